From an optimization exercise on the open Yosys and OpenROAD flow, aimed at small area, a short achievable clock period and few clock cycles per item; shortcuts taken in it are not production practice. In this exercise RTL edits were held to simulation tests only and were not proved equivalent to the original. Runs are listed by start time; runs that overlapped did not see each other's results, and the first one shown may already differ from the original design. Some runs may be left out. An edit can pass the tests and still lose a function that they never use. No activity file was given, so power comes from the tool's default toggle rates.

## config.mk

```make
export PLATFORM = sky130hd
export DESIGN_NAME = tdal3_core
export DESIGN_NICKNAME = tdal3_core
export VERILOG_FILES = /design/flow/design.v
export SDC_FILE = /design/flow/constraint.sdc
export NUM_CORES = 4
export LEC_CHECK = 0
export CAP_MARGIN = 20
export CORE_MARGIN = 2
export CORE_UTILIZATION = 40
export SLEW_MARGIN = 20
```

## constraint.sdc

```tcl
create_clock -name core_clock -period 8.0 [get_ports {clk}]
set_input_delay 1.6000 -clock core_clock [delete_from_list [all_inputs] [get_ports {clk}]]
set_output_delay 1.6000 -clock core_clock [all_outputs]
set_load 0.01 [all_outputs]
```

## design.v

```verilog
module tdal3_core #(
    parameter [15:0] RESET_PC        = 16'h3000,
    parameter [15:0] RESET_SP_ACTIVE = 16'hFE00,
    parameter [15:0] RESET_SP_SAVED  = 16'h3000,
    parameter [2:0]  RESET_NZP       = 3'b010,      
    parameter [15:0] RESET_PSR       = 16'h0002,
    parameter [15:0] HALT_PC         = 16'hFFFF
) (
    input  wire        clk,
    input  wire        rst,
    output reg         mem_req,
    output reg         mem_we,
    output reg  [15:0] mem_addr,
    output reg  [15:0] mem_wdata,
    input  wire        mem_ready,
    input  wire [15:0] mem_rdata,
    input  wire        irq,
    input  wire [15:0] irq_vector,
    output reg         commit_valid,
    output reg         commit_irq,
    output reg         commit_unrec,
    output reg  [15:0] commit_pc,
    output reg  [15:0] commit_next_pc,
    output reg         commit_reg_we,
    output reg  [2:0]  commit_reg_idx,
    output reg  [15:0] commit_reg_data,
    output reg  [2:0]  commit_nzp,
    output reg         commit_rd_valid,
    output reg  [15:0] commit_rd,
    output wire        halted,
    output wire        fault
);
    localparam [3:0] OP_BR   = 4'h0, OP_ADD = 4'h1, OP_LD  = 4'h2, OP_ST  = 4'h3,
                     OP_JSR  = 4'h4, OP_AND = 4'h5, OP_LDR = 4'h6, OP_STR = 4'h7,
                     OP_RTI  = 4'h8, OP_NOT = 4'h9, OP_LDI = 4'hA, OP_STI = 4'hB,
                     OP_JMP  = 4'hC, OP_RES = 4'hD, OP_LEA = 4'hE, OP_TRAP = 4'hF;
    localparam [3:0] S_BOUND   = 4'd0,    
                     S_FETCHW  = 4'd1,    
                     S_EXEC    = 4'd2,    
                     S_RD1     = 4'd3,    
                     S_RD1W    = 4'd4,    
                     S_RD2     = 4'd5,    
                     S_RD2W    = 4'd6,    
                     S_WR      = 4'd7,    
                     S_IRQ_W1  = 4'd8,    
                     S_IRQ_W2  = 4'd9,    
                     S_IRQ_RD  = 4'd10,   
                     S_IRQ_RDW = 4'd11,   
                     S_HALT    = 4'd12,
                     S_FAULT   = 4'd13;
    reg [3:0]  state;
    reg [15:0] regs [0:7];
    reg [15:0] pc;
    reg [2:0]  nzp;
    reg [15:0] psr;
    reg [15:0] ssp_saved;
    reg [15:0] ir;
    reg [15:0] mar;       
    reg [15:0] tmp;       
    reg [15:0] vec;       
    assign halted = (state == S_HALT);
    assign fault  = (state == S_FAULT);
    wire [3:0]  opc   = ir[15:12];
    wire [2:0]  f_dr  = ir[11:9];
    wire [2:0]  f_sr1 = ir[8:6];
    wire [2:0]  f_sr2 = ir[2:0];
    wire [15:0] sext5  = {{11{ir[4]}},  ir[4:0]};
    wire [15:0] sext6  = {{10{ir[5]}},  ir[5:0]};
    wire [15:0] sext9  = {{7{ir[8]}},   ir[8:0]};
    wire [15:0] sext11 = {{5{ir[10]}},  ir[10:0]};
    wire [15:0] pc_inc  = pc + 16'd1;           
    wire [15:0] rv_dr   = regs[f_dr];
    wire [15:0] rv_sr1  = regs[f_sr1];
    wire [15:0] rv_sr2  = regs[f_sr2];
    wire [15:0] rv_sp   = regs[6];
    wire [15:0] alu_b   = ir[5] ? sext5 : rv_sr2;
    wire [15:0] pc_rel9 = pc_inc + sext9;
    wire [15:0] pc_rel11= pc_inc + sext11;
    wire [15:0] base6   = rv_sr1 + sext6;
    wire        br_take = (ir[11] & nzp[2]) | (ir[10] & nzp[1]) | (ir[9] & nzp[0]);
    function [2:0] cc;
        input [15:0] v;
        begin
            if (v == 16'h0000)  cc = 3'b010;
            else if (v[15])     cc = 3'b100;
            else                cc = 3'b001;
        end
    endfunction
    integer i;
    always @(posedge clk) begin
        if (rst) begin
            state        <= S_BOUND;
            pc           <= RESET_PC;
            for (i = 0; i < 8; i = i + 1)
                regs[i]  <= 16'h0000;
            regs[6]      <= RESET_SP_ACTIVE;
            ssp_saved    <= RESET_SP_SAVED;
            nzp          <= RESET_NZP;
            psr          <= RESET_PSR;
            ir           <= 16'h0000;
            mar          <= 16'h0000;
            tmp          <= 16'h0000;
            vec          <= 16'h0000;
            mem_req      <= 1'b0;
            mem_we       <= 1'b0;
            mem_addr     <= 16'h0000;
            mem_wdata    <= 16'h0000;
            commit_valid    <= 1'b0;
            commit_irq      <= 1'b0;
            commit_unrec    <= 1'b0;
            commit_pc       <= 16'h0000;
            commit_next_pc  <= 16'h0000;
            commit_reg_we   <= 1'b0;
            commit_reg_idx  <= 3'd0;
            commit_reg_data <= 16'h0000;
            commit_nzp      <= 3'b000;
            commit_rd_valid <= 1'b0;
            commit_rd       <= 16'h0000;
        end else begin
            commit_valid <= 1'b0;
            case (state)
            S_BOUND, S_HALT, S_FAULT: begin
                if (irq) begin
                    vec       <= irq_vector;
                    ssp_saved <= regs[6];
                    regs[6]   <= ssp_saved - 16'd2;
                    mem_req   <= 1'b1;
                    mem_we    <= 1'b1;
                    mem_addr  <= ssp_saved - 16'd2;
                    mem_wdata <= pc;
                    state     <= S_IRQ_W1;
                end else if (state == S_BOUND) begin
                    if (pc == HALT_PC) begin
                        state <= S_HALT;
                    end else begin
                        mem_req  <= 1'b1;
                        mem_we   <= 1'b0;
                        mem_addr <= pc;
                        state    <= S_FETCHW;
                    end
                end
            end
            S_FETCHW: begin
                if (mem_req) begin
                    if (mem_ready) mem_req <= 1'b0;
                end else begin
                    ir    <= mem_rdata;
                    state <= S_EXEC;
                end
            end
            S_EXEC: begin
                commit_pc       <= pc;
                commit_irq      <= 1'b0;
                commit_unrec    <= 1'b0;
                commit_reg_we   <= 1'b0;
                commit_reg_idx  <= f_dr;
                commit_reg_data <= 16'h0000;
                commit_rd_valid <= 1'b0;
                commit_rd       <= 16'h0000;
                commit_nzp      <= nzp;
                commit_next_pc  <= pc_inc;
                case (opc)
                OP_ADD, OP_AND, OP_NOT, OP_LEA: begin : alu
                    reg [15:0] r;
                    case (opc)
                        OP_ADD:  r = rv_sr1 + alu_b;
                        OP_AND:  r = rv_sr1 & alu_b;
                        OP_NOT:  r = ~rv_sr1;
                        default: r = pc_rel9;
                    endcase
                    regs[f_dr]      <= r;
                    nzp             <= cc(r);
                    pc              <= pc_inc;
                    commit_valid    <= 1'b1;
                    commit_reg_we   <= 1'b1;
                    commit_reg_data <= r;
                    commit_nzp      <= cc(r);
                    state           <= S_BOUND;
                end
                OP_BR: begin
                    pc             <= br_take ? pc_rel9 : pc_inc;
                    commit_next_pc <= br_take ? pc_rel9 : pc_inc;
                    commit_valid   <= 1'b1;
                    state          <= S_BOUND;
                end
                OP_JMP: begin
                    pc             <= rv_sr1;
                    commit_next_pc <= rv_sr1;
                    commit_valid   <= 1'b1;
                    state          <= S_BOUND;
                end
                OP_JSR: begin : jsr
                    reg [15:0] t;
                    if (ir[11])            t = pc_rel11;
                    else if (f_sr1 == 3'd7) t = pc_inc;
                    else                   t = rv_sr1;
                    regs[7]         <= pc_inc;
                    pc              <= t;
                    commit_next_pc  <= t;
                    commit_reg_we   <= 1'b1;
                    commit_reg_idx  <= 3'd7;
                    commit_reg_data <= pc_inc;
                    commit_valid    <= 1'b1;
                    state           <= S_BOUND;
                end
                OP_LD, OP_LDI, OP_STI: begin
                    mar   <= pc_rel9;
                    state <= S_RD1;
                end
                OP_LDR: begin
                    mar   <= base6;
                    state <= S_RD1;
                end
                OP_TRAP: begin
                    mar   <= {8'h00, ir[7:0]};
                    state <= S_RD1;
                end
                OP_RTI: begin
                    mar   <= rv_sp;
                    state <= S_RD1;
                end
                OP_ST: begin
                    mar   <= pc_rel9;
                    state <= S_WR;
                end
                OP_STR: begin
                    mar   <= base6;
                    state <= S_WR;
                end
                default: begin  
                    commit_unrec <= 1'b1;
                    commit_next_pc <= pc;
                    commit_valid <= 1'b1;
                    state        <= S_FAULT;
                end
                endcase
            end
            S_RD1: begin
                mem_req  <= 1'b1;
                mem_we   <= 1'b0;
                mem_addr <= mar;
                state    <= S_RD1W;
            end
            S_RD1W: begin
                if (mem_req) begin
                    if (mem_ready) mem_req <= 1'b0;
                end else begin
                    tmp <= mem_rdata;
                    case (opc)
                    OP_LD, OP_LDR: begin
                        regs[f_dr]      <= mem_rdata;
                        nzp             <= cc(mem_rdata);
                        pc              <= pc_inc;
                        commit_reg_we   <= 1'b1;
                        commit_reg_data <= mem_rdata;
                        commit_nzp      <= cc(mem_rdata);
                        commit_rd_valid <= 1'b1;
                        commit_rd       <= mar;
                        commit_valid    <= 1'b1;
                        state           <= S_BOUND;
                    end
                    OP_TRAP: begin
                        regs[7]         <= pc_inc;
                        pc              <= mem_rdata;
                        commit_next_pc  <= mem_rdata;
                        commit_reg_we   <= 1'b1;
                        commit_reg_idx  <= 3'd7;
                        commit_reg_data <= pc_inc;
                        commit_valid    <= 1'b1;
                        state           <= S_BOUND;
                    end
                    OP_RTI: begin
                        mar   <= mar + 16'd1;
                        state <= S_RD2;
                    end
                    OP_LDI: begin
                        mar   <= mem_rdata;
                        state <= S_RD2;
                    end
                    default: begin  
                        mar   <= mem_rdata;
                        state <= S_WR;
                    end
                    endcase
                end
            end
            S_RD2: begin
                mem_req  <= 1'b1;
                mem_we   <= 1'b0;
                mem_addr <= mar;
                state    <= S_RD2W;
            end
            S_RD2W: begin
                if (mem_req) begin
                    if (mem_ready) mem_req <= 1'b0;
                end else begin
                    if (opc == OP_RTI) begin
                        psr             <= mem_rdata;
                        regs[6]         <= mar + 16'd1;
                        pc              <= tmp;
                        commit_next_pc  <= tmp;
                        commit_reg_we   <= 1'b1;
                        commit_reg_idx  <= 3'd6;
                        commit_reg_data <= mar + 16'd1;
                    end else begin  
                        regs[f_dr]      <= mem_rdata;
                        nzp             <= cc(mem_rdata);
                        pc              <= pc_inc;
                        commit_reg_we   <= 1'b1;
                        commit_reg_data <= mem_rdata;
                        commit_nzp      <= cc(mem_rdata);
                        commit_rd_valid <= 1'b1;
                        commit_rd       <= mar;
                    end
                    commit_valid <= 1'b1;
                    state        <= S_BOUND;
                end
            end
            S_WR: begin
                if (!mem_req) begin
                    mem_req   <= 1'b1;
                    mem_we    <= 1'b1;
                    mem_addr  <= mar;
                    mem_wdata <= rv_dr;
                end else if (mem_ready) begin
                    mem_req      <= 1'b0;
                    mem_we       <= 1'b0;
                    pc           <= pc_inc;
                    commit_valid <= 1'b1;
                    state        <= S_BOUND;
                end
            end
            S_IRQ_W1: begin
                if (mem_ready) begin
                    mem_addr  <= mem_addr + 16'd1;
                    mem_wdata <= psr;
                    state     <= S_IRQ_W2;
                end
            end
            S_IRQ_W2: begin
                if (mem_ready) begin
                    mem_we   <= 1'b0;
                    mem_addr <= vec;
                    state    <= S_IRQ_RDW;
                end
            end
            S_IRQ_RDW: begin
                if (mem_req) begin
                    if (mem_ready) mem_req <= 1'b0;
                end else begin
                    commit_pc       <= pc;
                    commit_next_pc  <= mem_rdata;
                    commit_irq      <= 1'b1;
                    commit_unrec    <= 1'b0;
                    commit_reg_we   <= 1'b1;
                    commit_reg_idx  <= 3'd6;
                    commit_reg_data <= regs[6];
                    commit_nzp      <= nzp;
                    commit_rd_valid <= 1'b0;
                    commit_rd       <= 16'h0000;
                    commit_valid    <= 1'b1;
                    pc              <= mem_rdata;
                    state           <= S_BOUND;
                end
            end
            default: state <= S_BOUND;
            endcase
        end
    end
endmodule
```

## run.sh

```bash
#!/bin/bash
# synth_recipe.tcl (not shown) runs the flow's synth.tcl, then flattens the netlist and writes it again
# the make line also repeats each setting of config.mk as NAME=value (left out here)
make -C /OpenROAD-flow-scripts/flow DESIGN_CONFIG=/design/flow/config.mk WORK_HOME=/design/flow/orfs CLKGATE_MAP_FILE= SYNTH_SCRIPT=/design/flow/synth_recipe.tcl finish
```

==> impl_metrics.py, run 1 <==
metrics = {
    "power_and_ir_drop": {
        "max-vdd-ir-drop_mv": 0.223,
        "leakage_dissipation_nw": 9.81,
        "design_power_total_mw": 10.2,
        "power.density_cell_area_nw_per_um2": 361,
    },
    "global_route": {
        "grt.total_usage_pct": 38.1,
        "globalRouteOverflowTotal": 0,
        "antenna_violations_before_repair": 5,
        "grt_start_max_net_pins": 94,
        "vias_in_the_first_global_route": 24000,
        "grt_pass1_wl_um": 174000,
    },
    "outcome": {
        "outcome": "complete, no violations",
    },
    "setup_path": {
        "timing.critical_path.to_type": "flip-flop",
        "cp_max_fo": 17,
        "reg2reg_depth": 14,
        "worst-endpoint-required_ns": 8.29,
        "crit_arrival_ns": 6.60,
        "path_class": "reg -> reg",
        "crit_path_start_kind": "flip-flop",
    },
    "clock_network": {
        "numCtsBuffers": 43,
        "setup_bufs_post_cts": 0,
        "cts.sinks": 365,
        "h-tree-depth": 2,
        "cts_repair_resize_count": 0,
        "worst_skew_pair.late_latency_ns": 0.60,
        "cts.hold.buffers_added": 0,
        "max-clock-path-buffers": 3,
        "cts.reportedPaths.clkPinSlew_ns": 0.06,
        "ctsRootBufferMaster": "sky130_fd_sc_hd__clkbuf_16",
        "cts_tree": "built",
    },
    "hold_path": {
        "worst_hold_path.num_cells": 2,
        "hold_path_class": "reg -> reg",
    },
    "placed_design": {
        "placedInstanceArea_um2": 26800,
        "hpwl_um": 89900,
        "gp_routability_congestion": 1.04,
        "placed_cells": 3688,
        "portBuffers": 146,
    },
    "routing": {
        "postRouteAntennaNets": 0,
        "detail_route.wirelength_um": 124000,
        "total_number_of_vias": 26000,
        "detail_route.first_pass.iterations": 9,
        "drcViolationCount": 0,
        "avgViaCountPerCell": 6.91,
        "detailedRoute.firstIterationViolations": 3713,
        "wl_per_cell_um": 33.0,
    },
    "synthesis": {
        "syn-instance-count": 2907,
        "synth.top_cell.area_share_pct": 19.3,
        "synth_flop_cell": "sky130_fd_sc_hd__dfxtp_1",
        "async_reset_ff_share_pct": 0,
        "synth_seq_cells": 365,
        "synthesis.area_per_instance_um2": 8.45,
        "synth_area_leader_cell": "sky130_fd_sc_hd__dfxtp_1",
        "ys.warnings.count": 1,
        "syn-num-nets": 3002,
        "yosys.cell_types.count": 92,
        "synth.top_cells.by_area": "sky130_fd_sc_hd__dfxtp_1, sky130_fd_sc_hd__edfxtp_1, sky130_fd_sc_hd__mux4_2, sky130_fd_sc_hd__nand2_1, sky130_fd_sc_hd__a21oi_1",
        "post_synth_edffs": 128,
        "post_synth_instance_area_um2": 24600,
        "share_of_the_yosys_chip_area_belonging_to_registers_pct": 35.0,
    },
    "timing": {
        "report.final.slew_viol_count": 0,
        "slew-limit-headroom_pct": 14.7,
        "finalClockSkew_ns": 0.0210,
        "fmax_mhz": 159,
        "layout_worst_path_cycle_share_pct": 78.8,
        "fin_crit_ns": 6.30,
        "tightest_slew_ns": 1.27,
        "final-setup-viol-count": 0,
        "rsz_0062_raised_after_global_routing": "no",
        "timing.setup.tns_ns": 0,
        "timing_hold_violations_final": 0,
    },
    "floorplanning": {
        "io-pin-count": 147,
        "die-width_um": 252,
        "rows": 90,
        "core_area_um2": 60600,
        "die_height_um": 252,
        "initial_util_pct": 40.5,
        "design.die.area_um2": 63400,
    },
    "layout": {
        "final_cells": 3767,
        "fillerInstances": 5956,
        "largest_reg_flops": 128,
        "final_layout_size_suffix_gt1_share_pct": 10.5,
        "design.final.nets": 3047,
        "syn_to_final_growth_pct": 14.9,
        "stdcell_area_um2": 28200,
        "largest-register": "regs",
    },
    "flow_run": {
        "maxCapViolCount": 0,
    },
}
synthesized netlist by cell type, types with 16 or more instances:
cell type / count
sky130_fd_sc_hd__edfxtp_1: 128
sky130_fd_sc_hd__nand3_1: 76
sky130_fd_sc_hd__mux2i_1: 66
sky130_fd_sc_hd__a221oi_1: 63
sky130_fd_sc_hd__a211oi_1: 39
sky130_fd_sc_hd__xnor2_1: 49
sky130_fd_sc_hd__o21ai_0: 187
sky130_fd_sc_hd__inv_1: 55
sky130_fd_sc_hd__and2_1: 16
sky130_fd_sc_hd__nand2_1: 404
sky130_fd_sc_hd__ha_1: 56
sky130_fd_sc_hd__a22oi_1: 30
sky130_fd_sc_hd__nor3_1: 46
sky130_fd_sc_hd__o22ai_1: 34
sky130_fd_sc_hd__nand4_1: 19
sky130_fd_sc_hd__o211ai_1: 33
sky130_fd_sc_hd__nor2b_1: 17
sky130_fd_sc_hd__o221ai_1: 26
sky130_fd_sc_hd__nor2_1: 335
sky130_fd_sc_hd__dfxtp_1: 237
sky130_fd_sc_hd__a31oi_1: 25
sky130_fd_sc_hd__clkbuf_1: 197
sky130_fd_sc_hd__a21oi_1: 294
sky130_fd_sc_hd__a21o_1: 16
sky130_fd_sc_hd__a222oi_1: 18
sky130_fd_sc_hd__mux4_2: 96
sky130_fd_sc_hd__nand2b_1: 26
sky130_fd_sc_hd__xor2_1: 30
sky130_fd_sc_hd__buf_1: 19
sky130_fd_sc_hd__and3_1: 19
area by class of cell:
type	count	area (um^2)	area share, %
inverters	57	214	0.758
multi-input cells	2250	14900	52.8
clock buffers	55	1210	4.27
flip-flops and latches	365	8590	30.5
well taps	782	978	3.47
repair buffers	235	2140	7.58
diodes	2	5.00	0.0177
clock inverters	21	185	0.656
worst max-delay path: stages, from the launching register on:
cell and delay, ns:
sky130_fd_sc_hd__dfxtp_2 0.72, sky130_fd_sc_hd__buf_4 0.42, sky130_fd_sc_hd__mux4_2 0.55, sky130_fd_sc_hd__mux2i_1 0.64, sky130_fd_sc_hd__inv_1 0.18, sky130_fd_sc_hd__ha_1 0.31, sky130_fd_sc_hd__a211o_1 0.36, sky130_fd_sc_hd__a2111oi_4 0.40
sky130_fd_sc_hd__o311ai_0 0.19, sky130_fd_sc_hd__a21oi_1 0.20, sky130_fd_sc_hd__mux2_2 0.40, sky130_fd_sc_hd__o32ai_1 0.73, sky130_fd_sc_hd__nor2_1 0.09, sky130_fd_sc_hd__a21oi_1 0.64, sky130_fd_sc_hd__o22ai_1 0.16
cell usage in the layout, fill, tap and decap left out, types with 62 or more instances in the layout:
master and count:
sky130_fd_sc_hd__a21oi_1 294, sky130_fd_sc_hd__a221oi_1 62, sky130_fd_sc_hd__buf_4 87, sky130_fd_sc_hd__clkdlybuf4s50_1 145, sky130_fd_sc_hd__dfxtp_1 233, sky130_fd_sc_hd__edfxtp_1 128
sky130_fd_sc_hd__mux2i_1 64, sky130_fd_sc_hd__mux4_2 96, sky130_fd_sc_hd__nand2_1 404, sky130_fd_sc_hd__nand3_1 76, sky130_fd_sc_hd__nor2_1 333, sky130_fd_sc_hd__o21ai_0 184
routing by layer:
layer / track usage (%) / up-vias / share of wire (%)
li1: - / 11000 / -
met4: 22.1 / 6 / 6.8
met3: 10.9 / 399 / 13
met5: 0 / - / 0.068
met1: 50.4 / 12700 / 38
met2: 55.3 / 1991 / 42
power breakdown:
part | switching, mW | total [mW] | internal [mW]
combinational | 3.63 | 5.40 | 1.77
sequential | 0.543 | 2.81 | 2.27
clock | 0.854 | 1.99 | 1.13
stage by stage:
step / utilization [%] / setup WS [ns] / hold slack [ns]
final: 46.6 / 1.70 / 0.452
after global routing: 46.6 / 1.50 / 0.467
after CTS: 46.5 / 1.82 / 0.456
after detailed placement: 44.2 / 1.87 / 0.448
after global placement: 44.2 / 1.96 / 0.442
after floorplan: - / 3.12 / 0.436
worst paths after layout:
path	startpoint	end	slack, ns
worst max-delay path	flip-flop	regs[7][14]	1.70
worst min-delay path	commit_pc[12]	commit_pc[12]	0.45
worst max register to register	flip-flop	regs[7][14]	1.70
worst min register to register	commit_pc[12]	commit_pc[12]	0.45
cell families after synthesis:
group / synth area share [%]
simple gates: 18.6
compound gates: 24.1
flops: 35.0
buf+inv: 4.62
mux: 11.8
xor+xnor: 2.82
fa+ha+maj: 3.10
Testbench counts, summed over its fixed seeds: cycles 218,185, instrs 47,263.
==> run 2: changes to the inputs <==
==> design.v (replaced) <==
module tdal3_core #(
    parameter [15:0] RESET_PC        = 16'h3000,
    parameter [15:0] RESET_SP_ACTIVE = 16'hFE00,
    parameter [15:0] RESET_SP_SAVED  = 16'h3000,
    parameter [2:0]  RESET_NZP       = 3'b010,      
    parameter [15:0] RESET_PSR       = 16'h0002,
    parameter [15:0] HALT_PC         = 16'hFFFF
) (
    input  wire        clk,
    input  wire        rst,
    output reg         mem_req,
    output reg         mem_we,
    output reg  [15:0] mem_addr,
    output reg  [15:0] mem_wdata,
    input  wire        mem_ready,
    input  wire [15:0] mem_rdata,
    input  wire        irq,
    input  wire [15:0] irq_vector,
    output reg         commit_valid,
    output reg         commit_irq,
    output reg         commit_unrec,
    output reg  [15:0] commit_pc,
    output wire [15:0] commit_next_pc,
    output reg         commit_reg_we,
    output reg  [2:0]  commit_reg_idx,
    output reg  [15:0] commit_reg_data,
    output wire [2:0]  commit_nzp,
    output reg         commit_rd_valid,
    output wire [15:0] commit_rd,
    output wire        halted,
    output wire        fault
);
    localparam [3:0] OP_BR   = 4'h0, OP_ADD = 4'h1, OP_LD  = 4'h2, OP_ST  = 4'h3,
                     OP_JSR  = 4'h4, OP_AND = 4'h5, OP_LDR = 4'h6, OP_STR = 4'h7,
                     OP_RTI  = 4'h8, OP_NOT = 4'h9, OP_LDI = 4'hA, OP_STI = 4'hB,
                     OP_JMP  = 4'hC, OP_RES = 4'hD, OP_LEA = 4'hE, OP_TRAP = 4'hF;
    localparam [3:0] S_EXEC  = 4'd0,    
                     S_FETCH = 4'd1,    
                     S_RD1   = 4'd2,    
                     S_RD1W  = 4'd3,    
                     S_RD2   = 4'd4,    
                     S_RD2W  = 4'd5,    
                     S_WR    = 4'd6,    
                     S_WRD   = 4'd7,    
                     S_IRQ1  = 4'd8,    
                     S_IRQ2  = 4'd9,    
                     S_IRQ3  = 4'd10,   
                     S_IRQ3W = 4'd11,   
                     S_HALT  = 4'd12,
                     S_FAULT = 4'd13;
    reg [3:0]  state;
    reg [15:0] regs [0:7];
    reg [15:0] pc;           
    reg [2:0]  nzp;
    reg [15:0] psr;
    reg [15:0] ssp_saved;
    reg [3:0]  ir_op;        
    reg [2:0]  ir_dr;        
    reg [15:0] mar;          
    assign halted = (state == S_HALT);
    assign fault  = (state == S_FAULT);
    wire s_exec = (state == S_EXEC);
    wire [15:0] w     = mem_rdata;
    wire [3:0]  opc   = w[15:12];
    function [2:0] cc;
        input [15:0] v;
        begin
            if (v == 16'h0000)  cc = 3'b010;
            else if (v[15])     cc = 3'b100;
            else                cc = 3'b001;
        end
    endfunction
    wire [2:0]  rb_idx = s_exec ? (w[13] ? w[11:9] : w[2:0]) : ir_dr;
    wire [15:0] ra     = regs[w[8:6]];
    wire [15:0] rb     = regs[rb_idx];
    wire [15:0] r6     = regs[6];
    wire [15:0] pc_inc = pc + 16'd1;
    wire        off11  = (w[15:13] == 3'b010);
    wire [15:0] pc_off = off11 ? {{5{w[10]}}, w[10:0]} : {{7{w[8]}}, w[8:0]};
    wire [15:0] pc_rel = pc_inc + pc_off;
    wire [15:0] alu_b  = w[5] ? {{11{w[4]}}, w[4:0]} : rb;
    wire [15:0] r_add  = ra + alu_b;
    wire [15:0] a_base = ra + {{10{w[5]}}, w[5:0]};
    wire        br_take = (w[11] & nzp[2]) | (w[10] & nzp[1]) | (w[9] & nzp[0]);
    wire        second = (state == S_RD2W);
    wire [15:0] sp_up  = r6 + {14'd0, second, ~second};
    wire        push2  = (state == S_IRQ2);
    wire [15:0] ssp_dn = ssp_saved - {14'd0, ~push2, push2};
    reg         fin;         
    reg         we;          
    reg  [2:0]  widx;
    reg  [15:0] wd;
    reg  [2:0]  nzp_n;
    reg         c_irq, c_unrec, c_rdv;
    reg  [3:0]  acc_state;   
    reg  [3:0]  wait_state;  
    reg         mar_ld;
    reg  [15:0] mar_d;
    always @* begin
        fin        = 1'b0;
        we         = 1'b0;
        widx       = w[11:9];
        wd         = r_add;
        nzp_n      = nzp;
        mem_req    = 1'b1;
        mem_we     = 1'b0;
        mem_addr   = pc_inc;
        mem_wdata  = rb;
        acc_state  = S_EXEC;
        wait_state = S_FETCH;
        mar_ld     = 1'b0;
        mar_d      = mem_rdata;
        c_irq      = 1'b0;
        c_unrec    = 1'b0;
        c_rdv      = 1'b0;
        case (state)
        S_EXEC: begin
            case (opc)
            OP_ADD, OP_AND, OP_NOT, OP_LEA: begin
                case (opc)
                    OP_ADD:  wd = r_add;
                    OP_AND:  wd = ra & alu_b;
                    OP_NOT:  wd = ~ra;
                    default: wd = pc_rel;
                endcase
                fin   = 1'b1;
                we    = 1'b1;
                nzp_n = cc(wd);
            end
            OP_BR: begin
                fin      = 1'b1;
                mem_addr = br_take ? pc_rel : pc_inc;
            end
            OP_JMP: begin
                fin      = 1'b1;
                mem_addr = ra;
            end
            OP_JSR: begin
                fin  = 1'b1;
                we   = 1'b1;
                widx = 3'd7;
                wd   = pc_inc;
                if (w[11])              mem_addr = pc_rel;
                else if (w[8:6] == 3'd7) mem_addr = pc_inc;
                else                    mem_addr = ra;
            end
            OP_LD, OP_LDI, OP_STI: begin
                mem_addr   = pc_rel;
                acc_state  = S_RD1W;
                wait_state = S_RD1;
                mar_ld     = 1'b1;
                mar_d      = pc_rel;
            end
            OP_LDR: begin
                mem_addr   = a_base;
                acc_state  = S_RD1W;
                wait_state = S_RD1;
                mar_ld     = 1'b1;
                mar_d      = a_base;
            end
            OP_TRAP: begin
                mem_addr   = {8'h00, w[7:0]};
                acc_state  = S_RD1W;
                wait_state = S_RD1;
                mar_ld     = 1'b1;
                mar_d      = {8'h00, w[7:0]};
            end
            OP_RTI: begin
                mem_addr   = r6;
                acc_state  = S_RD1W;
                wait_state = S_RD1;
                mar_ld     = 1'b1;
                mar_d      = r6;
            end
            OP_ST: begin
                mem_we     = 1'b1;
                mem_addr   = pc_rel;
                acc_state  = S_WRD;
                wait_state = S_WR;
                mar_ld     = 1'b1;
                mar_d      = pc_rel;
            end
            OP_STR: begin
                mem_we     = 1'b1;
                mem_addr   = a_base;
                acc_state  = S_WRD;
                wait_state = S_WR;
                mar_ld     = 1'b1;
                mar_d      = a_base;
            end
            default: begin  
                fin          = 1'b1;
                c_unrec      = 1'b1;
                mem_req      = 1'b0;
                mem_addr     = pc;
            end
            endcase
        end
        S_FETCH: begin
            mem_addr = pc;
        end
        S_RD1: begin
            mem_addr   = mar;
            acc_state  = S_RD1W;
            wait_state = S_RD1;
        end
        S_RD1W: begin
            case (ir_op)
            OP_LDI: begin
                mem_addr   = mem_rdata;
                acc_state  = S_RD2W;
                wait_state = S_RD2;
                mar_ld     = 1'b1;
            end
            OP_STI: begin
                mem_we     = 1'b1;
                mem_addr   = mem_rdata;
                acc_state  = S_WRD;
                wait_state = S_WR;
                mar_ld     = 1'b1;
            end
            OP_RTI: begin
                mem_addr   = sp_up;
                acc_state  = S_RD2W;
                wait_state = S_RD2;
                mar_ld     = 1'b1;    
            end
            OP_TRAP: begin
                fin      = 1'b1;
                we       = 1'b1;
                widx     = 3'd7;
                wd       = pc_inc;
                mem_addr = mem_rdata;
            end
            default: begin  
                fin             = 1'b1;
                we              = 1'b1;
                widx            = ir_dr;
                wd              = mem_rdata;
                nzp_n           = cc(mem_rdata);
                c_rdv           = 1'b1;
            end
            endcase
        end
        S_RD2: begin
            mem_addr   = (ir_op == OP_RTI) ? sp_up : mar;
            acc_state  = S_RD2W;
            wait_state = S_RD2;
        end
        S_RD2W: begin
            fin = 1'b1;
            we  = 1'b1;
            if (ir_op == OP_RTI) begin
                widx     = 3'd6;
                wd       = sp_up;
                mem_addr = mar;
            end else begin  
                widx            = ir_dr;
                wd              = mem_rdata;
                nzp_n           = cc(mem_rdata);
                c_rdv           = 1'b1;
            end
        end
        S_WR: begin
            mem_we     = 1'b1;
            mem_addr   = mar;
            acc_state  = S_WRD;
            wait_state = S_WR;
        end
        S_WRD: begin
            fin = 1'b1;
        end
        S_IRQ1: begin
            mem_we     = 1'b1;
            mem_addr   = ssp_dn;
            mem_wdata  = pc;
            acc_state  = S_IRQ2;
            wait_state = S_IRQ1;
        end
        S_IRQ2: begin
            mem_we     = 1'b1;
            mem_addr   = ssp_dn;
            mem_wdata  = psr;
            acc_state  = S_IRQ3;
            wait_state = S_IRQ2;
        end
        S_IRQ3: begin
            mem_addr   = irq_vector;
            acc_state  = S_IRQ3W;
            wait_state = S_IRQ3;
        end
        S_IRQ3W: begin
            fin        = 1'b1;
            we         = 1'b1;
            widx       = 3'd6;
            wd         = ssp_dn;
            mem_addr   = mem_rdata;
            c_irq      = 1'b1;
        end
        default: begin  
            mem_req  = 1'b0;
            mem_addr = pc;
        end
        endcase
        if (rst) mem_req = 1'b0;
    end
    assign commit_next_pc = pc;
    assign commit_nzp     = nzp;
    assign commit_rd      = mar;
    always @(posedge clk) begin
        commit_valid    <= fin & ~rst;
        commit_irq      <= c_irq;
        commit_unrec    <= c_unrec;
        commit_rd_valid <= c_rdv;
        commit_reg_we   <= we;
        commit_reg_idx  <= widx;
        commit_reg_data <= wd;
        commit_pc       <= pc;
    end
    reg [3:0] state_n;
    always @* begin
        if (fin) begin
            if (c_unrec)                      state_n = S_FAULT;
            else if (irq & ~c_irq)            state_n = S_IRQ1;
            else if (mem_addr == HALT_PC)     state_n = S_HALT;
            else if (mem_ready)               state_n = S_EXEC;
            else                              state_n = S_FETCH;
        end else if (state == S_HALT || state == S_FAULT) begin
            state_n = irq ? S_IRQ1 : state;
        end else begin
            state_n = mem_ready ? acc_state : wait_state;
        end
    end
    wire [15:0] wd_r = rst ? 16'h0000 : wd;
    wire [15:0] wd_6 = rst ? RESET_SP_ACTIVE : wd;
    integer i;
    always @(posedge clk)
        for (i = 0; i < 8; i = i + 1)
            if (rst | (we & (widx == i)))
                regs[i] <= (i == 6) ? wd_6 : wd_r;
    always @(posedge clk) begin
        if (rst) begin
            state     <= S_FETCH;
            pc        <= RESET_PC;
            nzp       <= RESET_NZP;
            psr       <= RESET_PSR;
            ssp_saved <= RESET_SP_SAVED;
        end else begin
            state <= state_n;
            if (fin) begin
                pc  <= mem_addr;
                nzp <= nzp_n;
            end
            if (second & (ir_op == OP_RTI))
                psr <= mem_rdata;
            if (state == S_IRQ3W)
                ssp_saved <= r6;
        end
    end
    always @(posedge clk) begin
        if (s_exec) begin
            ir_op <= opc;
            ir_dr <= w[11:9];
        end
        if (mar_ld)
            mar <= mar_d;
    end
endmodule
==> run 2 against run 1 <==
Die area down 22%. Final area down 17%. Combinational power decreased by 15%. Critical path type is now in -> out. Still clean on timing, DRC and antenna. Non-clock buffer count is 167 higher. Core utilization rose by 2.8 points. Total power shrank 23%. Sequential power down 28%. Critical path depth rose by 2. Clock power down 37%.
==> impl_metrics.py, run 2 <==
metrics = {
    "layout": {
        "largest_reg_flops": 128,
        "final_layout_size_suffix_gt1_share_pct": 15.4,
        "design.final.nets": 2674,
        "mostFrequentLayoutCell": "sky130_fd_sc_hd__nand2_1",
        "layout_common_cells": "sky130_fd_sc_hd__nand2_1, sky130_fd_sc_hd__buf_4, sky130_fd_sc_hd__a21oi_1, sky130_fd_sc_hd__nor2_1, sky130_fd_sc_hd__edfxtp_1",
        "syn_to_final_growth_pct": 22.6,
        "final_cells": 3217,
        "largest-register": "regs",
    },
    "routing": {
        "detailedRoute.firstIterationViolations": 3458,
        "avgViaCountPerCell": 6.71,
        "route.met2.wl_um": 43800,
        "drcViolationCount": 0,
        "maxUsedRoutingLayer": "met5",
        "detail_route.first_pass.iterations": 8,
        "detailroute.wirelength.met3_um": 12700,
        "m1WireLength_um": 40100,
        "postRouteAntennaNets": 0,
        "total_number_of_vias": 21600,
        "detail_route.wirelength_um": 106000,
        "wl_per_cell_um": 32.9,
    },
    "timing": {
        "timing_hold_violations_final": 0,
        "report.final.slew_viol_count": 0,
        "fmax_mhz": 127,
        "slew-limit-headroom_pct": 27.4,
        "finalClockSkew_ns": 0.0159,
        "tightest_slew_ns": 1.06,
        "final-setup-viol-count": 0,
        "rsz_0062_raised_after_global_routing": "no",
        "layout_worst_path_cycle_share_pct": 98.5,
        "finalWorstSetupSlack_ns": 0.119,
        "fin_crit_ns": 7.88,
    },
    "synthesis": {
        "ys.warnings.count": 2,
        "synth_area_leader_cell": "sky130_fd_sc_hd__edfxtp_1",
        "syn-instance-count": 2321,
        "post_synth_edffs": 151,
        "yosys.cell_types.count": 119,
        "synth_seq_cells": 246,
        "post_synth_instance_area_um2": 19200,
        "synth.top_cell.area_share_pct": 23.7,
        "synth.top_cells.by_area": "sky130_fd_sc_hd__edfxtp_1, sky130_fd_sc_hd__dfxtp_1, sky130_fd_sc_hd__nand2_1, sky130_fd_sc_hd__a21oi_1, sky130_fd_sc_hd__nor2_1",
        "share_of_the_yosys_chip_area_belonging_to_registers_pct": 33.6,
        "async_reset_ff_share_pct": 0,
        "syn-num-nets": 2417,
        "synth_flop_cell": "sky130_fd_sc_hd__edfxtp_1",
        "synth.most_common_cell": "sky130_fd_sc_hd__nand2_1",
        "synthesis.area_per_instance_um2": 8.25,
        "post_synth_most_frequent_cells": "sky130_fd_sc_hd__nand2_1, sky130_fd_sc_hd__a21oi_1, sky130_fd_sc_hd__nor2_1, sky130_fd_sc_hd__edfxtp_1, sky130_fd_sc_hd__o21ai_0",
    },
    "clock_network": {
        "max-clock-path-buffers": 3,
        "cts_tree": "built",
        "cts.reportedPaths.clkPinSlew_ns": 0.06,
        "cts.sinks": 246,
        "worst_skew_pair.late_latency_ns": 0.59,
        "ctsRootBufferMaster": "sky130_fd_sc_hd__clkbuf_16",
        "cts.hold.buffers_added": 0,
        "numCtsBuffers": 27,
        "h-tree-depth": 1,
    },
    "global_route": {
        "grt.total_usage_pct": 41.5,
        "vias_in_the_first_global_route": 20300,
        "globalRouteOverflowTotal": 0,
        "grt_start_max_net_pins": 65,
        "grt_pass1_wl_um": 148000,
        "antenna_violations_before_repair": 5,
    },
    "setup_path": {
        "worstSetupEndpoint": "mem_addr[13]",
        "timing.critical_path.to_type": "primary output",
        "timing.critical_path.cells": "buf_2 -> buf_12 -> nor2b_1 -> a221oi_2 -> o22ai_1 -> inv_1 -> ha_1 -> a21oi_1 -> a211oi_1 -> or4_1 -> a31oi_1 -> xnor2_1 -> a222oi_1 -> buf_4 -> a31oi_1 -> clkdlybuf4s50_1",
        "r2r_setup_slack_ns": 0.73,
        "worstPathBufferInverterCount": 5,
        "slowest_delay_ns": 0.65,
        "crit_path_start": "mem_rdata[7]",
        "worst_r2r_endpoint": "regs[5][13]",
        "dominant_delay_contributor_by_cell_family_on_the_critical_path": "compound AO/OA/AOI/OAI gates",
        "critical_path.most_common_cell": "sky130_fd_sc_hd__a31oi_1",
        "total_number_of_cells_along_the_worst_setup_path": 16,
        "worst-endpoint-required_ns": 6.40,
        "path_class": "in -> out",
        "crit_arrival_ns": 6.28,
        "cpMaxStageDelayCell": "sky130_fd_sc_hd__clkdlybuf4s50_1",
        "reg2reg_from": "state[3]",
        "crit_path_start_kind": "input port",
        "reg2reg_depth": 20,
        "cp_max_fo": 28,
    },
    "flow_run": {
        "maxCapViolCount": 0,
    },
    "power_and_ir_drop": {
        "design_power_total_mw": 7.86,
        "max-vdd-ir-drop_mv": 0.247,
        "netSwitchingPower_mw": 3.63,
        "power.switching_fraction_pct": 46.1,
        "internal-power_mw": 4.23,
        "leakage_dissipation_nw": 9.11,
        "clock_power_share_pct": 15.9,
        "gate_power_share_pct": 58.5,
        "power.density_cell_area_nw_per_um2": 335,
        "reg_power_share_pct": 25.7,
    },
    "placed_design": {
        "placed_cells": 3162,
        "gp_routability_congestion": 1.11,
        "placement.setup.worst_slack_ns": -0.0307,
        "portBuffers": 146,
        "hpwl_um": 82100,
    },
    "floorplanning": {
        "initial_util_pct": 40.3,
        "io-pin-count": 147,
        "design.die.area_um2": 49700,
        "core_area_um2": 47500,
        "rows": 80,
        "die-width_um": 223,
        "die_height_um": 223,
    },
    "hold_path": {
        "worst_hold_path.num_cells": 2,
        "hold_path_class": "reg -> reg",
    },
    "outcome": {
        "outcome": "complete, no violations",
    },
}
## run 2: cell count changes in the layout (fill, tap and decap cells not counted), sizes merged, moves of 21 or more
cell,delta
a21oi,-82
a221oi,-23
buf,+171
clkbuf,-21
dfxtp,-142
edfxtp,+23
inv,+30
mux4,-86
nand2,-96
nand3,-21
nor2,-149
nor2b,+27
o21ai,-46
## run 2: cell families after synthesis
logic type,count (synthesis),synth area share (%)
mux,77,4.76
fa+ha+maj,60,4.12
simple gates,834,21.2
buf+inv,261,5.74
xor+xnor,65,2.97
compound gates,778,27.6
flops,246,33.6
## run 2: area by class of cell
type,instances,area [um^2]
clock buffers,33,729
inverters,87,327
fillers,4608,24100
repair buffers,402,3390
flip-flops and latches,246,6440
well taps,615,769
diodes,3,7.51
clock inverters,17,150
multi-input cells,1814,11700
## run 2: worst min path at each step
stage                               to    start
final                           psr[0]   psr[0]
after global routing           psr[12]  psr[12]
after CTS                       psr[0]   psr[0]
after detailed placement        psr[0]   psr[0]
after global placement          psr[0]   psr[0]
after floorplan           commit_pc[2]    pc[2]
## run 2: power groups by stage
stage / clock [mW] / sequential [mW] / combinational (mW)
2_1_floorplan: 0 / 1.93 / 2.10
3_3_place_gp: 0 / 2.03 / 4.39
3_5_place_dp: 0 / 2.02 / 4.40
4_1_cts: 1.26 / 2.00 / 4.42
5_1_grt: 1.30 / 2.03 / 4.75
6_report: 1.25 / 2.02 / 4.60
## run 2: tightest hold or removal path, stage by stage, from the launching register on
cell and delay, ns:
sky130_fd_sc_hd__dfxtp_1 0.31, sky130_fd_sc_hd__nand2_1 0.05, sky130_fd_sc_hd__a21oi_1 0.05
## run 2: per-stage QoR
stage | hold slack [ns] | util, % | area [um^2] | setup TNS [ns]
after global routing | 0.473 | 49.4 | 23500 | 0
final | 0.456 | 49.4 | 23500 | 0
after CTS | 0.455 | 49.3 | 23400 | 0
after floorplan | 0.390 | - | 19200 | 0
after global placement | 0.443 | 47.4 | 22600 | 0
after detailed placement | 0.447 | 47.4 | 22600 | -0.214
## run 2: repair_timing
item | in CTS | in global routing
gates resized for setup | 0 | 5
setup buffers | 0 | 1
setup endpoints to repair | 0 | 5
## run 2: metal layers
metal	vias to the layer above	global-route usage, %
met5	-	0
met4	2	28.8
met3	386	10.2
met2	1630	61.3
met1	10300	53.3
li1	9234	-
Testbench counts for the RTL of run 2, summed over its fixed seeds: cycles 58,189, instrs 47,263.
==> run 3: changes to the inputs <==
--- a/config.mk
+++ b/config.mk
@@ -8,4 +8,5 @@
 export CAP_MARGIN = 20
 export CORE_MARGIN = 2
 export CORE_UTILIZATION = 40
+export SETUP_SLACK_MARGIN = 2.0
 export SLEW_MARGIN = 20
==> run 3 against run 2 <==
Clock power grew 6%. Routed wire length up 6.7%. Sequential power about the same. Core utilization rose by 6.8 points. Still clean. Hold slack better by 0.0033 ns. Combinational power is about 20% higher.
==> impl_metrics.py, run 3 <==
metrics = {
    "outcome": {
        "outcome": "complete, no violations",
    },
    "timing": {
        "timing.setup.tns_ns": 0,
        "rsz_0062_raised_after_global_routing": "yes",
        "tightest_slew_ns": 1.09,
        "fmax_mhz": 148,
        "report.final.slew_viol_count": 0,
        "final-setup-viol-count": 0,
        "finalClockSkew_ns": 0.0198,
        "timing_hold_violations_final": 0,
        "layout_worst_path_cycle_share_pct": 84.6,
        "slew-limit-headroom_pct": 27.4,
        "fin_crit_ns": 6.77,
    },
    "layout": {
        "largest-register": "regs",
        "syn_to_final_growth_pct": 39.5,
        "fillerInstances": 4262,
        "design.final.nets": 2790,
        "layout_common_cells": "sky130_fd_sc_hd__buf_4, sky130_fd_sc_hd__nand2_1, sky130_fd_sc_hd__a21oi_1, sky130_fd_sc_hd__nor2_1, sky130_fd_sc_hd__edfxtp_1",
        "largest_reg_flops": 128,
        "final_layout_size_suffix_gt1_share_pct": 28.9,
        "mostFrequentLayoutCell": "sky130_fd_sc_hd__buf_4",
        "final_core_util_pct": 56.2,
    },
    "placed_design": {
        "hpwl_um": 83200,
        "portBuffers": 146,
        "gp_routability_congestion": 1.07,
    },
    "synthesis": {
        "share_of_the_yosys_chip_area_belonging_to_registers_pct": 33.6,
        "synth.most_common_cell": "sky130_fd_sc_hd__nand2_1",
        "synth_simple_gate_area_share_pct": 21.2,
        "synth-xor-area-share_pct": 2.97,
        "yosys.cell_types.count": 119,
        "ys.warnings.count": 2,
        "synth.top_cells.by_area": "sky130_fd_sc_hd__edfxtp_1, sky130_fd_sc_hd__dfxtp_1, sky130_fd_sc_hd__nand2_1, sky130_fd_sc_hd__a21oi_1, sky130_fd_sc_hd__nor2_1",
        "synth.top_cell.area_share_pct": 23.7,
        "syn-num-nets": 2417,
        "synthMuxAreaShare_pct": 4.76,
        "largest_family_of_logic_cells_by_synthesized_area": "compound AO/OA/AOI/OAI gates",
        "synth_adder_area_share_pct": 4.12,
        "synth_compound_area_share_pct": 27.6,
        "post_synth_instance_area_um2": 19200,
        "synth_flop_cell": "sky130_fd_sc_hd__edfxtp_1",
        "syn-instance-count": 2321,
        "post_synth_most_frequent_cells": "sky130_fd_sc_hd__nand2_1, sky130_fd_sc_hd__a21oi_1, sky130_fd_sc_hd__nor2_1, sky130_fd_sc_hd__edfxtp_1, sky130_fd_sc_hd__o21ai_0",
        "synth_area_leader_cell": "sky130_fd_sc_hd__edfxtp_1",
        "post_synth_edffs": 151,
        "synth_seq_cells": 246,
        "async_reset_ff_share_pct": 0,
        "synthesis.area_per_instance_um2": 8.25,
    },
    "hold_path": {
        "hold_path_class": "reg -> reg",
    },
    "routing": {
        "detail_route.wirelength_um": 113000,
        "detailroute.wirelength.met3_um": 13300,
        "detail_route.first_pass.iterations": 6,
        "route.met2.wl_um": 47800,
        "total_number_of_vias": 22700,
        "wl_per_cell_um": 33.9,
        "drcViolationCount": 0,
        "avgViaCountPerCell": 6.81,
        "maxUsedRoutingLayer": "met5",
        "m1WireLength_um": 41400,
        "postRouteAntennaNets": 0,
        "detailedRoute.firstIterationViolations": 3555,
    },
    "floorplanning": {
        "die_height_um": 223,
        "die-width_um": 223,
        "design.die.area_um2": 49700,
        "core_area_um2": 47500,
        "io-pin-count": 147,
        "rows": 80,
        "initial_util_pct": 40.3,
    },
    "clock_network": {
        "cts_tree": "built",
        "ctsRootBufferMaster": "sky130_fd_sc_hd__clkbuf_16",
        "worst_skew_pair.late_latency_ns": 0.61,
        "h-tree-depth": 1,
        "cts.sinks": 246,
        "numCtsBuffers": 27,
        "cts.hold.buffers_added": 0,
        "max-clock-path-buffers": 3,
        "cts.reportedPaths.clkPinSlew_ns": 0.06,
    },
    "global_route": {
        "globalRouteOverflowTotal": 0,
        "grt.total_usage_pct": 44.1,
        "vias_in_the_first_global_route": 21300,
        "grt_pass1_wl_um": 157000,
        "antenna_violations_before_repair": 5,
        "grt_start_max_net_pins": 64,
    },
    "setup_path": {
        "crit_arrival_ns": 5.17,
        "worst-endpoint-required_ns": 6.40,
        "path_class": "in -> out",
        "timing.critical_path.to_type": "primary output",
        "cp_max_fo": 8,
        "crit_path_start_kind": "input port",
    },
    "power_and_ir_drop": {
        "leakage_dissipation_nw": 10.3,
        "max-vdd-ir-drop_mv": 0.277,
        "power.density_cell_area_nw_per_um2": 333,
    },
    "flow_run": {
        "maxCapViolCount": 0,
    },
}
==> run 3: cell count changes in the layout (fill, tap and decap cells not counted), moves of 18 or more <==
cell / before / now
sky130_fd_sc_hd__ha_1: 55 / 30
sky130_fd_sc_hd__nor2_1: 185 / 167
sky130_fd_sc_hd__a21oi_1: 206 / 181
sky130_fd_sc_hd__buf_4: 253 / 314
sky130_fd_sc_hd__inv_1: 84 / 65
sky130_fd_sc_hd__o21ai_0: 136 / 116
sky130_fd_sc_hd__ha_4: 0 / 19
sky130_fd_sc_hd__buf_6: 0 / 41
sky130_fd_sc_hd__clkdlybuf4s50_1: 140 / 110
==> run 3: routing by layer <==
layer  vias up  track usage (%)
met3       505             9.97
met4         6             32.2
met2      1817             66.5
li1       9467                -
met1     10900             55.4
met5         -                0
==> run 3: final timing paths <==
path | from | endpoint | slack, ns | cells past startpoint
setup / recovery | mem_rdata[8] | mem_addr[11] | 1.23 | 18
hold / removal | psr[7] | psr[7] | 0.46 | 2
hold reg to reg | psr[7] | psr[7] | 0.46 | 2
setup reg to reg | state[3] | regs[6][15] | 1.93 | 28
==> run 3: worst max-delay path, stage by stage <==
cell and delay [ns]:
sky130_fd_sc_hd__buf_12 0.12, sky130_fd_sc_hd__buf_12 0.11, sky130_fd_sc_hd__buf_16 0.11, sky130_fd_sc_hd__mux2i_1 0.24, sky130_fd_sc_hd__o32a_1 0.18, sky130_fd_sc_hd__o31a_1 0.26
sky130_fd_sc_hd__or2_4 0.20, sky130_fd_sc_hd__inv_4 0.05, sky130_fd_sc_hd__ha_4 0.28, sky130_fd_sc_hd__nand4_1 0.20, sky130_fd_sc_hd__a211oi_4 0.27, sky130_fd_sc_hd__nor2_2 0.06
sky130_fd_sc_hd__a21oi_1 0.16, sky130_fd_sc_hd__xnor2_1 0.12, sky130_fd_sc_hd__o211ai_1 0.74, sky130_fd_sc_hd__a2111oi_4 0.20, sky130_fd_sc_hd__inv_1 0.09, sky130_fd_sc_hd__buf_2 0.13
==> run 3: stage by stage <==
step	power (mW)	cell area [um^2]	std cells	worst slack [ns]	hold slack, ns
finish	8.89	26700	3333	1.23	0.459
global route	9.10	26700	3330	1.17	0.471
CTS	8.33	25800	3286	1.36	0.460
detailed placement	6.40	22500	3123	0.202	0.451
global placement	6.40	22500	3123	0.0811	0.444
floorplan	4.11	19500	2321	1.76	0.390
==> run 3: kinds of logic (layout without fill, tap and decap cells) <==
kind of cell | Yosys count | in the layout
other | 0 | 3
and+or+nand+nor | 834 | 834
AOI/OAI and AO/OA | 778 | 778
DFF | 246 | 246
muxes | 77 | 77
xor gates and xnor gates | 65 | 65
adders and majority gates | 60 | 60
buffers and inverters | 261 | 655
==> run 3: area by class of cell <==
class	count	area, um^2	area share, %
antenna	3	7.51	0.0281
clock buffer	32	704	2.64
clock inverter	18	219	0.819
inverter	87	348	1.30
multi-input combinational	1814	13500	50.5
sequential	246	6450	24.1
tap	615	769	2.88
timing repair buffer	518	4730	17.7
==> run 3: report_power, final <==
group	switching [mW]	leakage (nW)	internal, mW	total [mW]
clock	0.569	0.448	0.764	1.33
combinational	3.22	7.60	2.32	5.53
sequential	0.267	2.29	1.76	2.03
total	4.05	10.3	4.84	8.89
==> run 3: what timing repair did <==
item | CTS | global route
gates cloned | 10 | 0
resized for setup | 387 | 125
pin swaps | 137 | 95
setup endpoints to repair | 168 | 113
setup buffers | 103 | 43
==> run 4: changes to the inputs <==
==> flow/run.sh (new file) <==
#!/bin/bash
# Layout: the standard flow (standard.sh), with plain buf_1 cells as the
# port buffers in place of the delay buffers buffer_ports picks by itself.
set -euo pipefail
cd "$(dirname "$0")/.."
export BUFFER_PORTS_ARGS="-buffer_cell sky130_fd_sc_hd__buf_1"
bash standard.sh finish > standard.log 2>&1
==> standard.sh (new file) <==
#!/bin/bash
# synth_recipe.tcl (not shown) runs the flow's synth.tcl, then flattens the netlist and writes it again
# the make line also repeats each setting of config.mk as NAME=value (left out here)
make -C /OpenROAD-flow-scripts/flow DESIGN_CONFIG=/design/flow/config.mk WORK_HOME=/design/flow/orfs CLKGATE_MAP_FILE= SYNTH_SCRIPT=/design/flow/synth_recipe.tcl "${@:-finish}"
--- a/config.mk
+++ b/config.mk
@@ -8,5 +8,4 @@
 export CAP_MARGIN = 20
 export CORE_MARGIN = 2
 export CORE_UTILIZATION = 40
-export SETUP_SLACK_MARGIN = 2.0
 export SLEW_MARGIN = 20
removed: run.sh
==> run 4 against run 3 <==
Global-route usage is 1.9 points lower. Combinational power shrank 24%. Flip-flop and latch count is the same. Sequential share of layout area is 5.0 points higher. Highest routed layer unchanged. Clock skew is 0.0025 ns lower. Hold slack lost 0.0031 ns. Synthesized cell count unchanged.
==> impl_metrics.py, run 4 <==
metrics = {
    "outcome": {
        "outcome": "complete, no violations",
    },
    "layout": {
        "largest-register": "regs",
        "layout_common_cells": "sky130_fd_sc_hd__nand2_1, sky130_fd_sc_hd__a21oi_1, sky130_fd_sc_hd__nor2_1, sky130_fd_sc_hd__buf_4, sky130_fd_sc_hd__edfxtp_1",
        "largest_reg_flops": 128,
        "mostFrequentLayoutCell": "sky130_fd_sc_hd__nand2_1",
        "final_layout_size_suffix_gt1_share_pct": 13.0,
        "design.final.nets": 2603,
        "syn_to_final_growth_pct": 15.3,
        "final_cells": 3145,
        "stdcell_area_um2": 22100,
    },
    "power_and_ir_drop": {
        "leakage_dissipation_nw": 8.42,
        "max-vdd-ir-drop_mv": 0.243,
        "power.density_cell_area_nw_per_um2": 340,
    },
    "global_route": {
        "grt_pass1_wl_um": 149000,
        "antenna_violations_before_repair": 9,
        "grt.total_usage_pct": 42.2,
        "vias_in_the_first_global_route": 19700,
        "globalRouteOverflowTotal": 0,
        "grt_start_max_net_pins": 56,
    },
    "clock_network": {
        "cts.reportedPaths.clkPinSlew_ns": 0.06,
        "h-tree-depth": 1,
        "ctsRootBufferMaster": "sky130_fd_sc_hd__clkbuf_16",
        "numCtsBuffers": 27,
        "max-clock-path-buffers": 3,
        "cts_repair_resize_count": 0,
        "worst_skew_pair.late_latency_ns": 0.60,
        "cts.sinks": 246,
        "cts.hold.buffers_added": 0,
        "setup_bufs_post_cts": 0,
        "cts_tree": "built",
    },
    "synthesis": {
        "yosys.cell_types.count": 119,
        "async_reset_ff_share_pct": 0,
        "post_synth_instance_area_um2": 19200,
        "synth.most_common_cell": "sky130_fd_sc_hd__nand2_1",
        "ys.warnings.count": 2,
        "post_synth_most_frequent_cells": "sky130_fd_sc_hd__nand2_1, sky130_fd_sc_hd__a21oi_1, sky130_fd_sc_hd__nor2_1, sky130_fd_sc_hd__edfxtp_1, sky130_fd_sc_hd__o21ai_0",
        "synth_adder_area_share_pct": 4.12,
        "syn-instance-count": 2321,
        "synth-xor-area-share_pct": 2.97,
        "syn-num-nets": 2417,
        "synth_seq_cells": 246,
        "synthesis.area_per_instance_um2": 8.25,
        "synth_area_leader_cell": "sky130_fd_sc_hd__edfxtp_1",
        "synth.top_cells.by_area": "sky130_fd_sc_hd__edfxtp_1, sky130_fd_sc_hd__dfxtp_1, sky130_fd_sc_hd__nand2_1, sky130_fd_sc_hd__a21oi_1, sky130_fd_sc_hd__nor2_1",
        "post_synth_edffs": 151,
        "synthMuxAreaShare_pct": 4.76,
        "synth_compound_area_share_pct": 27.6,
        "synth_simple_gate_area_share_pct": 21.2,
        "share_of_the_yosys_chip_area_belonging_to_registers_pct": 33.6,
        "synth_flop_cell": "sky130_fd_sc_hd__edfxtp_1",
        "largest_family_of_logic_cells_by_synthesized_area": "compound AO/OA/AOI/OAI gates",
        "synth.top_cell.area_share_pct": 23.7,
    },
    "floorplanning": {
        "io-pin-count": 147,
        "design.die.area_um2": 49700,
        "die-width_um": 223,
        "rows": 80,
        "die_height_um": 223,
        "initial_util_pct": 40.3,
        "core_area_um2": 47500,
    },
    "timing": {
        "worst_hold_slack_ns": 0.456,
        "finalClockSkew_ns": 0.0174,
        "fmax_mhz": 127,
        "timing.setup.tns_ns": 0,
        "fin_crit_ns": 7.85,
        "timing_hold_violations_final": 0,
        "report.final.slew_viol_count": 0,
        "layout_worst_path_cycle_share_pct": 98.1,
        "tightest_slew_ns": 1.02,
        "rsz_0062_raised_after_global_routing": "no",
        "final-setup-viol-count": 0,
        "finalWorstSetupSlack_ns": 0.150,
        "slew-limit-headroom_pct": 31.7,
    },
    "setup_path": {
        "cp_max_fo": 21,
        "worst-endpoint-required_ns": 6.40,
        "critical_path.most_common_cell": "sky130_fd_sc_hd__a21oi_1",
        "path_class": "in -> out",
        "dominant_delay_contributor_by_cell_family_on_the_critical_path": "compound AO/OA/AOI/OAI gates",
        "timing.critical_path.to_type": "primary output",
        "worstPathBufferInverterCount": 3,
        "crit_path_start_kind": "input port",
        "crit_arrival_ns": 6.25,
        "timing.critical_path.cells": "clkbuf_2 -> nor2b_1 -> a221oi_2 -> o22ai_1 -> inv_1 -> ha_1 -> a21oi_1 -> a21oi_1 -> o21a_1 -> o31ai_1 -> a211oi_1 -> o21ai_0 -> o22a_1 -> buf_1",
        "slowest_delay_ns": 0.65,
        "cpMaxStageDelayCell": "sky130_fd_sc_hd__o31ai_1",
    },
    "routing": {
        "detail_route.wirelength_um": 108000,
        "detail_route.first_pass.iterations": 8,
        "postRouteAntennaNets": 0,
        "drcViolationCount": 0,
        "detailedRoute.firstIterationViolations": 3081,
        "wl_per_cell_um": 34.4,
        "total_number_of_vias": 21200,
        "avgViaCountPerCell": 6.75,
    },
    "placed_design": {
        "hpwl_um": 83500,
        "portBuffers": 146,
        "placedInstanceArea_um2": 21200,
        "placed_cells": 3093,
        "gp_routability_congestion": 1.06,
        "placement.setup.worst_slack_ns": 0.313,
    },
    "hold_path": {
        "hold_path_class": "reg -> reg",
    },
    "flow_run": {
        "maxCapViolCount": 0,
    },
}
==> run 4: changes by cell type in the layout (fill, tap and decap cells not counted), sizes merged, moves of 4 or more <==
cell / delta
inv: +4
bufbuf: -7
clkbuf: +10
dlygate4sd2: -5
clkdlybuf4s50: -110
dlymetal6s2s: -4
buf: -66
==> run 4: final cells by class <==
class	count	area, um^2
Antenna cell	2	5.00
Clock inverter	15	170
Inverter	87	327
Fill cell	4693	25500
Timing Repair Buffer	331	2000
Tap cell	615	769
Sequential cell	246	6440
Multi-Input combinational cell	1814	11600
Clock buffer	35	726
==> run 4: worst paths after layout <==
kind / slack, ns / cells past startpoint / end / startpoint
max: 0.15 / 14 / mem_addr[5] / mem_rdata[7]
min: 0.46 / 2 / psr[2] / psr[2]
max reg2reg: 0.75 / 24 / regs[3][15] / state[3]
min reg2reg: 0.46 / 2 / psr[2] / psr[2]
==> run 4: kinds of logic (layout without fill, tap and decap cells) <==
group / Yosys count / after routing
other: 0 / 2
buffers and inverters: 261 / 468
and+or+nand+nor: 834 / 834
DFF: 246 / 246
muxes: 77 / 77
AOI/OAI and AO/OA: 778 / 778
xor gates and xnor gates: 65 / 65
adders and majority gates: 60 / 60
==> run 4: worst register-to-register path: cells and delay by family, from the launching register on <==
kind,cells,cell delay (ns)
AOI/OAI and AO/OA,12,3.02
and+or+nand+nor,5,1.62
DFF,1,0.31
adders and majority gates,1,0.32
buffers and inverters,6,1.64
==> run 4: stage by stage <==
step | util (%) | total power [mW]
floorplan | - | 4.03
global placement | 44.5 | 6.06
detailed placement | 44.5 | 6.05
CTS | 46.4 | 7.35
global route | 46.4 | 7.70
finish | 46.4 | 7.50
==> run 4: per-layer routing <==
metal	vias to the layer above	GRT usage, %	share of wire [%]
met5	-	0	0.035
met4	6	27.2	7.6
met3	327	9.67	10
met2	1424	64.5	43
met1	10400	53.7	39
li1	9096	-	-
==> run 4: report_power, final <==
group / switching, mW / internal, mW
Combinational: 2.76 / 1.42
Sequential: 0.265 / 1.76
Clock: 0.575 / 0.719
Total: 3.60 / 3.90
==> run 5: changes to the inputs <==
--- a/config.mk
+++ b/config.mk
@@ -8,4 +8,5 @@
 export CAP_MARGIN = 20
 export CORE_MARGIN = 2
 export CORE_UTILIZATION = 40
+export SETUP_SLACK_MARGIN = 1.0
 export SLEW_MARGIN = 20
==> run 5 against run 4 <==
Via count up 0.61%. Global-route usage up 0.16 points. Hold slack worse by 0.00094 ns. Area after synthesis unchanged. Core utilization up 0.96 points. First-iteration DRC count down 6.7%. Final area up 2.1%. Highest routed layer unchanged. Non-clock buffer count up 6. Clock power about the same. Sequential power about the same. Sequential share of layout area down 0.57 points. Clock skew up 0.0020 ns.
==> impl_metrics.py, run 5 <==
metrics = {
    "timing": {
        "finalWorstSetupSlack_ns": 1.03,
        "finalClockSkew_ns": 0.0194,
        "timing.setup.tns_ns": 0,
        "fmax_mhz": 143,
        "final-setup-viol-count": 0,
        "report.final.slew_viol_count": 0,
        "timing_hold_violations_final": 0,
        "rsz_0062_raised_after_global_routing": "yes",
        "fin_crit_ns": 6.97,
        "tightest_slew_ns": 1.02,
        "worst_hold_slack_ns": 0.455,
        "slew-limit-headroom_pct": 32.0,
        "layout_worst_path_cycle_share_pct": 87.1,
    },
    "power_and_ir_drop": {
        "leakage_dissipation_nw": 8.54,
        "max-vdd-ir-drop_mv": 0.243,
        "reg_power_share_pct": 26.7,
        "internal-power_mw": 3.94,
        "netSwitchingPower_mw": 3.65,
        "power.switching_fraction_pct": 48.1,
        "power.density_cell_area_nw_per_um2": 337,
        "gate_power_share_pct": 56.3,
        "design_power_total_mw": 7.59,
        "clock_power_share_pct": 17.1,
    },
    "layout": {
        "largest-register": "regs",
        "mostFrequentLayoutCell": "sky130_fd_sc_hd__nand2_1",
        "stdcell_area_um2": 22500,
        "design.final.nets": 2609,
        "final_core_util_pct": 47.4,
        "layout_common_cells": "sky130_fd_sc_hd__nand2_1, sky130_fd_sc_hd__a21oi_1, sky130_fd_sc_hd__nor2_1, sky130_fd_sc_hd__buf_4, sky130_fd_sc_hd__edfxtp_1",
        "syn_to_final_growth_pct": 17.6,
        "final_cells": 3155,
        "final_layout_size_suffix_gt1_share_pct": 15.2,
        "largest_reg_flops": 128,
    },
    "hold_path": {
        "hold_path_class": "reg -> reg",
    },
    "floorplanning": {
        "initial_util_pct": 40.3,
        "core_area_um2": 47500,
        "die-width_um": 223,
        "rows": 80,
        "design.die.area_um2": 49700,
        "io-pin-count": 147,
        "die_height_um": 223,
    },
    "synthesis": {
        "post_synth_edffs": 151,
        "synth.top_cells.by_area": "sky130_fd_sc_hd__edfxtp_1, sky130_fd_sc_hd__dfxtp_1, sky130_fd_sc_hd__nand2_1, sky130_fd_sc_hd__a21oi_1, sky130_fd_sc_hd__nor2_1",
        "synth_seq_cells": 246,
        "share_of_the_yosys_chip_area_belonging_to_registers_pct": 33.6,
        "post_synth_instance_area_um2": 19200,
        "post_synth_most_frequent_cells": "sky130_fd_sc_hd__nand2_1, sky130_fd_sc_hd__a21oi_1, sky130_fd_sc_hd__nor2_1, sky130_fd_sc_hd__edfxtp_1, sky130_fd_sc_hd__o21ai_0",
        "synth.top_cell.area_share_pct": 23.7,
        "syn-instance-count": 2321,
        "synth.most_common_cell": "sky130_fd_sc_hd__nand2_1",
        "synthesis.area_per_instance_um2": 8.25,
        "ys.warnings.count": 2,
        "yosys.cell_types.count": 119,
        "syn-num-nets": 2417,
        "synth_flop_cell": "sky130_fd_sc_hd__edfxtp_1",
        "synth_area_leader_cell": "sky130_fd_sc_hd__edfxtp_1",
        "async_reset_ff_share_pct": 0,
    },
    "setup_path": {
        "timing.critical_path.to_type": "primary output",
        "crit_arrival_ns": 5.37,
        "crit_path_start_kind": "input port",
        "cp_max_fo": 15,
        "slowest_delay_ns": 0.46,
        "cpMaxStageDelayCell": "sky130_fd_sc_hd__ha_2",
        "path_class": "in -> out",
        "timing.critical_path.cells": "clkbuf_8 -> or3_1 -> buf_6 -> o22ai_2 -> inv_1 -> ha_2 -> nand2_1 -> a211oi_4 -> nor2_1 -> a2111o_1 -> a21oi_1 -> o21ai_2 -> a41o_2 -> a21oi_2 -> buf_1",
        "worst-endpoint-required_ns": 6.40,
    },
    "placed_design": {
        "placedInstanceArea_um2": 21200,
        "placement.setup.worst_slack_ns": 0.313,
        "hpwl_um": 83500,
        "gp_routability_congestion": 1.06,
        "placed_cells": 3093,
        "portBuffers": 146,
    },
    "outcome": {
        "outcome": "complete, no violations",
    },
    "routing": {
        "wl_per_cell_um": 34.6,
        "total_number_of_vias": 21400,
        "postRouteAntennaNets": 0,
        "avgViaCountPerCell": 6.77,
        "detailedRoute.firstIterationViolations": 2876,
        "drcViolationCount": 0,
        "detail_route.first_pass.iterations": 6,
        "detail_route.wirelength_um": 109000,
    },
    "global_route": {
        "grt_start_max_net_pins": 56,
        "vias_in_the_first_global_route": 19800,
        "grt.total_usage_pct": 42.4,
        "globalRouteOverflowTotal": 0,
        "antenna_violations_before_repair": 9,
        "grt_pass1_wl_um": 150000,
    },
    "clock_network": {
        "numCtsBuffers": 27,
        "cts.reportedPaths.clkPinSlew_ns": 0.08,
        "cts_tree": "built",
        "ctsRootBufferMaster": "sky130_fd_sc_hd__clkbuf_16",
        "cts.sinks": 246,
        "worst_skew_pair.late_latency_ns": 0.60,
        "cts.hold.buffers_added": 0,
        "max-clock-path-buffers": 3,
        "h-tree-depth": 1,
    },
    "flow_run": {
        "maxCapViolCount": 0,
    },
}
==> run 5: cell counts after synthesis <==
No cell type changed its count.
==> run 5: worst paths after layout <==
kind | start | to | slack, ns | cells past startpoint
hold reg to reg | pc[6] | commit_pc[6] | 0.46 | 0
setup reg to reg | state[3] | regs[3][15] | 1.34 | 24
setup / recovery | mem_rdata[6] | mem_addr[15] | 1.03 | 15
hold / removal | pc[6] | commit_pc[6] | 0.46 | 0
==> run 5: area by class of cell <==
class                   instances  area (um^2)
flip-flops and latches        246         6440
clock inverters                15          170
diodes                          6         15.0
multi-input cells            1814        11900
repair buffers                337         2140
clock buffers                  35          726
fillers                      4698        25000
inverters                      87          333
well taps                     615          769
==> run 5: cell families after synthesis <==
group | Yosys count | synth area share, %
AND/OR/NAND/NOR | 834 | 21.2
AO/OA/AOI/OAI | 778 | 27.6
flip-flops | 246 | 33.6
buffers and inverters | 261 | 5.74
adder cells (fa/ha/maj) | 60 | 4.12
multiplexers | 77 | 4.76
XOR/XNOR | 65 | 2.97
==> run 5: timing repair <==
action / CTS / global route
pin swaps: 6 / 12
setup buffers: 2 / 3
setup endpoints to repair: 21 / 57
endpoints found under the hold margin: 0 / 0
cloned: 1 / 0
gates resized for setup: 43 / 41
==> run 5: power groups by stage <==
stage / combinational (mW) / sequential, mW / clock [mW]
after floorplan: 2.10 / 1.93 / 0
after global placement: 4.02 / 2.03 / 0
after detailed placement: 4.02 / 2.03 / 0
after CTS: 4.07 / 2.01 / 1.30
after global routing: 4.41 / 2.04 / 1.34
final: 4.27 / 2.02 / 1.30
==> run 5: worst max-delay path, delay by kind of cell <==
kind            cells  cell delay [ns]
compound gates      7             1.89
buf+inv             4             0.72
fa+ha+maj           1             0.46
simple gates        3             0.68
==> run 5: layer usage <==
metal  vias to the layer above  share of wire (%)  GRT usage (%)
met4                         2                8.1           27.7
met5                         -              0.012              0
met1                     10300                 38           52.8
met3                       378                 11           11.3
li1                       9123                  -              -
met2                      1537                 43           64.6
==> run 6: changes to the inputs <==
--- a/design.v
+++ b/design.v
@@ -158,19 +158,12 @@
                 mar_ld     = 1'b1;
                 mar_d      = a_base;
             end
-            OP_TRAP: begin
-                mem_addr   = {8'h00, w[7:0]};
-                acc_state  = S_RD1W;
-                wait_state = S_RD1;
-                mar_ld     = 1'b1;
-                mar_d      = {8'h00, w[7:0]};
-            end
-            OP_RTI: begin
-                mem_addr   = r6;
-                acc_state  = S_RD1W;
+            OP_TRAP, OP_RTI: begin
+                mem_req    = 1'b0;
+                acc_state  = S_RD1;
                 wait_state = S_RD1;
                 mar_ld     = 1'b1;
-                mar_d      = r6;
+                mar_d      = (opc == OP_TRAP) ? {8'h00, w[7:0]} : r6;
             end
             OP_ST: begin
                 mem_we     = 1'b1;
@@ -192,7 +185,6 @@
                 fin          = 1'b1;
                 c_unrec      = 1'b1;
                 mem_req      = 1'b0;
-                mem_addr     = pc;
             end
             endcase
         end
@@ -347,10 +339,10 @@
             ssp_saved <= RESET_SP_SAVED;
         end else begin
             state <= state_n;
-            if (fin) begin
+            if (fin & ~c_unrec)
                 pc  <= mem_addr;
+            if (fin)
                 nzp <= nzp_n;
-            end
             if (second & (ir_op == OP_RTI))
                 psr <= mem_rdata;
             if (state == S_IRQ3W)
==> run 6 against run 5 <==
Worst setup slack worse by 0.0021 ns. Die area decreased by 0.97%. Global-route usage down 1.7 points. Final area shrank 3.0%. Highest routed layer unchanged.
==> impl_metrics.py, run 6 <==
metrics = {
    "clock_network": {
        "cts.sinks": 246,
        "cts.reportedPaths.clkPinSlew_ns": 0.08,
        "worst_skew_pair.late_latency_ns": 0.61,
        "cts.hold.buffers_added": 0,
        "max-clock-path-buffers": 3,
        "ctsRootBufferMaster": "sky130_fd_sc_hd__clkbuf_16",
        "numCtsBuffers": 28,
        "h-tree-depth": 1,
        "cts_tree": "built",
    },
    "global_route": {
        "grt_start_max_net_pins": 47,
        "busiest_metal_layer_after_global_routing": "met2",
        "grt.total_usage_pct": 40.7,
        "global_route.usage.met2_pct": 58.6,
        "vias_in_the_first_global_route": 19200,
        "globalRouteOverflowTotal": 0,
        "use_met3_pct": 8.04,
        "met1_usage_pct": 55.4,
        "grt_pass1_wl_um": 145000,
        "antenna_violations_before_repair": 2,
    },
    "timing": {
        "rsz_0062_raised_after_global_routing": "no",
        "slew-limit-headroom_pct": 16.8,
        "fin_crit_ns": 6.97,
        "worst_hold_slack_ns": 0.453,
        "report.final.slew_viol_count": 0,
        "tightest_slew_ns": 1.22,
        "timing.setup.tns_ns": 0,
        "final-setup-viol-count": 0,
        "finalClockSkew_ns": 0.0332,
        "timing_hold_violations_final": 0,
        "fmax_mhz": 143,
        "finalWorstSetupSlack_ns": 1.03,
        "layout_worst_path_cycle_share_pct": 87.1,
    },
    "power_and_ir_drop": {
        "power.switching_fraction_pct": 55.3,
        "design_power_total_mw": 12.8,
        "gate_power_share_pct": 68.7,
        "max-vdd-ir-drop_mv": 0.321,
        "netSwitchingPower_mw": 7.07,
        "clock_power_share_pct": 10.3,
        "internal-power_mw": 5.73,
        "leakage_dissipation_nw": 8.06,
        "power.density_cell_area_nw_per_um2": 586,
        "reg_power_share_pct": 20.9,
    },
    "outcome": {
        "outcome": "complete, no violations",
    },
    "routing": {
        "total_number_of_vias": 20800,
        "detail_route.wirelength_um": 103000,
        "drcViolationCount": 0,
        "avgViaCountPerCell": 6.86,
        "detailedRoute.firstIterationViolations": 3419,
        "detail_route.first_pass.iterations": 17,
        "wl_per_cell_um": 33.9,
        "postRouteAntennaNets": 0,
    },
    "setup_path": {
        "cpMaxStageDelayCell": "sky130_fd_sc_hd__o21ai_0",
        "cp_max_fo": 19,
        "crit_path_start_kind": "input port",
        "slowest_delay_ns": 0.81,
        "crit_arrival_ns": 5.37,
        "r2r_setup_slack_ns": 1.30,
        "worst_r2r_endpoint": "regs[0][10]",
        "path_class": "in -> out",
        "reg2reg_depth": 20,
        "reg2reg_from": "state[0]",
        "worst-endpoint-required_ns": 6.40,
        "timing.critical_path.cells": "buf_6 -> clkinvlp_4 -> o21ai_0 -> nand2_1 -> nand2_2 -> ha_1 -> nand2_1 -> nor2_1 -> a211oi_1 -> and2_1 -> a2111o_1 -> nand3_2 -> a221oi_4 -> inv_1 -> buf_1",
        "critical_path.most_common_cell": "sky130_fd_sc_hd__nand2_1",
        "timing.critical_path.to_type": "primary output",
    },
    "floorplanning": {
        "die_height_um": 222,
        "core_area_um2": 46700,
        "io-pin-count": 147,
        "design.die.area_um2": 49200,
        "die-width_um": 222,
        "rows": 79,
        "initial_util_pct": 40.7,
    },
    "synthesis": {
        "post_synth_instance_area_um2": 19000,
        "async_reset_ff_share_pct": 0,
        "post_synth_most_frequent_cells": "sky130_fd_sc_hd__nand2_1, sky130_fd_sc_hd__a21oi_1, sky130_fd_sc_hd__nor2_1, sky130_fd_sc_hd__edfxtp_1, sky130_fd_sc_hd__o21ai_0",
        "share_of_the_yosys_chip_area_belonging_to_registers_pct": 33.9,
        "synth.top_cells.by_area": "sky130_fd_sc_hd__edfxtp_1, sky130_fd_sc_hd__dfxtp_1, sky130_fd_sc_hd__nand2_1, sky130_fd_sc_hd__a21oi_1, sky130_fd_sc_hd__o21ai_0",
        "post_synth_edffs": 151,
        "synth_flop_cell": "sky130_fd_sc_hd__edfxtp_1",
        "synth_area_leader_cell": "sky130_fd_sc_hd__edfxtp_1",
        "synth.top_cell.area_share_pct": 23.9,
        "synth.most_common_cell": "sky130_fd_sc_hd__nand2_1",
        "synth_seq_cells": 246,
        "synthesis.area_per_instance_um2": 8.41,
        "syn-num-nets": 2350,
        "yosys.cell_types.count": 116,
        "ys.warnings.count": 2,
        "syn-instance-count": 2254,
    },
    "hold_path": {
        "worstHoldEndpoint": "commit_pc[0]",
        "hold_path_class": "reg -> reg",
        "hold_start": "pc[0]",
        "worst_hold_path.num_cells": 0,
    },
    "placed_design": {
        "hpwl_um": 79100,
        "placed_cells": 2975,
        "placedInstanceArea_um2": 20500,
        "portBuffers": 146,
        "gp_routability_congestion": 1.10,
        "placement.setup.worst_slack_ns": 0.176,
    },
    "layout": {
        "syn_to_final_growth_pct": 15.3,
        "stdcell_area_um2": 21900,
        "mostFrequentLayoutCell": "sky130_fd_sc_hd__nand2_1",
        "final_layout_size_suffix_gt1_share_pct": 13.7,
        "layout_common_cells": "sky130_fd_sc_hd__nand2_1, sky130_fd_sc_hd__a21oi_1, sky130_fd_sc_hd__nor2_1, sky130_fd_sc_hd__edfxtp_1, sky130_fd_sc_hd__buf_4",
        "largest-register": "regs",
        "final_core_util_pct": 46.9,
        "design.final.nets": 2504,
        "final_cells": 3038,
        "largest_reg_flops": 128,
    },
    "flow_run": {
        "maxCapViolCount": 0,
    },
}
[run 6: changes by cell type in the layout (fill, tap and decap cells not counted), moves of 9 or more]
cell                      before  now
sky130_fd_sc_hd__buf_4       180  140
sky130_fd_sc_hd__nand2_1     307  281
sky130_fd_sc_hd__and2_1       11   32
sky130_fd_sc_hd__inv_1        82   62
sky130_fd_sc_hd__a21oi_1     198  183
sky130_fd_sc_hd__nor2b_1      43   28
sky130_fd_sc_hd__a22oi_1      24   38
sky130_fd_sc_hd__a31oi_1      16   29
sky130_fd_sc_hd__o22ai_1      43   56
sky130_fd_sc_hd__nand4_1      29   17
sky130_fd_sc_hd__mux2i_1      54   43
sky130_fd_sc_hd__or2_2         4   14
sky130_fd_sc_hd__a21o_1       27   18
[run 6: worst max path at each step]
| stage | startpoint | endpoint | slack (ns) |
|---|---|---|---|
| 2_1_floorplan | mem_rdata[8] | mem_addr[12] | 1.66 |
| 3_3_place_gp | mem_rdata[8] | mem_addr[11] | 0.26 |
| 3_5_place_dp | mem_rdata[8] | mem_addr[11] | 0.18 |
| 4_1_cts | pc[0] | mem_addr[11] | 0.97 |
| 5_1_grt | mem_rdata[7] | mem_addr[9] | 1.01 |
| 6_report | mem_rdata[6] | mem_addr[15] | 1.03 |
[run 6: what timing repair did]
item / 4_1_cts / 5_1_grt
pin swaps: 2 / 8
endpoints found under the hold margin: 0 / 0
resized for setup: 35 / 39
gates cloned: 0 / 0
setup buffers: 5 / 4
setup endpoints to repair: 12 / 47
[run 6: cell families after synthesis]
logic type	synth area share, %
simple gates	20.8
compound gates	28.5
flops	33.9
buf+inv	5.48
xor+xnor	3.27
mux	3.87
fa+ha+maj	4.16
[run 6: area by class of cell]
class	instances	area [um^2]
diodes	1	2.50
inverters	70	273
clock inverters	13	92.6
fillers	4599	24800
repair buffers	291	1690
flip-flops and latches	246	6440
clock buffers	39	848
well taps	607	759
multi-input cells	1771	11800
[run 6: power groups by stage]
stage	Clock (mW)	Sequential [mW]	Combinational (mW)
global route	1.37	2.69	9.07
CTS	1.32	2.63	8.34
global placement	0	2.66	8.24
floorplan	0	2.44	4.63
finish	1.32	2.68	8.80
detailed placement	0	2.65	8.23
[run 6: layer usage]
layer  wire length (um)  up-vias
li1                   -     8881
met1              40700    10100
met2              41700     1561
met3              12200      344
met4               8450        2
met5                 13        -
[run 6: worst max-delay path: cells and delay by family]
kind	cells	cell delay (ns)
and+or+nand+nor	6	1.02
AOI/OAI and AO/OA	4	1.76
buffers and inverters	4	0.67
adders and majority gates	1	0.32
Testbench counts for the RTL of run 6, summed over its fixed seeds: cycles 58,213, instrs 47,263.
==> run 7: changes to the inputs <==
--- a/config.mk
+++ b/config.mk
@@ -5,8 +5,10 @@
 export SDC_FILE = /design/flow/constraint.sdc
 export NUM_CORES = 4
 export LEC_CHECK = 0
+export ABC_AREA = 1
 export CAP_MARGIN = 20
 export CORE_MARGIN = 2
-export CORE_UTILIZATION = 40
-export SETUP_SLACK_MARGIN = 1.0
+export CORE_UTILIZATION = 50
+export GPL_ROUTABILITY_DRIVEN = 0
+export SETUP_SLACK_MARGIN = 1.75
 export SLEW_MARGIN = 20
==> run 7 against run 6 <==
Combinational power is 17% lower. First-iteration DRC count is 29% higher. Hold slack worse by 0.019 ns. Global-route usage is 7.7 points higher. Critical endpoint is now regs[5][5]. Via count is 11% higher. Sequential share of layout area is 1.3 points lower. Critical path depth is 11 higher. Final cell count is 17% higher. Highest routed layer unchanged. Core utilization is 14 points higher. Register-to-register slack better by 0.55 ns.
==> impl_metrics.py, run 7 <==
metrics = {
    "outcome": {
        "outcome": "complete, no violations",
    },
    "layout": {
        "final_layout_size_suffix_gt1_share_pct": 16.5,
        "multi_input_logic_area_um2": 11500,
        "seqCellArea_um2": 6440,
        "syn_to_final_growth_pct": 18.9,
        "largest-register": "regs",
        "design.final.nets": 3119,
        "mostFrequentLayoutCell": "sky130_fd_sc_hd__nand2_1",
        "fillerInstances": 3668,
        "largest_reg_flops": 128,
        "layout_common_cells": "sky130_fd_sc_hd__nand2_1, sky130_fd_sc_hd__inv_1, sky130_fd_sc_hd__nor2_1, sky130_fd_sc_hd__nand3_1, sky130_fd_sc_hd__a21oi_1",
    },
    "clock_network": {
        "max-clock-path-buffers": 3,
        "cts.sinks": 246,
        "cts.reportedPaths.clkPinSlew_ns": 0.06,
        "ctsRootBufferMaster": "sky130_fd_sc_hd__clkbuf_16",
        "numCtsBuffers": 28,
        "cts_tree": "built",
        "h-tree-depth": 1,
        "worst_skew_pair.late_latency_ns": 0.59,
    },
    "global_route": {
        "grt_pass1_wl_um": 139000,
        "grt.total_usage_pct": 48.4,
        "grt_start_max_net_pins": 47,
        "global_route.usage.met2_pct": 69.2,
        "met1_usage_pct": 58.9,
        "antenna_violations_before_repair": 5,
        "use_met3_pct": 20.9,
        "busiest_metal_layer_after_global_routing": "met2",
        "globalRouteOverflowTotal": 0,
        "vias_in_the_first_global_route": 20700,
    },
    "timing": {
        "timing.setup.tns_ns": 0,
        "finalWorstSetupSlack_ns": 1.74,
        "tightest_slew_ns": 1.18,
        "timing_hold_violations_final": 0,
        "fin_crit_ns": 6.26,
        "final-setup-viol-count": 0,
        "report.final.slew_viol_count": 0,
        "rsz_0062_raised_after_global_routing": "yes",
        "layout_worst_path_cycle_share_pct": 78.3,
        "finalClockSkew_ns": 0.0236,
        "fmax_mhz": 160,
        "slew-limit-headroom_pct": 20.8,
    },
    "power_and_ir_drop": {
        "gate_power_share_pct": 65.0,
        "max-vdd-ir-drop_mv": 0.282,
        "reg_power_share_pct": 23.1,
        "clock_power_share_pct": 11.9,
        "power.switching_fraction_pct": 56.3,
        "leakage_dissipation_nw": 10.1,
        "netSwitchingPower_mw": 6.31,
        "internal-power_mw": 4.91,
        "power.density_cell_area_nw_per_um2": 491,
    },
    "setup_path": {
        "worst-endpoint-required_ns": 8.31,
        "crit_arrival_ns": 6.57,
        "cp_max_fo": 7,
        "reg2reg_from": "state[3]",
        "path_class": "in -> reg",
        "crit_path_start_kind": "input port",
        "crit_path_start": "mem_rdata[2]",
        "timing.critical_path.to_type": "flip-flop",
    },
    "synthesis": {
        "synth.top_cells.by_area": "sky130_fd_sc_hd__edfxtp_1, sky130_fd_sc_hd__nand2_1, sky130_fd_sc_hd__dfxtp_1, sky130_fd_sc_hd__inv_1, sky130_fd_sc_hd__nand3_1",
        "synth.top_cell.area_share_pct": 23.6,
        "synthesis.area_per_instance_um2": 6.83,
        "yosys.cell_types.count": 66,
        "async_reset_ff_share_pct": 0,
        "post_synth_most_frequent_cells": "sky130_fd_sc_hd__nand2_1, sky130_fd_sc_hd__inv_1, sky130_fd_sc_hd__nor2_1, sky130_fd_sc_hd__nand3_1, sky130_fd_sc_hd__o21ai_0",
        "syn-instance-count": 2815,
        "post_synth_edffs": 151,
        "synth_seq_cells": 246,
        "ys.warnings.count": 2,
        "synth_flop_cell": "sky130_fd_sc_hd__edfxtp_1",
        "synth_area_leader_cell": "sky130_fd_sc_hd__edfxtp_1",
        "post_synth_instance_area_um2": 19200,
        "syn-num-nets": 2911,
        "synth.most_common_cell": "sky130_fd_sc_hd__nand2_1",
        "share_of_the_yosys_chip_area_belonging_to_registers_pct": 33.5,
    },
    "flow_run": {
        "maxCapViolCount": 0,
    },
    "placed_design": {
        "portBuffers": 146,
        "hpwl_um": 74700,
        "placement.setup.worst_slack_ns": 0.0450,
    },
    "routing": {
        "postRouteAntennaNets": 0,
        "avgViaCountPerCell": 6.52,
        "total_number_of_vias": 23200,
        "detailedRoute.firstIterationViolations": 4409,
        "wl_per_cell_um": 27.9,
        "drcViolationCount": 0,
        "detail_route.wirelength_um": 99400,
        "detail_route.first_pass.iterations": 14,
    },
    "hold_path": {
        "hold_path_class": "reg -> reg",
        "hold_start": "pc[15]",
    },
    "floorplanning": {
        "die-width_um": 200,
        "initial_util_pct": 50.9,
        "core_area_um2": 37800,
        "design.die.area_um2": 40000,
        "die_height_um": 200,
        "io-pin-count": 147,
        "rows": 71,
    },
}
==> run 7: cell count changes after synthesis, moves of 29 or more <==
cell	previous run	this run
sky130_fd_sc_hd__nor2_1	184	257
sky130_fd_sc_hd__nor2b_1	29	0
sky130_fd_sc_hd__nor3_1	53	21
sky130_fd_sc_hd__a31oi_1	30	1
sky130_fd_sc_hd__nand4_1	17	62
sky130_fd_sc_hd__o21ai_0	141	196
sky130_fd_sc_hd__clkbuf_1	98	53
sky130_fd_sc_hd__inv_2	3	41
sky130_fd_sc_hd__nand3_1	48	196
sky130_fd_sc_hd__mux2i_1	43	0
sky130_fd_sc_hd__xnor2_1	37	5
sky130_fd_sc_hd__o21ai_1	8	37
sky130_fd_sc_hd__inv_1	64	334
sky130_fd_sc_hd__nand2_1	283	717
==> run 7: cells by family (layout without fill, tap and decap cells) <==
logic type	Yosys count	count (layout)	share of synthesized area (%)
simple gates	1359	1360	31.2
compound gates	629	630	19.5
buf+inv	494	722	10.4
flops	246	246	33.5
fa+ha+maj	60	60	4.10
xor+xnor	27	27	1.23
other cells	0	4	0
==> run 7: worst paths after layout <==
| kind | end | slack [ns] | cells past startpoint |
|---|---|---|---|
| max | regs[5][5] | 1.74 | 26 |
| min reg2reg | commit_pc[15] | 0.43 | 0 |
| min | commit_pc[15] | 0.43 | 0 |
| max reg2reg | regs[5][5] | 1.85 | 24 |
==> run 7: cell type report <==
| type | count | share of cell area (%) |
|---|---|---|
| Multi-Input combinational cell | 2077 | 50.4 |
| Sequential cell | 246 | 28.2 |
| Antenna cell | 4 | 0.0438 |
| Inverter | 382 | 6.53 |
| Clock buffer | 36 | 3.38 |
| Clock inverter | 16 | 0.723 |
| Timing Repair Buffer | 285 | 7.88 |
| Tap cell | 511 | 2.80 |
| Timing Repair inverter | 3 | 0.0821 |
==> run 7: metrics by stage <==
step	std cells	power, mW	area, um^2	util [%]	hold slack [ns]
after floorplan	2815	6.02	19200	-	0.392
after global placement	3422	8.62	20300	53.8	0.423
after detailed placement	3422	8.64	20300	53.8	0.431
after CTS	3504	10.2	21800	57.7	0.441
after global routing	3557	11.5	22800	60.5	0.448
final	3560	11.2	22900	60.5	0.434
==> run 7: power by group through the flow <==
| stage | clock, mW | combinational [mW] | sequential (mW) |
|---|---|---|---|
| final | 1.33 | 7.29 | 2.59 |
| after CTS | 1.33 | 6.32 | 2.54 |
| after floorplan | 0 | 3.62 | 2.40 |
| after global routing | 1.38 | 7.52 | 2.60 |
| after detailed placement | 0 | 6.08 | 2.56 |
| after global placement | 0 | 6.05 | 2.56 |
==> run 7: timing repair <==
action                                  4_1_cts  5_1_grt
gates cloned                                  3        5
endpoints found under the setup margin      166      133
setup buffers                                27       47
hold buffers                                  0        0
pin swaps                                    10       38
gates resized for setup                      99      180
==> run 7: routing by layer <==
layer | part of all wire (%) | routed length (um)
met1 | 34 | 34100
met2 | 39 | 38900
met3 | 17 | 16600
met4 | 9.7 | 9620
met5 | 0.14 | 136
==> run 7: critical path: stages <==
cell and delay [ns]:
sky130_fd_sc_hd__buf_2 0.15, sky130_fd_sc_hd__inv_2 0.20, sky130_fd_sc_hd__o21ai_2 0.13, sky130_fd_sc_hd__o21ai_4 0.23
sky130_fd_sc_hd__inv_2 0.11, sky130_fd_sc_hd__nor2_4 0.22, sky130_fd_sc_hd__inv_2 0.07, sky130_fd_sc_hd__nor2_4 0.25
sky130_fd_sc_hd__buf_4 0.22, sky130_fd_sc_hd__a21oi_1 0.08, sky130_fd_sc_hd__o2111ai_1 0.15, sky130_fd_sc_hd__o21ai_4 0.20
sky130_fd_sc_hd__o21ai_1 0.17, sky130_fd_sc_hd__ha_1 0.30, sky130_fd_sc_hd__a21oi_1 0.19, sky130_fd_sc_hd__nand2_1 0.13
sky130_fd_sc_hd__nand2_1 0.10, sky130_fd_sc_hd__nand2_1 0.07, sky130_fd_sc_hd__a21oi_1 0.15, sky130_fd_sc_hd__xnor2_1 0.21
sky130_fd_sc_hd__nand2_1 0.10, sky130_fd_sc_hd__o21ai_0 0.18, sky130_fd_sc_hd__a221oi_1 0.52, sky130_fd_sc_hd__o2111ai_1 0.40
sky130_fd_sc_hd__nand2_1 0.26, sky130_fd_sc_hd__inv_1 0.14
==> run 8: changes to the inputs <==
--- a/config.mk
+++ b/config.mk
@@ -8,7 +8,7 @@
 export ABC_AREA = 1
 export CAP_MARGIN = 20
 export CORE_MARGIN = 2
-export CORE_UTILIZATION = 50
+export CORE_UTILIZATION = 55
 export GPL_ROUTABILITY_DRIVEN = 0
 export SETUP_SLACK_MARGIN = 1.75
 export SLEW_MARGIN = 20
==> run 8 against run 7 <==
First-iteration DRC count is 8.6% higher. Largest power group unchanged. Non-clock buffer count is 10 higher. Critical path type unchanged. Worst setup slack worse by 0.011 ns. Total power is 0.16% lower. Final area is 0.14% higher.
==> impl_metrics.py, run 8 <==
metrics = {
    "outcome": {
        "outcome": "complete, no violations",
    },
    "setup_path": {
        "cpMaxStageDelayCell": "sky130_fd_sc_hd__o21ai_2",
        "timing.critical_path.to_type": "flip-flop",
        "critical_path.most_common_cell": "sky130_fd_sc_hd__nand2_1",
        "path_class": "in -> reg",
        "crit_arrival_ns": 6.59,
        "worst-endpoint-required_ns": 8.32,
        "slowest_delay_ns": 0.47,
        "crit_path_start_kind": "input port",
        "cp_max_fo": 15,
    },
    "layout": {
        "mostFrequentLayoutCell": "sky130_fd_sc_hd__nand2_1",
        "largest_reg_flops": 128,
        "final_core_util_pct": 66.4,
        "syn_to_final_growth_pct": 19.1,
        "layout_common_cells": "sky130_fd_sc_hd__nand2_1, sky130_fd_sc_hd__inv_1, sky130_fd_sc_hd__nor2_1, sky130_fd_sc_hd__nand3_1, sky130_fd_sc_hd__a21oi_1",
        "final_layout_size_suffix_gt1_share_pct": 16.6,
        "largest-register": "regs",
        "design.final.nets": 3126,
    },
    "placed_design": {
        "portBuffers": 146,
        "hpwl_um": 69600,
    },
    "synthesis": {
        "ys.warnings.count": 2,
        "syn-instance-count": 2815,
        "synthesis.area_per_instance_um2": 6.83,
        "synth.top_cell.area_share_pct": 23.6,
        "async_reset_ff_share_pct": 0,
        "synth.most_common_cell": "sky130_fd_sc_hd__nand2_1",
        "post_synth_most_frequent_cells": "sky130_fd_sc_hd__nand2_1, sky130_fd_sc_hd__inv_1, sky130_fd_sc_hd__nor2_1, sky130_fd_sc_hd__nand3_1, sky130_fd_sc_hd__o21ai_0",
        "yosys.cell_types.count": 66,
        "synth_area_leader_cell": "sky130_fd_sc_hd__edfxtp_1",
        "post_synth_instance_area_um2": 19200,
        "synth.top_cells.by_area": "sky130_fd_sc_hd__edfxtp_1, sky130_fd_sc_hd__nand2_1, sky130_fd_sc_hd__dfxtp_1, sky130_fd_sc_hd__inv_1, sky130_fd_sc_hd__nand3_1",
        "synth_seq_cells": 246,
        "syn-num-nets": 2911,
        "post_synth_edffs": 151,
        "synth_flop_cell": "sky130_fd_sc_hd__edfxtp_1",
        "share_of_the_yosys_chip_area_belonging_to_registers_pct": 33.5,
    },
    "clock_network": {
        "cts.sinks": 246,
        "max-clock-path-buffers": 3,
        "numCtsBuffers": 27,
        "worst_skew_pair.late_latency_ns": 0.60,
        "cts.hold.buffers_added": 0,
        "cts_tree": "built",
        "ctsRootBufferMaster": "sky130_fd_sc_hd__clkbuf_16",
        "h-tree-depth": 1,
        "cts.reportedPaths.clkPinSlew_ns": 0.06,
    },
    "global_route": {
        "grt.total_usage_pct": 51.2,
        "antenna_violations_before_repair": 8,
        "vias_in_the_first_global_route": 20500,
        "grt_start_max_net_pins": 75,
        "globalRouteOverflowTotal": 0,
        "grt_pass1_wl_um": 135000,
    },
    "timing": {
        "slew-limit-headroom_pct": 15.8,
        "report.final.slew_viol_count": 0,
        "final-setup-viol-count": 0,
        "fmax_mhz": 159,
        "rsz_0062_raised_after_global_routing": "yes",
        "finalClockSkew_ns": 0.0129,
        "fin_crit_ns": 6.27,
        "worst_hold_slack_ns": 0.423,
        "layout_worst_path_cycle_share_pct": 78.4,
        "timing_hold_violations_final": 0,
        "tightest_slew_ns": 1.26,
        "timing.setup.tns_ns": 0,
    },
    "flow_run": {
        "maxCapViolCount": 0,
    },
    "power_and_ir_drop": {
        "design_power_total_mw": 11.2,
        "power.density_cell_area_nw_per_um2": 489,
        "leakage_dissipation_nw": 10.1,
        "max-vdd-ir-drop_mv": 0.327,
    },
    "floorplanning": {
        "rows": 68,
        "core_area_um2": 34500,
        "design.die.area_um2": 36500,
        "die-width_um": 191,
        "die_height_um": 191,
        "initial_util_pct": 55.8,
        "io-pin-count": 147,
    },
    "routing": {
        "detail_route.wirelength_um": 96100,
        "postRouteAntennaNets": 0,
        "avgViaCountPerCell": 6.71,
        "drcViolationCount": 0,
        "detail_route.first_pass.iterations": 9,
        "total_number_of_vias": 23600,
        "wl_per_cell_um": 27.4,
        "detailedRoute.firstIterationViolations": 4789,
    },
    "hold_path": {
        "hold_path_class": "reg -> reg",
    },
}
-- run 8: cell counts after synthesis --
No cell type changed its count.
-- run 8: worst paths after layout --
check | start | to | slack, ns | cells past startpoint
max reg2reg | state[1] | regs[2][12] | 1.83 | 30
min | pc[12] | commit_pc[12] | 0.42 | 0
min reg2reg | pc[12] | commit_pc[12] | 0.42 | 0
max | mem_rdata[1] | regs[2][12] | 1.73 | 30
-- run 8: per-layer routing --
layer,track usage (%),share of wire [%],vias to the layer above
li1,-,-,9955
met1,61.9,33,10500
met2,70.2,38,2342
met3,24.9,18,733
met4,36.0,10,8
met5,4.67,0.15,-
-- run 8: layout make-up --
class,instances,area (um^2)
antenna,7,17.5
clock buffer,37,763
clock inverter,12,114
fill,3092,11600
inverter,382,1490
multi-input combinational,2076,11600
sequential,246,6440
tap,455,569
timing repair buffer,295,1900
timing repair inverter,2,13.8
-- run 8: power breakdown --
part	internal, mW	leakage, nW	switching, mW
clock network	0.705	0.432	0.566
logic	2.10	7.39	5.24
registers	2.11	2.29	0.477
total	4.91	10.1	6.29
-- run 8: logic make-up after synthesis --
| kind of cell | after synthesis | synth area share [%] |
|---|---|---|
| AO/OA/AOI/OAI | 629 | 19.5 |
| adder cells (fa/ha/maj) | 60 | 4.10 |
| flip-flops | 246 | 33.5 |
| buffers and inverters | 494 | 10.4 |
| AND/OR/NAND/NOR | 1359 | 31.2 |
| XOR/XNOR | 27 | 1.23 |
-- run 8: metrics by stage --
stage / instances / worst slack [ns] / instance area [um^2]
floorplan: 2815 / 2.14 / 19200
global placement: 3359 / 0.370 / 20200
detailed placement: 3359 / 0.261 / 20200
CTS: 3457 / 1.73 / 21800
global route: 3505 / 1.63 / 22900
finish: 3512 / 1.73 / 22900
-- run 8: timing repair --
action	4_1_cts	5_1_grt
cloned	3	1
setup buffers	46	47
pin swaps	16	36
endpoints found under the setup margin	153	138
gates resized for setup	107	167
-- run 8: critical path, delay by kind of cell --
family                   cells  cell delay [ns]
AO/OA/AOI/OAI                9             2.10
AND/OR/NAND/NOR             11             1.26
buffers and inverters        9             1.22
adder cells (fa/ha/maj)      1             0.39
==> run 9: changes to the inputs <==
--- a/config.mk
+++ b/config.mk
@@ -8,7 +8,8 @@
 export ABC_AREA = 1
 export CAP_MARGIN = 20
 export CORE_MARGIN = 2
-export CORE_UTILIZATION = 55
+export CORE_UTILIZATION = 50
 export GPL_ROUTABILITY_DRIVEN = 0
-export SETUP_SLACK_MARGIN = 1.75
+export SETUP_SLACK_MARGIN = 2.0
 export SLEW_MARGIN = 20
+export TNS_END_PERCENT = 0
==> run 9 against run 8 <==
Sequential power hardly changed. Routed wire length increased by 4.3%. Maximum frequency fell by 0.65%. Hold slack gained 0.013 ns. Largest cell class unchanged. Final area increased by 2.6%.
==> impl_metrics.py, run 9 <==
metrics = {
    "synthesis": {
        "synth.top_cell.area_share_pct": 23.6,
        "synth.most_common_cell": "sky130_fd_sc_hd__nand2_1",
        "ys.warnings.count": 2,
        "synth_area_leader_cell": "sky130_fd_sc_hd__edfxtp_1",
        "async_reset_ff_share_pct": 0,
        "share_of_the_yosys_chip_area_belonging_to_registers_pct": 33.5,
        "post_synth_most_frequent_cells": "sky130_fd_sc_hd__nand2_1, sky130_fd_sc_hd__inv_1, sky130_fd_sc_hd__nor2_1, sky130_fd_sc_hd__nand3_1, sky130_fd_sc_hd__o21ai_0",
        "syn-num-nets": 2911,
        "post_synth_edffs": 151,
        "syn-instance-count": 2815,
        "post_synth_instance_area_um2": 19200,
        "synth.top_cells.by_area": "sky130_fd_sc_hd__edfxtp_1, sky130_fd_sc_hd__nand2_1, sky130_fd_sc_hd__dfxtp_1, sky130_fd_sc_hd__inv_1, sky130_fd_sc_hd__nand3_1",
        "synthesis.area_per_instance_um2": 6.83,
        "yosys.cell_types.count": 66,
        "synth_flop_cell": "sky130_fd_sc_hd__edfxtp_1",
        "synth_seq_cells": 246,
    },
    "clock_network": {
        "cts_tree": "built",
        "worst_skew_pair.late_latency_ns": 0.59,
        "ctsRootBufferMaster": "sky130_fd_sc_hd__clkbuf_16",
        "h-tree-depth": 1,
        "cts.reportedPaths.clkPinSlew_ns": 0.06,
        "cts.sinks": 246,
        "cts.hold.buffers_added": 0,
        "numCtsBuffers": 28,
        "max-clock-path-buffers": 3,
    },
    "timing": {
        "timing_hold_violations_final": 0,
        "layout_worst_path_cycle_share_pct": 78.9,
        "timing.setup.tns_ns": 0,
        "finalClockSkew_ns": 0.0246,
        "final-setup-viol-count": 0,
        "fmax_mhz": 158,
        "fin_crit_ns": 6.31,
        "tightest_slew_ns": 1.11,
        "report.final.slew_viol_count": 0,
        "finalWorstSetupSlack_ns": 1.69,
        "rsz_0062_raised_after_global_routing": "yes",
        "slew-limit-headroom_pct": 25.9,
        "worst_hold_slack_ns": 0.436,
    },
    "floorplanning": {
        "core_area_um2": 37800,
        "die-width_um": 200,
        "rows": 71,
        "die_height_um": 200,
        "initial_util_pct": 50.9,
        "design.die.area_um2": 40000,
        "io-pin-count": 147,
    },
    "global_route": {
        "vias_in_the_first_global_route": 20900,
        "grt_start_max_net_pins": 47,
        "grt.total_usage_pct": 48.9,
        "grt_pass1_wl_um": 140000,
        "globalRouteOverflowTotal": 0,
        "antenna_violations_before_repair": 6,
    },
    "routing": {
        "maxUsedRoutingLayer": "met5",
        "avgViaCountPerCell": 6.55,
        "detailedRoute.firstIterationViolations": 4377,
        "total_number_of_vias": 23500,
        "route.met2.wl_um": 39400,
        "m1WireLength_um": 33900,
        "drcViolationCount": 0,
        "detail_route.wirelength_um": 100000,
        "detailroute.wirelength.met3_um": 16900,
        "detail_route.first_pass.iterations": 12,
        "postRouteAntennaNets": 0,
        "wl_per_cell_um": 27.9,
    },
    "setup_path": {
        "worst-endpoint-required_ns": 8.31,
        "path_class": "in -> reg",
        "cp_max_fo": 13,
        "crit_arrival_ns": 6.62,
        "slowest_delay_ns": 0.40,
        "crit_path_start_kind": "input port",
        "cpMaxStageDelayCell": "sky130_fd_sc_hd__nand2_1",
        "timing.critical_path.to_type": "flip-flop",
    },
    "placed_design": {
        "hpwl_um": 74700,
        "portBuffers": 146,
        "placement.setup.worst_slack_ns": 0.0450,
        "placed_cells": 3422,
    },
    "layout": {
        "fillerInstances": 3579,
        "final_cells": 3589,
        "final_core_util_pct": 62.2,
        "layout_common_cells": "sky130_fd_sc_hd__nand2_1, sky130_fd_sc_hd__inv_1, sky130_fd_sc_hd__nor2_1, sky130_fd_sc_hd__nand3_1, sky130_fd_sc_hd__a21oi_1",
        "largest_reg_flops": 128,
        "final_layout_size_suffix_gt1_share_pct": 18.7,
        "syn_to_final_growth_pct": 22.2,
        "mostFrequentLayoutCell": "sky130_fd_sc_hd__nand2_1",
        "largest-register": "regs",
        "design.final.nets": 3144,
    },
    "hold_path": {
        "hold_path_class": "reg -> reg",
    },
    "outcome": {
        "outcome": "complete, no violations",
    },
    "power_and_ir_drop": {
        "power.density_cell_area_nw_per_um2": 487,
        "leakage_dissipation_nw": 10.3,
        "max-vdd-ir-drop_mv": 0.286,
    },
    "flow_run": {
        "maxCapViolCount": 0,
    },
}
## run 9: power breakdown
part,internal [mW],switching [mW],leakage (nW),total [mW]
Sequential,2.11,0.480,2.29,2.59
Clock,0.756,0.574,0.464,1.33
Combinational,2.19,5.34,7.55,7.53
## run 9: worst paths after layout
| path | from | end | slack, ns | cells past startpoint |
|---|---|---|---|---|
| worst max-delay path | mem_rdata[2] | regs[0][9] | 1.69 | 29 |
| worst min-delay path | pc[15] | commit_pc[15] | 0.44 | 0 |
| worst max register to register | state[3] | regs[0][9] | 1.85 | 28 |
| worst min register to register | pc[15] | commit_pc[15] | 0.44 | 0 |
## run 9: per-stage QoR
stage                     power, mW  area, um^2
final                          11.4       23500
after global placement         8.62       20300
after CTS                      10.4       22400
after detailed placement       8.64       20300
after floorplan                6.02       19200
after global routing           11.8       23500
## run 9: cells by family (layout without fill, tap and decap cells)
| kind of cell | Yosys count | after routing | share of synthesized area [%] |
|---|---|---|---|
| simple gates | 1359 | 1359 | 31.2 |
| compound gates | 629 | 629 | 19.5 |
| buf+inv | 494 | 749 | 10.4 |
| flops | 246 | 246 | 33.5 |
| fa+ha+maj | 60 | 60 | 4.10 |
| xor+xnor | 27 | 27 | 1.23 |
| other cells | 0 | 8 | 0 |
## run 9: area by class of cell
type | instances | area [um^2] | share of cell area (%)
antenna | 8 | 20.0 | 0.0852
sequential | 246 | 6440 | 27.4
tap | 511 | 639 | 2.72
timing repair buffer | 311 | 2090 | 8.89
inverter | 382 | 1520 | 6.49
clock inverter | 16 | 165 | 0.703
clock buffer | 36 | 773 | 3.29
multi-input combinational | 2075 | 11800 | 50.3
timing repair inverter | 4 | 32.5 | 0.139
## run 9: critical path: cells and delay by family
kind            cells  cell delay, ns
fa+ha+maj           1            0.31
compound gates     11            2.08
simple gates       10            1.51
buf+inv             7            1.09
## run 9: what timing repair did
item	4_1_cts	5_1_grt
gates resized for setup	192	163
endpoints found under the setup margin	169	146
pin swaps	32	69
hold endpoints to repair	0	0
setup buffers	51	48
gates cloned	6	2
## run 9: routing by layer
layer | vias to the layer above | track usage, %
met4 | 2 | 33.6
met5 | - | 1.11
met2 | 2208 | 69.5
li1 | 9995 | -
met1 | 10700 | 59.4
met3 | 656 | 21.3

re-timing with driven ports:
How much do the figures lean on ideal ports? The routed layouts below were timed once more, with nothing changed but the port constraints. Step 1: set_driving_cell puts a clkbuf_16 on clk and a buf_2 on each other input, an assumption about the parent block. Step 2 moves the port delays by t, midway between the first and last clock arrival at a register: inputs arrive t later, outputs are due t later. That takes back most of the time a late clock gives input paths. Three values: ideal ports, drivers, drivers and shift; two values: the first two.
run | t (ns) | setup WS [ns] | latest minus earliest clock arrival (ns)
run 1 | 0.647 | 1.696 / 1.696 / 1.696 | 0.021 / 0.021
run 2 | 0.640 | 0.119 / 0.025 / -0.301 | 0.016 / 0.016
run 3 | 0.659 | 1.231 / 1.164 / 1.164 | 0.021 / 0.022
run 4 | 0.653 | 0.150 / 0.122 / 0.122 | 0.025 / 0.025
run 5 | 0.660 | 1.031 / 0.972 / 0.503 | 0.026 / 0.026
run 6 | 0.659 | 1.028 / 0.870 / 0.625 | 0.036 / 0.035
run 7 | 0.639 | 1.740 / 1.605 / 1.135 | 0.025 / 0.025
run 8 | 0.651 | 1.729 / 1.676 / 1.112 | 0.013 / 0.013
run 9 | 0.639 | 1.688 / 1.642 / 1.084 | 0.025 / 0.025
With both steps, setup timing fails in run 2, where it was met with ideal ports. The setup slack of run 8, which loses most, moves by -0.053 ns with the drivers and by -0.617 ns with both steps.
